This design comes from an exercise in tuning for small area, a short achievable clock period and few clock cycles per item on the open sky130 flow, not from production work. Function was checked by simulation only, so behaviour that the tests miss may differ from the original. Order is by start time. A run may have started before the one above it ended, and the first run may already hold edits. Not every run is shown, and edits may drop behaviour that the tests do not exercise.

==> design.v <==
module ice_gfmul (
    input  wire [7:0] a,
    input  wire [7:0] b,
    input  wire [8:0] m,
    output wire [7:0] p
);
    wire [7:0] sh [0:7];
    wire [7:0] acc [0:8];
    assign sh[0]  = a;
    assign acc[0] = 8'h00;
    genvar i;
    generate
        for (i = 1; i < 8; i = i + 1) begin : g_shift
            assign sh[i] = {sh[i-1][6:0], 1'b0} ^ (sh[i-1][7] ? m[7:0] : 8'h00);
        end
        for (i = 0; i < 8; i = i + 1) begin : g_acc
            assign acc[i+1] = acc[i] ^ (b[i] ? sh[i] : 8'h00);
        end
    endgenerate
    assign p = acc[8];
endmodule
module ice_perm32 (
    input  wire [31:0] x,
    output wire [31:0] y
);
    assign y[ 0] = x[ 0];  assign y[ 7] = x[ 1];  assign y[10] = x[ 2];  assign y[13] = x[ 3];
    assign y[19] = x[ 4];  assign y[21] = x[ 5];  assign y[24] = x[ 6];  assign y[30] = x[ 7];
    assign y[ 3] = x[ 8];  assign y[ 5] = x[ 9];  assign y[ 8] = x[10];  assign y[14] = x[11];
    assign y[16] = x[12];  assign y[23] = x[13];  assign y[26] = x[14];  assign y[29] = x[15];
    assign y[ 2] = x[16];  assign y[ 4] = x[17];  assign y[ 9] = x[18];  assign y[15] = x[19];
    assign y[17] = x[20];  assign y[22] = x[21];  assign y[27] = x[22];  assign y[28] = x[23];
    assign y[ 1] = x[24];  assign y[ 6] = x[25];  assign y[11] = x[26];  assign y[12] = x[27];
    assign y[18] = x[28];  assign y[20] = x[29];  assign y[25] = x[30];  assign y[31] = x[31];
endmodule
module ice_sbox #(
    parameter integer T = 0
) (
    input  wire [9:0]  idx,
    output wire [31:0] out
);
    wire [1:0] row = {idx[9], idx[0]};
    wire [7:0] col = idx[8:1];
    reg [7:0] xc;
    reg [8:0] md;
    always @(*) begin
        case ({T[1:0], row})
            4'h0: begin xc = 8'h83; md = 9'h14d; end
            4'h1: begin xc = 8'h85; md = 9'h139; end
            4'h2: begin xc = 8'h9b; md = 9'h1f9; end
            4'h3: begin xc = 8'hcd; md = 9'h171; end
            4'h4: begin xc = 8'hcc; md = 9'h17b; end
            4'h5: begin xc = 8'ha7; md = 9'h177; end
            4'h6: begin xc = 8'had; md = 9'h13f; end
            4'h7: begin xc = 8'h41; md = 9'h187; end
            4'h8: begin xc = 8'h4b; md = 9'h169; end
            4'h9: begin xc = 8'h2e; md = 9'h1bd; end
            4'ha: begin xc = 8'hd4; md = 9'h1c3; end
            4'hb: begin xc = 8'h33; md = 9'h18d; end
            4'hc: begin xc = 8'hea; md = 9'h18d; end
            4'hd: begin xc = 8'hcb; md = 9'h1a9; end
            4'he: begin xc = 8'h2e; md = 9'h18b; end
            default: begin xc = 8'h04; md = 9'h1f9; end
        endcase
    end
    wire [7:0] b1 = col ^ xc;
    wire [7:0] b2, b3, b6, b7;
    ice_gfmul u_m2 (.a(b1), .b(b1), .m(md), .p(b2));    
    ice_gfmul u_m3 (.a(b1), .b(b2), .m(md), .p(b3));    
    ice_gfmul u_m6 (.a(b3), .b(b3), .m(md), .p(b6));    
    ice_gfmul u_m7 (.a(b1), .b(b6), .m(md), .p(b7));    
    wire [31:0] lane = {24'h000000, b7} << (24 - 8 * T);
    ice_perm32 u_perm (.x(lane), .y(out));
endmodule
module ice_round (
    input  wire [31:0] p,
    input  wire [59:0] sk,
    output wire [31:0] f
);
    wire [19:0] sk0 = sk[59:40];
    wire [19:0] sk1 = sk[39:20];
    wire [19:0] sk2 = sk[19:0];
    wire [19:0] tl = {p[1:0], p[31:24], p[25:16]};
    wire [19:0] tr = {p[17:8], p[9:0]};
    wire [19:0] sw = sk2 & (tl ^ tr);
    wire [19:0] al = sw ^ tl ^ sk0;
    wire [19:0] ar = sw ^ tr ^ sk1;
    wire [31:0] s0, s1, s2, s3;
    ice_sbox #(.T(0)) u_s0 (.idx(al[19:10]), .out(s0));
    ice_sbox #(.T(1)) u_s1 (.idx(al[9:0]),   .out(s1));
    ice_sbox #(.T(2)) u_s2 (.idx(ar[19:10]), .out(s2));
    ice_sbox #(.T(3)) u_s3 (.idx(ar[9:0]),   .out(s3));
    assign f = s0 | s1 | s2 | s3;
endmodule
module ice_keystep (
    input  wire [63:0] kb,
    input  wire [1:0]  kr,
    output reg  [59:0] sk,
    output reg  [63:0] kb_next
);
    reg [15:0] w [0:3];
    reg [19:0] lane [0:2];
    reg        bit_k;
    integer j, k;
    always @(*) begin
        for (k = 0; k < 4; k = k + 1)
            w[k] = kb[16 * ((k + kr) % 4) +: 16];
        for (j = 0; j < 3; j = j + 1)
            lane[j] = 20'h00000;
        for (j = 0; j < 15; j = j + 1) begin
            for (k = 0; k < 4; k = k + 1) begin
                bit_k       = w[k][0];
                lane[j % 3] = {lane[j % 3][18:0], bit_k};
                w[k]        = {~bit_k, w[k][15:1]};
            end
        end
        sk = {lane[0], lane[1], lane[2]};
        kb_next = 64'h0;
        for (k = 0; k < 4; k = k + 1)
            kb_next[16 * ((k + kr) % 4) +: 16] = w[k];
    end
endmodule
module ice_core (
    input  wire        clk,
    input  wire        rst,         
    input  wire        key_load,    
    input  wire        key_thin,    
    input  wire [63:0] key,
    input  wire        start,       
    input  wire        decrypt,     
    input  wire [63:0] din,
    output wire        ready,
    output wire        done,
    output wire [63:0] dout
);
    localparam [1:0] S_IDLE = 2'd0, S_KEY = 2'd1, S_RUN = 2'd2, S_DONE = 2'd3;
    reg  [1:0]  state;
    reg  [3:0]  cnt;
    reg         thin;
    reg         dec;
    reg  [63:0] kb;
    reg  [59:0] sched [0:15];
    reg  [31:0] a, b;              
    reg [1:0] kr;
    always @(*) begin
        case (cnt)
            4'd0:  kr = 2'd0;  4'd1:  kr = 2'd1;  4'd2:  kr = 2'd2;  4'd3:  kr = 2'd3;
            4'd4:  kr = 2'd2;  4'd5:  kr = 2'd1;  4'd6:  kr = 2'd3;  4'd7:  kr = 2'd0;
            4'd8:  kr = 2'd1;  4'd9:  kr = 2'd3;  4'd10: kr = 2'd2;  4'd11: kr = 2'd0;
            4'd12: kr = 2'd3;  4'd13: kr = 2'd1;  4'd14: kr = 2'd0;  default: kr = 2'd2;
        endcase
    end
    wire [59:0] ks_sk;
    wire [63:0] ks_kb;
    ice_keystep u_keystep (.kb(kb), .kr(kr), .sk(ks_sk), .kb_next(ks_kb));
    wire [3:0]  last = thin ? 4'd7 : 4'd15;
    wire [3:0]  ridx = dec ? (last - cnt) : cnt;
    wire [31:0] f;
    ice_round u_round (.p(b), .sk(sched[ridx]), .f(f));
    assign ready = (state == S_IDLE) || (state == S_DONE);
    assign done  = (state == S_DONE);
    assign dout  = {b, a};
    always @(posedge clk) begin
        if (rst) begin
            state <= S_IDLE;
            cnt   <= 4'd0;
        end else begin
            case (state)
                S_IDLE, S_DONE: begin
                    if (key_load) begin
                        kb    <= key;
                        thin  <= key_thin;
                        cnt   <= 4'd0;
                        state <= S_KEY;
                    end else if (start) begin
                        a     <= din[63:32];
                        b     <= din[31:0];
                        dec   <= decrypt;
                        cnt   <= 4'd0;
                        state <= S_RUN;
                    end else begin
                        state <= S_IDLE;
                    end
                end
                S_KEY: begin
                    sched[cnt] <= ks_sk;
                    kb         <= ks_kb;
                    cnt        <= cnt + 4'd1;
                    if (cnt == last)
                        state <= S_IDLE;
                end
                default: begin  
                    a   <= b;
                    b   <= a ^ f;
                    cnt <= cnt + 4'd1;
                    if (cnt == last)
                        state <= S_DONE;
                end
            endcase
        end
    end
endmodule
==> run.sh <==
#!/bin/bash
# synth_recipe.tcl (not shown) runs the flow's synth.tcl, then flattens the netlist and writes it again
# the make line also repeats each setting of config.mk as NAME=value (left out here)
make -C /OpenROAD-flow-scripts/flow DESIGN_CONFIG=/design/flow/config.mk WORK_HOME=/design/flow/orfs CLKGATE_MAP_FILE= SYNTH_SCRIPT=/design/flow/synth_recipe.tcl finish
==> config.mk <==
export PLATFORM = sky130hd
export DESIGN_NAME = ice_core
export DESIGN_NICKNAME = ice_core
export VERILOG_FILES = /design/flow/design.v
export SDC_FILE = /design/flow/constraint.sdc
export NUM_CORES = 4
export LEC_CHECK = 0
export CAP_MARGIN = 20
export CORE_MARGIN = 2
export CORE_UTILIZATION = 40
export SLEW_MARGIN = 20
==> constraint.sdc <==
create_clock -name core_clock -period 14.0 [get_ports {clk}]
set_input_delay 2.8000 -clock core_clock [delete_from_list [all_inputs] [get_ports {clk}]]
set_output_delay 2.8000 -clock core_clock [all_outputs]
set_load 0.01 [all_outputs]
==> results.py, run 1 <==
metrics = {
    "logic_synthesis": {
        "synth.area.mux_share": 0.134,
        "synthCells": 7630,
        "synth_top_cell_area_share": 0.390,
        "synth.cell_area_mm2": 0.0839,
        "synthXorXnorAreaFrac": 0.160,
        "synth_area_leaders": "edfxtp_1, mux4_2, xnor2_1",
        "synth_cell_type_count": 131,
        "yosysWarnings": 9,
        "synth-seq-area-share": 0.392,
        "synth_top_cell_by_area": "edfxtp_1",
        "syn_avg_cell_area_um2": 11.0,
        "ys_ff_latch": 1098,
        "synthSimpleGateAreaFrac": 0.118,
        "synthAdderAreaFrac": 0.00537,
        "synth_flop_cell": "edfxtp_1",
        "synthArstFlopShare": 0,
        "synth_edf_count": 1090,
        "synth_comb_area_leader": "XOR/XNOR gates",
        "synth-compound-area-share": 0.150,
        "synthesis.nets": 7800,
    },
    "worst_setup_path": {
        "reg2reg_to": "b[27]",
        "cp_slowest_cell": "a311oi_1",
        "rrSetupSlack_ns": 0.58,
        "crit_path_start_kind": "flop",
        "slowest_delay_ns": 0.68,
        "cp.required_ns": 14.45,
        "r2r-start": "dec",
        "crit_arrival_ns": 13.87,
        "cp_max_fo": 33,
        "r2r_cells": 50,
        "cpMostUsedCell": "xnor2_1",
        "endpoint_kind": "flop",
        "criticalPathCategory": "flop to flop",
    },
    "floorplan": {
        "dieArea_mm2": 0.213,
        "chipHeight_um": 462,
        "rows": 168,
        "initial_core_util": 0.401,
        "dieWidth_um": 462,
        "coreArea_mm2": 0.209,
        "ios": 200,
    },
    "run": {
        "maxCapViolCount": 0,
    },
    "timing": {
        "fin_crit_sh": 0.959,
        "setup_viol": 0,
        "slew_headroom": 0.216,
        "worst_pin_slew_ns": 1.14,
        "fmax_mhz": 74.5,
        "fin_crit_ns": 13.42,
        "finClkSkew_ns": 0.0747,
        "final-hold-violation-count": 0,
        "slew_viol_final": 0,
    },
    "placed_design": {
        "dp.cells": 10500,
        "port_buffers": 199,
        "gp_congestion": 0.968,
        "dp_hpwl_um": 204000,
        "placed_cell_area_mm2": 0.0898,
    },
    "routing": {
        "vias_per_cell": 6.37,
        "routed_wl_um": 298000,
        "wire_per_inst_um": 27.8,
        "firstDrtPassIters": 8,
        "drc_errors": 0,
        "drt_iter0_drc": 8980,
        "drtAntennaViolNets": 0,
        "vias": 68200,
    },
    "finish": {
        "final_util": 0.450,
        "drive_above_1_share": 0.173,
        "final_nets": 7968,
        "layout_commonest_cell": "edfxtp_1",
        "fin_area_mm2": 0.0941,
        "multiInputGateArea_mm2": 0.0482,
        "mostFrequentLayoutCells": "edfxtp_1, nor2_1, xnor2_1, nand2_1, buf_4",
        "regArea_mm2": 0.0329,
        "final_cells": 10700,
        "n_fill_cell": 19300,
        "area_delta_synth_final_pct": 12.2,
    },
    "min_path": {
        "worstHoldEndpoint": "state[1]",
        "hold_path.class": "flop to flop",
        "whs_path_depth": 2,
        "hp-start": "state[1]",
    },
    "cts": {
        "clk_pin_slew_ns": 0.06,
        "cts_tree": "done",
        "clk_path_buf_depth": 3,
        "clock_latency_ns": 0.77,
        "clock-sinks": 1098,
        "ctsRootBufferMaster": "clkbuf_16",
        "htree_levels": 3,
        "ctsHoldBuffers": 0,
        "cts_buffers": 116,
    },
    "status": {
        "status": "finished clean",
    },
    "grt": {
        "gr-usage-all-layers": 0.271,
        "grt_max_degree": 150,
        "grt_pass1_wl_um": 435000,
        "globalRouteOverflowTotal": 0,
        "grt_antenna_before_repair": 10,
        "first_global_vias": 64500,
    },
}
[synth_stat cells, types with 28 or more instances]
| master | instances |
|---|---|
| o211ai_1 | 67 |
| clkbuf_1 | 276 |
| inv_1 | 60 |
| mux2_2 | 49 |
| mux4_2 | 398 |
| xnor3_1 | 96 |
| xnor2_1 | 843 |
| edfxtp_1 | 1090 |
| and3_1 | 37 |
| or3_1 | 40 |
| o21a_1 | 32 |
| buf_6 | 63 |
| nand3_1 | 137 |
| a21oi_1 | 406 |
| nand2_1 | 536 |
| o21ai_1 | 85 |
| nor3_1 | 127 |
| nor2b_1 | 48 |
| o31ai_1 | 28 |
| mux2i_1 | 145 |
| buf_2 | 120 |
| a31oi_1 | 36 |
| ha_1 | 36 |
| o22ai_1 | 125 |
| nand4_1 | 55 |
| o221ai_1 | 165 |
| o32ai_1 | 29 |
| a211oi_1 | 56 |
| nor4_1 | 36 |
| buf_1 | 41 |
| a221oi_1 | 191 |
| o21ai_0 | 248 |
| nor2_1 | 909 |
| and2_1 | 67 |
| xnor2_2 | 47 |
| buf_4 | 56 |
| xor2_1 | 225 |
| nand2b_1 | 55 |
| a22oi_1 | 44 |
[critical path: cells and delay by family, from the launching register on]
kind / cells / cell delay (ns)
buf+inv: 11 / 2.01
flops: 1 / 0.50
compound gates: 14 / 3.41
simple gates: 6 / 1.65
fa+ha+maj: 3 / 0.78
mux: 3 / 1.28
xor+xnor: 13 / 3.42
[layer usage]
layer	GRT usage	part of all wire	vias to the layer above
met5	0	0.00012	-
met2	0.424	0.45	4016
met1	0.383	0.41	34100
met4	0.0891	0.037	6
li1	-	-	29500
met3	0.0455	0.10	606
[per-stage QoR]
step / hold slack [ns] / setup TNS [ns] / worst slack [ns]
after global routing: 0.673 / -0.0104 / -0.00976
after detailed placement: 0.624 / -0.202 / -0.102
after floorplan: 0.559 / 0 / 0.00750
final: 0.638 / 0 / 0.578
after CTS: 0.639 / 0 / 0.0340
after global placement: 0.586 / -0.881 / -0.277
[worst max path at each step]
stage                     startpoint    end  slack, ns
final                            dec  b[27]       0.58
after floorplan                  dec   b[4]      0.007
after detailed placement      cnt[2]   b[5]      -0.10
after global routing             dec  b[27]      -0.01
after global placement        cnt[2]   b[5]      -0.28
after CTS                        dec   b[5]       0.03
[area by class of cell]
cell class / count / area share
inverter: 76 / 0.00322
antenna: 2 / 0.0000532
tap: 2805 / 0.0373
multi-input combinational: 5888 / 0.512
clock buffer: 134 / 0.0316
clock inverter: 80 / 0.00934
timing repair buffer: 618 / 0.0562
sequential: 1098 / 0.350
[registers in the layout, indices dropped and copies added (netlist names)]
register and flops:
thin 1, cnt 4, sched 960, u_keystep.kr 2
state 2, a 32, b 32, kb 64
dec 1
[kinds of logic after synthesis]
group	after synthesis
xor+xnor	1261
compound gates	1807
flops	1098
fa+ha+maj	36
simple gates	2176
mux	608
buf+inv	644
[what timing repair did]
item / in CTS / in global routing
endpoints found under the hold margin: 0 / 0
endpoints found under the setup margin: 8 / 25
setup buffers: 2 / 12
gates resized for setup: 2 / 44
pin swaps: 1 / 5
Testbench counts, summed over its fixed seeds: cycles 12,000, blocks 768.
Power of run 1 is left out: the tool's default activity adds up to more than one toggle a clock period on the data nets, which glitch-free logic cannot reach.
==> run 2, diff against run 1 <==
==> design.v (replaced) <==
module ice_gf16mul (
    input  wire [3:0] a,
    input  wire [3:0] b,
    output wire [3:0] p
);
    wire [6:0] c;
    assign c[0] = a[0]&b[0];
    assign c[1] = (a[0]&b[1]) ^ (a[1]&b[0]);
    assign c[2] = (a[0]&b[2]) ^ (a[1]&b[1]) ^ (a[2]&b[0]);
    assign c[3] = (a[0]&b[3]) ^ (a[1]&b[2]) ^ (a[2]&b[1]) ^ (a[3]&b[0]);
    assign c[4] = (a[1]&b[3]) ^ (a[2]&b[2]) ^ (a[3]&b[1]);
    assign c[5] = (a[2]&b[3]) ^ (a[3]&b[2]);
    assign c[6] = a[3]&b[3];
    assign p = {c[3]^c[6], c[2]^c[5]^c[6], c[1]^c[4]^c[5], c[0]^c[4]};
endmodule
module ice_gfmul #(
    parameter [3:0] LAM = 4'd9
) (
    input  wire [7:0] a,
    input  wire [7:0] b,
    output wire [7:0] p
);
    wire [3:0] hh, ll, mm, hl;
    ice_gf16mul u_h (.a(a[7:4]), .b(b[7:4]), .p(hh));
    ice_gf16mul u_l (.a(a[3:0]), .b(b[3:0]), .p(ll));
    ice_gf16mul u_m (.a(a[7:4] ^ a[3:0]), .b(b[7:4] ^ b[3:0]), .p(mm));
    ice_gf16mul u_c (.a(hh), .b(LAM), .p(hl));     
    assign p = {mm ^ ll, ll ^ hl};
endmodule
module ice_perm32 (
    input  wire [31:0] x,
    output wire [31:0] y
);
    assign y[ 0] = x[ 0];  assign y[ 7] = x[ 1];  assign y[10] = x[ 2];  assign y[13] = x[ 3];
    assign y[19] = x[ 4];  assign y[21] = x[ 5];  assign y[24] = x[ 6];  assign y[30] = x[ 7];
    assign y[ 3] = x[ 8];  assign y[ 5] = x[ 9];  assign y[ 8] = x[10];  assign y[14] = x[11];
    assign y[16] = x[12];  assign y[23] = x[13];  assign y[26] = x[14];  assign y[29] = x[15];
    assign y[ 2] = x[16];  assign y[ 4] = x[17];  assign y[ 9] = x[18];  assign y[15] = x[19];
    assign y[17] = x[20];  assign y[22] = x[21];  assign y[27] = x[22];  assign y[28] = x[23];
    assign y[ 1] = x[24];  assign y[ 6] = x[25];  assign y[11] = x[26];  assign y[12] = x[27];
    assign y[18] = x[28];  assign y[20] = x[29];  assign y[25] = x[30];  assign y[31] = x[31];
endmodule
module ice_sbox0_in (
    input  wire [9:0] idx,
    output reg  [7:0] z,
    output wire [1:0] row
);
    wire [7:0] col = idx[8:1];
    assign row = {idx[9], idx[0]};
    always @(*) begin
        case (row)
            2'd0: z = {col[5]^col[7]^1'b1, col[1]^col[3]^col[4]^col[6]^1'b1, col[2]^col[3]^col[6], col[2]^col[4]^col[6], col[1]^col[3]^col[4]^col[7], col[1]^col[4]^col[7], col[1]^col[2]^col[3]^col[4]^col[6]^1'b1, col[0]^col[1]^col[3]^col[4]^col[6]};
            2'd1: z = {col[3]^col[5]^col[6]^col[7]^1'b1, col[1]^col[3]^col[4]^col[7]^1'b1, col[2]^col[3]^col[6]^1'b1, col[1]^col[3], col[5], col[3]^col[6], col[4]^col[5]^col[6]^col[7]^1'b1, col[0]^col[2]^col[3]^col[4]^col[6]};
            2'd2: z = {col[1]^col[2]^col[3]^col[4]^col[5]^col[6]^col[7], col[2]^col[4]^col[5]^1'b1, col[3]^col[4]^col[5], col[1]^col[2]^col[5]^1'b1, col[1]^col[5]^1'b1, col[2]^col[6], col[1]^col[2]^col[5]^col[7], col[0]^col[1]^col[3]^col[6]^col[7]};
            default: z = {col[3]^col[5]^col[6], col[2]^col[6]^col[7]^1'b1, col[1]^col[4]^col[5], col[3]^col[4]^col[5]^col[6]^col[7]^1'b1, col[4]^col[6]^1'b1, col[1]^col[6]^col[7], col[6]^1'b1, col[0]^col[2]^col[4]^col[5]^col[6]^1'b1};
        endcase
    end
endmodule
module ice_sbox0_mid (
    input  wire [7:0] z,
    output wire [7:0] z3,
    output wire [7:0] z4
);
    wire [7:0] z2 = {z[7], z[5]^z[7], z[6], z[4]^z[6], z[3]^z[4]^z[6], z[1]^z[3]^z[7], z[2]^z[5]^z[7], z[0]^z[2]^z[4]};
    assign z4 = {z[7], z[6]^z[7], z[5]^z[7], z[4]^z[5]^z[6]^z[7], z[3]^z[5]^z[7], z[2]^z[3]^z[4]^z[5]^z[6], z[1]^z[3]^z[6], z[0]^z[1]^z[2]^z[3]^z[6]^z[7]};
    ice_gfmul #(.LAM(4'd9)) u_m3 (.a(z), .b(z2), .p(z3));
endmodule
module ice_sbox0_out (
    input  wire [7:0] z3,
    input  wire [7:0] z4,
    input  wire [1:0] row,
    output reg  [7:0] e
);
    wire [7:0] w;
    ice_gfmul #(.LAM(4'd9)) u_m7 (.a(z3), .b(z4), .p(w));
    always @(*) begin
        case (row)
            2'd0: e = {w[1]^w[2]^w[5], w[1]^w[2]^w[3]^w[5]^w[6], w[1]^w[2]^w[5]^w[7], w[2]^w[3]^w[4]^w[5], w[2]^w[3], w[1]^w[6], w[1]^w[2]^w[3]^w[4], w[0]^w[6]};
            2'd1: e = {w[2]^w[3]^w[7], w[1]^w[3]^w[4]^w[6], w[3], w[2]^w[3]^w[4]^w[6]^w[7], w[1]^w[2]^w[3]^w[4]^w[6], w[2]^w[5], w[1]^w[2]^w[3]^w[6], w[0]^w[2]^w[3]^w[4]^w[5]^w[6]^w[7]};
            2'd2: e = {w[1]^w[4], w[2]^w[3]^w[4], w[1]^w[2]^w[3]^w[4]^w[5]^w[7], w[1]^w[2]^w[5]^w[6]^w[7], w[3]^w[4]^w[5]^w[6], w[3]^w[4], w[1]^w[2]^w[4]^w[5]^w[7], w[0]^w[6]^w[7]};
            default: e = {w[1]^w[3]^w[4]^w[7], w[1], w[1]^w[2]^w[4]^w[5]^w[7], w[1]^w[3], w[2]^w[4]^w[5], w[3]^w[4]^w[6]^w[7], w[2]^w[3]^w[4]^w[7], w[0]^w[1]^w[2]^w[5]^w[6]};
        endcase
    end
endmodule
module ice_sbox1_in (
    input  wire [9:0] idx,
    output reg  [7:0] z,
    output wire [1:0] row
);
    wire [7:0] col = idx[8:1];
    assign row = {idx[9], idx[0]};
    always @(*) begin
        case (row)
            2'd0: z = {col[3]^col[6], col[7]^1'b1, col[3]^col[5]^1'b1, col[1]^col[2]^col[3]^col[4]^col[5]^col[6]^1'b1, col[1]^col[4]^col[5]^col[6]^1'b1, col[1]^col[2]^col[3]^col[4]^col[5], col[2]^col[3]^col[4]^col[6]^1'b1, col[0]^col[3]^col[5]^col[6]};
            2'd1: z = {col[3]^col[5]^col[6]^col[7], col[1]^col[4]^1'b1, col[2]^col[3]^col[7], col[2]^col[4]^1'b1, col[2]^col[5], col[3]^col[4], col[3]^col[4]^col[5]^col[6]^col[7], col[0]^col[4]^col[6]^col[7]};
            2'd2: z = {col[3]^col[5]^col[6], col[1]^col[2]^col[4]^col[6]^1'b1, col[1]^col[2]^col[4]^1'b1, col[2]^col[7], col[2]^col[4]^1'b1, col[1]^col[2]^col[4]^col[6]^col[7], col[1]^col[5]^col[6]^col[7], col[0]^col[2]^col[3]^col[4]^col[6]^1'b1};
            default: z = {col[1]^col[2]^col[3]^col[4]^col[5]^col[6]^col[7]^1'b1, col[2]^col[3]^col[4]^col[7], col[3]^col[4]^col[6]^col[7]^1'b1, col[1]^col[2]^col[6]^col[7]^1'b1, col[1]^col[3], col[2]^col[3], col[1]^col[2]^col[6]^1'b1, col[0]^col[2]^col[3]^col[4]^col[7]^1'b1};
        endcase
    end
endmodule
module ice_sbox1_mid (
    input  wire [7:0] z,
    output wire [7:0] z3,
    output wire [7:0] z4
);
    wire [7:0] z2 = {z[7], z[5]^z[7], z[6], z[4]^z[6], z[3]^z[4]^z[6], z[1]^z[3]^z[7], z[2]^z[5]^z[7], z[0]^z[2]^z[4]};
    assign z4 = {z[7], z[6]^z[7], z[5]^z[7], z[4]^z[5]^z[6]^z[7], z[3]^z[5]^z[7], z[2]^z[3]^z[4]^z[5]^z[6], z[1]^z[3]^z[6], z[0]^z[1]^z[2]^z[3]^z[6]^z[7]};
    ice_gfmul #(.LAM(4'd9)) u_m3 (.a(z), .b(z2), .p(z3));
endmodule
module ice_sbox1_out (
    input  wire [7:0] z3,
    input  wire [7:0] z4,
    input  wire [1:0] row,
    output reg  [7:0] e
);
    wire [7:0] w;
    ice_gfmul #(.LAM(4'd9)) u_m7 (.a(z3), .b(z4), .p(w));
    always @(*) begin
        case (row)
            2'd0: e = {w[6], w[2]^w[4], w[2]^w[4]^w[5]^w[7], w[1]^w[2]^w[3], w[2]^w[4]^w[7], w[2]^w[3]^w[7], w[1]^w[2]^w[5]^w[7], w[0]^w[2]^w[4]^w[5]};
            2'd1: e = {w[2]^w[4]^w[5], w[3]^w[5]^w[7], w[1]^w[3]^w[4]^w[7], w[1]^w[7], w[1]^w[2]^w[7], w[1]^w[4]^w[7], w[1]^w[6]^w[7], w[0]^w[1]^w[2]^w[3]^w[4]};
            2'd2: e = {w[2]^w[6], w[5]^w[6], w[1]^w[2]^w[3], w[2]^w[3]^w[4]^w[6], w[1]^w[2]^w[3]^w[5]^w[6]^w[7], w[2]^w[4]^w[6], w[3]^w[5], w[0]^w[1]^w[2]^w[7]};
            default: e = {w[1]^w[4], w[1]^w[2]^w[3], w[2]^w[3]^w[5]^w[7], w[1]^w[2]^w[4]^w[6], w[1]^w[3]^w[5]^w[6], w[1]^w[2]^w[3]^w[5]^w[6], w[1]^w[5]^w[6], w[0]^w[6]};
        endcase
    end
endmodule
module ice_sbox2_in (
    input  wire [9:0] idx,
    output reg  [7:0] z,
    output wire [1:0] row
);
    wire [7:0] col = idx[8:1];
    assign row = {idx[9], idx[0]};
    always @(*) begin
        case (row)
            2'd0: z = {col[3]^col[6], col[5]^col[6]^col[7]^1'b1, col[7], col[1]^col[2]^col[4]^col[5]^col[7]^1'b1, col[2]^col[5], col[4]^col[5]^col[6]^1'b1, col[6]^1'b1, col[0]^col[1]^col[3]^col[4]^col[6]^col[7]};
            2'd1: z = {col[1]^col[2]^col[4]^col[7], col[3]^col[4]^col[6]^col[7]^1'b1, col[1]^col[3]^col[5]^col[6]^col[7]^1'b1, col[3]^1'b1, col[7], col[1]^col[3]^col[7], col[1]^col[2]^col[4]^col[5]^1'b1, col[0]^col[2]^col[4]^col[5]^col[7]};
            2'd2: z = {col[1]^col[2]^col[4]^col[5], col[3]^col[4]^col[7], col[1]^col[5]^col[6]^col[7], col[1]^col[2]^col[4]^col[5]^col[6]^1'b1, col[2]^col[6]^col[7]^1'b1, col[1]^col[2]^col[4], col[2]^1'b1, col[0]^col[1]^col[2]^col[4]^col[5]^col[7]^1'b1};
            default: z = {col[1]^col[2]^col[3]^col[4]^col[6]^col[7], col[4]^col[5]^col[7], col[1]^col[3]^1'b1, col[7], col[5]^col[7]^1'b1, col[1]^col[2]^col[6]^1'b1, col[2], col[0]^col[2]^col[3]^col[5]^col[6]^col[7]};
        endcase
    end
endmodule
module ice_sbox2_mid (
    input  wire [7:0] z,
    output wire [7:0] z3,
    output wire [7:0] z4
);
    wire [7:0] z2 = {z[7], z[5]^z[7], z[6], z[4]^z[6], z[3]^z[4]^z[6], z[1]^z[3]^z[7], z[2]^z[5]^z[7], z[0]^z[2]^z[4]};
    assign z4 = {z[7], z[6]^z[7], z[5]^z[7], z[4]^z[5]^z[6]^z[7], z[3]^z[5]^z[7], z[2]^z[3]^z[4]^z[5]^z[6], z[1]^z[3]^z[6], z[0]^z[1]^z[2]^z[3]^z[6]^z[7]};
    ice_gfmul #(.LAM(4'd9)) u_m3 (.a(z), .b(z2), .p(z3));
endmodule
module ice_sbox2_out (
    input  wire [7:0] z3,
    input  wire [7:0] z4,
    input  wire [1:0] row,
    output reg  [7:0] e
);
    wire [7:0] w;
    ice_gfmul #(.LAM(4'd9)) u_m7 (.a(z3), .b(z4), .p(w));
    always @(*) begin
        case (row)
            2'd0: e = {w[5], w[1], w[1]^w[5]^w[6], w[2]^w[5]^w[6], w[1]^w[7], w[1]^w[3]^w[5]^w[6], w[2]^w[3]^w[4]^w[6], w[0]^w[3]^w[4]^w[7]};
            2'd1: e = {w[3], w[1]^w[2]^w[3]^w[5]^w[7], w[1]^w[3]^w[7], w[1]^w[2]^w[4]^w[5]^w[6]^w[7], w[4], w[1]^w[5]^w[6], w[2]^w[3]^w[4], w[0]^w[1]^w[2]^w[4]};
            2'd2: e = {w[1]^w[3]^w[4]^w[7], w[4]^w[7], w[2]^w[7], w[3]^w[5]^w[7], w[1]^w[4]^w[5]^w[6], w[1], w[1]^w[2]^w[3]^w[5]^w[7], w[0]^w[1]^w[3]^w[4]};
            default: e = {w[4], w[1]^w[3]^w[4]^w[5]^w[6]^w[7], w[3]^w[4], w[3]^w[6], w[2]^w[3]^w[4]^w[6]^w[7], w[1], w[2]^w[3]^w[4]^w[5]^w[6]^w[7], w[0]^w[2]^w[3]^w[5]};
        endcase
    end
endmodule
module ice_sbox3_in (
    input  wire [9:0] idx,
    output reg  [7:0] z,
    output wire [1:0] row
);
    wire [7:0] col = idx[8:1];
    assign row = {idx[9], idx[0]};
    always @(*) begin
        case (row)
            2'd0: z = {col[1]^col[2]^col[3]^col[4]^col[6]^col[7], col[4]^col[5]^col[7], col[1]^col[3], col[7]^1'b1, col[5]^1'b1, col[3]^col[4]^col[7], col[2]^col[4]^col[5]^col[7], col[0]^col[1]^col[2]^col[5]^col[6]^1'b1};
            2'd1: z = {col[1]^col[2]^col[4]^col[5]^1'b1, col[1]^col[3]^col[6]^1'b1, col[1]^col[2]^col[3]^col[6]^col[7], col[2]^col[3]^col[4]^col[5]^col[7], col[4]^col[5]^col[6]^col[7], col[3]^col[6], col[1]^col[2]^col[3]^col[4]^col[6]^1'b1, col[0]^col[1]^col[2]^col[3]^1'b1};
            2'd2: z = {col[1]^col[2]^col[3]^col[4]^col[6]^col[7]^1'b1, col[2]^col[4]^1'b1, col[3]^col[4]^col[5], col[3]^col[4]^col[6]^col[7]^1'b1, col[3]^1'b1, col[1]^col[3]^col[4]^col[6]^col[7], col[3]^col[4]^col[7]^1'b1, col[0]^col[1]^col[2]};
            default: z = {col[1]^col[2]^col[3]^col[4]^col[5]^col[6]^col[7]^1'b1, col[2]^col[4]^col[5]^1'b1, col[3]^col[4]^col[5], col[1]^col[2]^col[5]^1'b1, col[2]^1'b1, col[1]^col[3]^col[4]^col[5]^col[7], col[1]^col[4]^col[7], col[0]^col[2]^col[4]^col[6]^col[7]^1'b1};
        endcase
    end
endmodule
module ice_sbox3_mid (
    input  wire [7:0] z,
    output wire [7:0] z3,
    output wire [7:0] z4
);
    wire [7:0] z2 = {z[7], z[5]^z[7], z[6], z[4]^z[6], z[3]^z[4], z[1]^z[3]^z[4]^z[6], z[2]^z[7], z[0]^z[2]^z[4]^z[5]^z[7]};
    assign z4 = {z[7], z[6]^z[7], z[5]^z[7], z[4]^z[5]^z[6]^z[7], z[3]^z[6], z[2]^z[3]^z[5]^z[6], z[1]^z[3]^z[4]^z[6]^z[7], z[0]^z[1]^z[2]^z[3]^z[4]^z[5]^z[6]};
    ice_gfmul #(.LAM(4'd13)) u_m3 (.a(z), .b(z2), .p(z3));
endmodule
module ice_sbox3_out (
    input  wire [7:0] z3,
    input  wire [7:0] z4,
    input  wire [1:0] row,
    output reg  [7:0] e
);
    wire [7:0] w;
    ice_gfmul #(.LAM(4'd13)) u_m7 (.a(z3), .b(z4), .p(w));
    always @(*) begin
        case (row)
            2'd0: e = {w[4], w[1]^w[3]^w[5]^w[7], w[3], w[3]^w[4]^w[6], w[2]^w[3]^w[6], w[1]^w[6], w[2]^w[3]^w[5]^w[6], w[0]^w[2]^w[3]^w[7]};
            2'd1: e = {w[2]^w[3]^w[4]^w[5]^w[6], w[2]^w[3]^w[5]^w[7], w[1]^w[2]^w[7], w[1]^w[2]^w[3]^w[4]^w[6], w[3]^w[5]^w[7], w[2]^w[3]^w[4], w[2]^w[6], w[0]^w[4]^w[5]^w[6]^w[7]};
            2'd2: e = {w[1]^w[2]^w[3]^w[6]^w[7], w[1]^w[4], w[2]^w[3]^w[5]^w[6]^w[7], w[2]^w[6]^w[7], w[3], w[2]^w[7], w[2]^w[4], w[0]^w[4]^w[7]};
            default: e = {w[1]^w[4]^w[6], w[2]^w[3]^w[7], w[1]^w[2]^w[3]^w[5]^w[6], w[1]^w[2]^w[5], w[3]^w[5]^w[6], w[3], w[1]^w[2]^w[4]^w[5]^w[6], w[0]^w[4]^w[5]^w[6]^w[7]};
        endcase
    end
endmodule
module ice_round (
    input  wire [31:0] p,
    input  wire [59:0] sk,
    output wire [39:0] idx
);
    wire [19:0] sk0 = sk[59:40];
    wire [19:0] sk1 = sk[39:20];
    wire [19:0] sk2 = sk[19:0];
    wire [19:0] tl = {p[1:0], p[31:24], p[25:16]};
    wire [19:0] tr = {p[17:8], p[9:0]};
    wire [19:0] sw = sk2 & (tl ^ tr);
    wire [19:0] al = sw ^ tl ^ sk0;
    wire [19:0] ar = sw ^ tr ^ sk1;
    assign idx = {al, ar};
endmodule
module ice_keystep (
    input  wire [63:0] key,
    input  wire [15:0] sel,
    output wire [59:0] sk
);
    assign sk[0] = (sel[0] & key[62]) | (sel[1] & ~key[13]) | (sel[2] & key[28]) | (sel[3] & ~key[43]) | (sel[4] & key[26]) | (sel[5] & ~key[9]) | (sel[6] & key[40]) | (sel[7] & ~key[55]) | (sel[8] & key[6]) | (sel[9] & ~key[37]) | (sel[10] & key[20]) | (sel[11] & ~key[51]) | (sel[12] & key[34]) | (sel[13] & ~key[1]) | (sel[14] & key[48]) | (sel[15] & key[31]);
    assign sk[1] = (sel[0] & key[46]) | (sel[1] & ~key[61]) | (sel[2] & key[12]) | (sel[3] & ~key[27]) | (sel[4] & key[10]) | (sel[5] & ~key[57]) | (sel[6] & key[24]) | (sel[7] & ~key[39]) | (sel[8] & key[54]) | (sel[9] & ~key[21]) | (sel[10] & key[4]) | (sel[11] & ~key[35]) | (sel[12] & key[18]) | (sel[13] & ~key[49]) | (sel[14] & key[32]) | (sel[15] & key[15]);
    assign sk[2] = (sel[0] & key[30]) | (sel[1] & ~key[45]) | (sel[2] & key[60]) | (sel[3] & ~key[11]) | (sel[4] & key[58]) | (sel[5] & ~key[41]) | (sel[6] & key[8]) | (sel[7] & ~key[23]) | (sel[8] & key[38]) | (sel[9] & ~key[5]) | (sel[10] & key[52]) | (sel[11] & ~key[19]) | (sel[12] & key[2]) | (sel[13] & ~key[33]) | (sel[14] & key[16]) | (sel[15] & key[63]);
    assign sk[3] = (sel[0] & key[14]) | (sel[1] & ~key[29]) | (sel[2] & key[44]) | (sel[3] & ~key[59]) | (sel[4] & key[42]) | (sel[5] & ~key[25]) | (sel[6] & key[56]) | (sel[7] & ~key[7]) | (sel[8] & key[22]) | (sel[9] & ~key[53]) | (sel[10] & key[36]) | (sel[11] & ~key[3]) | (sel[12] & key[50]) | (sel[13] & ~key[17]) | (sel[14] & key[0]) | (sel[15] & key[47]);
    assign sk[4] = (sel[0] & key[59]) | (sel[1] & ~key[10]) | (sel[2] & key[25]) | (sel[3] & ~key[40]) | (sel[4] & key[23]) | (sel[5] & ~key[6]) | (sel[6] & key[37]) | (sel[7] & ~key[52]) | (sel[8] & key[3]) | (sel[9] & ~key[34]) | (sel[10] & key[17]) | (sel[11] & ~key[48]) | (sel[12] & ~key[47]) | (sel[13] & key[14]) | (sel[14] & ~key[61]) | (sel[15] & key[28]);
    assign sk[5] = (sel[0] & key[43]) | (sel[1] & ~key[58]) | (sel[2] & key[9]) | (sel[3] & ~key[24]) | (sel[4] & key[7]) | (sel[5] & ~key[54]) | (sel[6] & key[21]) | (sel[7] & ~key[36]) | (sel[8] & key[51]) | (sel[9] & ~key[18]) | (sel[10] & key[1]) | (sel[11] & ~key[32]) | (sel[12] & ~key[31]) | (sel[13] & key[62]) | (sel[14] & ~key[45]) | (sel[15] & key[12]);
    assign sk[6] = (sel[0] & key[27]) | (sel[1] & ~key[42]) | (sel[2] & key[57]) | (sel[3] & ~key[8]) | (sel[4] & key[55]) | (sel[5] & ~key[38]) | (sel[6] & key[5]) | (sel[7] & ~key[20]) | (sel[8] & key[35]) | (sel[9] & ~key[2]) | (sel[10] & key[49]) | (sel[11] & ~key[16]) | (sel[12] & ~key[15]) | (sel[13] & key[46]) | (sel[14] & ~key[29]) | (sel[15] & key[60]);
    assign sk[7] = (sel[0] & key[11]) | (sel[1] & ~key[26]) | (sel[2] & key[41]) | (sel[3] & ~key[56]) | (sel[4] & key[39]) | (sel[5] & ~key[22]) | (sel[6] & key[53]) | (sel[7] & ~key[4]) | (sel[8] & key[19]) | (sel[9] & ~key[50]) | (sel[10] & key[33]) | (sel[11] & ~key[0]) | (sel[12] & ~key[63]) | (sel[13] & key[30]) | (sel[14] & ~key[13]) | (sel[15] & key[44]);
    assign sk[8] = (sel[0] & key[56]) | (sel[1] & ~key[7]) | (sel[2] & key[22]) | (sel[3] & ~key[37]) | (sel[4] & key[20]) | (sel[5] & ~key[3]) | (sel[6] & key[34]) | (sel[7] & ~key[49]) | (sel[8] & key[0]) | (sel[9] & key[47]) | (sel[10] & ~key[30]) | (sel[11] & key[61]) | (sel[12] & ~key[44]) | (sel[13] & key[11]) | (sel[14] & ~key[58]) | (sel[15] & key[25]);
    assign sk[9] = (sel[0] & key[40]) | (sel[1] & ~key[55]) | (sel[2] & key[6]) | (sel[3] & ~key[21]) | (sel[4] & key[4]) | (sel[5] & ~key[51]) | (sel[6] & key[18]) | (sel[7] & ~key[33]) | (sel[8] & key[48]) | (sel[9] & key[31]) | (sel[10] & ~key[14]) | (sel[11] & key[45]) | (sel[12] & ~key[28]) | (sel[13] & key[59]) | (sel[14] & ~key[42]) | (sel[15] & key[9]);
    assign sk[10] = (sel[0] & key[24]) | (sel[1] & ~key[39]) | (sel[2] & key[54]) | (sel[3] & ~key[5]) | (sel[4] & key[52]) | (sel[5] & ~key[35]) | (sel[6] & key[2]) | (sel[7] & ~key[17]) | (sel[8] & key[32]) | (sel[9] & key[15]) | (sel[10] & ~key[62]) | (sel[11] & key[29]) | (sel[12] & ~key[12]) | (sel[13] & key[43]) | (sel[14] & ~key[26]) | (sel[15] & key[57]);
    assign sk[11] = (sel[0] & key[8]) | (sel[1] & ~key[23]) | (sel[2] & key[38]) | (sel[3] & ~key[53]) | (sel[4] & key[36]) | (sel[5] & ~key[19]) | (sel[6] & key[50]) | (sel[7] & ~key[1]) | (sel[8] & key[16]) | (sel[9] & key[63]) | (sel[10] & ~key[46]) | (sel[11] & key[13]) | (sel[12] & ~key[60]) | (sel[13] & key[27]) | (sel[14] & ~key[10]) | (sel[15] & key[41]);
    assign sk[12] = (sel[0] & key[53]) | (sel[1] & ~key[4]) | (sel[2] & key[19]) | (sel[3] & ~key[34]) | (sel[4] & key[17]) | (sel[5] & ~key[0]) | (sel[6] & ~key[47]) | (sel[7] & key[62]) | (sel[8] & ~key[13]) | (sel[9] & key[44]) | (sel[10] & ~key[27]) | (sel[11] & key[58]) | (sel[12] & ~key[41]) | (sel[13] & key[8]) | (sel[14] & ~key[55]) | (sel[15] & key[22]);
    assign sk[13] = (sel[0] & key[37]) | (sel[1] & ~key[52]) | (sel[2] & key[3]) | (sel[3] & ~key[18]) | (sel[4] & key[1]) | (sel[5] & ~key[48]) | (sel[6] & ~key[31]) | (sel[7] & key[46]) | (sel[8] & ~key[61]) | (sel[9] & key[28]) | (sel[10] & ~key[11]) | (sel[11] & key[42]) | (sel[12] & ~key[25]) | (sel[13] & key[56]) | (sel[14] & ~key[39]) | (sel[15] & key[6]);
    assign sk[14] = (sel[0] & key[21]) | (sel[1] & ~key[36]) | (sel[2] & key[51]) | (sel[3] & ~key[2]) | (sel[4] & key[49]) | (sel[5] & ~key[32]) | (sel[6] & ~key[15]) | (sel[7] & key[30]) | (sel[8] & ~key[45]) | (sel[9] & key[12]) | (sel[10] & ~key[59]) | (sel[11] & key[26]) | (sel[12] & ~key[9]) | (sel[13] & key[40]) | (sel[14] & ~key[23]) | (sel[15] & key[54]);
    assign sk[15] = (sel[0] & key[5]) | (sel[1] & ~key[20]) | (sel[2] & key[35]) | (sel[3] & ~key[50]) | (sel[4] & key[33]) | (sel[5] & ~key[16]) | (sel[6] & ~key[63]) | (sel[7] & key[14]) | (sel[8] & ~key[29]) | (sel[9] & key[60]) | (sel[10] & ~key[43]) | (sel[11] & key[10]) | (sel[12] & ~key[57]) | (sel[13] & key[24]) | (sel[14] & ~key[7]) | (sel[15] & key[38]);
    assign sk[16] = (sel[0] & key[50]) | (sel[1] & ~key[1]) | (sel[2] & key[16]) | (sel[3] & key[47]) | (sel[4] & ~key[30]) | (sel[5] & key[13]) | (sel[6] & ~key[44]) | (sel[7] & key[59]) | (sel[8] & ~key[10]) | (sel[9] & key[41]) | (sel[10] & ~key[24]) | (sel[11] & key[55]) | (sel[12] & ~key[38]) | (sel[13] & key[5]) | (sel[14] & ~key[52]) | (sel[15] & key[19]);
    assign sk[17] = (sel[0] & key[34]) | (sel[1] & ~key[49]) | (sel[2] & key[0]) | (sel[3] & key[31]) | (sel[4] & ~key[14]) | (sel[5] & key[61]) | (sel[6] & ~key[28]) | (sel[7] & key[43]) | (sel[8] & ~key[58]) | (sel[9] & key[25]) | (sel[10] & ~key[8]) | (sel[11] & key[39]) | (sel[12] & ~key[22]) | (sel[13] & key[53]) | (sel[14] & ~key[36]) | (sel[15] & key[3]);
    assign sk[18] = (sel[0] & key[18]) | (sel[1] & ~key[33]) | (sel[2] & key[48]) | (sel[3] & key[15]) | (sel[4] & ~key[62]) | (sel[5] & key[45]) | (sel[6] & ~key[12]) | (sel[7] & key[27]) | (sel[8] & ~key[42]) | (sel[9] & key[9]) | (sel[10] & ~key[56]) | (sel[11] & key[23]) | (sel[12] & ~key[6]) | (sel[13] & key[37]) | (sel[14] & ~key[20]) | (sel[15] & key[51]);
    assign sk[19] = (sel[0] & key[2]) | (sel[1] & ~key[17]) | (sel[2] & key[32]) | (sel[3] & key[63]) | (sel[4] & ~key[46]) | (sel[5] & key[29]) | (sel[6] & ~key[60]) | (sel[7] & key[11]) | (sel[8] & ~key[26]) | (sel[9] & key[57]) | (sel[10] & ~key[40]) | (sel[11] & key[7]) | (sel[12] & ~key[54]) | (sel[13] & key[21]) | (sel[14] & ~key[4]) | (sel[15] & key[35]);
    assign sk[20] = (sel[0] & key[61]) | (sel[1] & ~key[12]) | (sel[2] & key[27]) | (sel[3] & ~key[42]) | (sel[4] & key[25]) | (sel[5] & ~key[8]) | (sel[6] & key[39]) | (sel[7] & ~key[54]) | (sel[8] & key[5]) | (sel[9] & ~key[36]) | (sel[10] & key[19]) | (sel[11] & ~key[50]) | (sel[12] & key[33]) | (sel[13] & ~key[0]) | (sel[14] & ~key[63]) | (sel[15] & key[30]);
    assign sk[21] = (sel[0] & key[45]) | (sel[1] & ~key[60]) | (sel[2] & key[11]) | (sel[3] & ~key[26]) | (sel[4] & key[9]) | (sel[5] & ~key[56]) | (sel[6] & key[23]) | (sel[7] & ~key[38]) | (sel[8] & key[53]) | (sel[9] & ~key[20]) | (sel[10] & key[3]) | (sel[11] & ~key[34]) | (sel[12] & key[17]) | (sel[13] & ~key[48]) | (sel[14] & ~key[47]) | (sel[15] & key[14]);
    assign sk[22] = (sel[0] & key[29]) | (sel[1] & ~key[44]) | (sel[2] & key[59]) | (sel[3] & ~key[10]) | (sel[4] & key[57]) | (sel[5] & ~key[40]) | (sel[6] & key[7]) | (sel[7] & ~key[22]) | (sel[8] & key[37]) | (sel[9] & ~key[4]) | (sel[10] & key[51]) | (sel[11] & ~key[18]) | (sel[12] & key[1]) | (sel[13] & ~key[32]) | (sel[14] & ~key[31]) | (sel[15] & key[62]);
    assign sk[23] = (sel[0] & key[13]) | (sel[1] & ~key[28]) | (sel[2] & key[43]) | (sel[3] & ~key[58]) | (sel[4] & key[41]) | (sel[5] & ~key[24]) | (sel[6] & key[55]) | (sel[7] & ~key[6]) | (sel[8] & key[21]) | (sel[9] & ~key[52]) | (sel[10] & key[35]) | (sel[11] & ~key[2]) | (sel[12] & key[49]) | (sel[13] & ~key[16]) | (sel[14] & ~key[15]) | (sel[15] & key[46]);
    assign sk[24] = (sel[0] & key[58]) | (sel[1] & ~key[9]) | (sel[2] & key[24]) | (sel[3] & ~key[39]) | (sel[4] & key[22]) | (sel[5] & ~key[5]) | (sel[6] & key[36]) | (sel[7] & ~key[51]) | (sel[8] & key[2]) | (sel[9] & ~key[33]) | (sel[10] & key[16]) | (sel[11] & key[63]) | (sel[12] & ~key[46]) | (sel[13] & key[13]) | (sel[14] & ~key[60]) | (sel[15] & key[27]);
    assign sk[25] = (sel[0] & key[42]) | (sel[1] & ~key[57]) | (sel[2] & key[8]) | (sel[3] & ~key[23]) | (sel[4] & key[6]) | (sel[5] & ~key[53]) | (sel[6] & key[20]) | (sel[7] & ~key[35]) | (sel[8] & key[50]) | (sel[9] & ~key[17]) | (sel[10] & key[0]) | (sel[11] & key[47]) | (sel[12] & ~key[30]) | (sel[13] & key[61]) | (sel[14] & ~key[44]) | (sel[15] & key[11]);
    assign sk[26] = (sel[0] & key[26]) | (sel[1] & ~key[41]) | (sel[2] & key[56]) | (sel[3] & ~key[7]) | (sel[4] & key[54]) | (sel[5] & ~key[37]) | (sel[6] & key[4]) | (sel[7] & ~key[19]) | (sel[8] & key[34]) | (sel[9] & ~key[1]) | (sel[10] & key[48]) | (sel[11] & key[31]) | (sel[12] & ~key[14]) | (sel[13] & key[45]) | (sel[14] & ~key[28]) | (sel[15] & key[59]);
    assign sk[27] = (sel[0] & key[10]) | (sel[1] & ~key[25]) | (sel[2] & key[40]) | (sel[3] & ~key[55]) | (sel[4] & key[38]) | (sel[5] & ~key[21]) | (sel[6] & key[52]) | (sel[7] & ~key[3]) | (sel[8] & key[18]) | (sel[9] & ~key[49]) | (sel[10] & key[32]) | (sel[11] & key[15]) | (sel[12] & ~key[62]) | (sel[13] & key[29]) | (sel[14] & ~key[12]) | (sel[15] & key[43]);
    assign sk[28] = (sel[0] & key[55]) | (sel[1] & ~key[6]) | (sel[2] & key[21]) | (sel[3] & ~key[36]) | (sel[4] & key[19]) | (sel[5] & ~key[2]) | (sel[6] & key[33]) | (sel[7] & ~key[48]) | (sel[8] & ~key[15]) | (sel[9] & key[46]) | (sel[10] & ~key[29]) | (sel[11] & key[60]) | (sel[12] & ~key[43]) | (sel[13] & key[10]) | (sel[14] & ~key[57]) | (sel[15] & key[24]);
    assign sk[29] = (sel[0] & key[39]) | (sel[1] & ~key[54]) | (sel[2] & key[5]) | (sel[3] & ~key[20]) | (sel[4] & key[3]) | (sel[5] & ~key[50]) | (sel[6] & key[17]) | (sel[7] & ~key[32]) | (sel[8] & ~key[63]) | (sel[9] & key[30]) | (sel[10] & ~key[13]) | (sel[11] & key[44]) | (sel[12] & ~key[27]) | (sel[13] & key[58]) | (sel[14] & ~key[41]) | (sel[15] & key[8]);
    assign sk[30] = (sel[0] & key[23]) | (sel[1] & ~key[38]) | (sel[2] & key[53]) | (sel[3] & ~key[4]) | (sel[4] & key[51]) | (sel[5] & ~key[34]) | (sel[6] & key[1]) | (sel[7] & ~key[16]) | (sel[8] & ~key[47]) | (sel[9] & key[14]) | (sel[10] & ~key[61]) | (sel[11] & key[28]) | (sel[12] & ~key[11]) | (sel[13] & key[42]) | (sel[14] & ~key[25]) | (sel[15] & key[56]);
    assign sk[31] = (sel[0] & key[7]) | (sel[1] & ~key[22]) | (sel[2] & key[37]) | (sel[3] & ~key[52]) | (sel[4] & key[35]) | (sel[5] & ~key[18]) | (sel[6] & key[49]) | (sel[7] & ~key[0]) | (sel[8] & ~key[31]) | (sel[9] & key[62]) | (sel[10] & ~key[45]) | (sel[11] & key[12]) | (sel[12] & ~key[59]) | (sel[13] & key[26]) | (sel[14] & ~key[9]) | (sel[15] & key[40]);
    assign sk[32] = (sel[0] & key[52]) | (sel[1] & ~key[3]) | (sel[2] & key[18]) | (sel[3] & ~key[33]) | (sel[4] & key[16]) | (sel[5] & key[15]) | (sel[6] & ~key[46]) | (sel[7] & key[61]) | (sel[8] & ~key[12]) | (sel[9] & key[43]) | (sel[10] & ~key[26]) | (sel[11] & key[57]) | (sel[12] & ~key[40]) | (sel[13] & key[7]) | (sel[14] & ~key[54]) | (sel[15] & key[21]);
    assign sk[33] = (sel[0] & key[36]) | (sel[1] & ~key[51]) | (sel[2] & key[2]) | (sel[3] & ~key[17]) | (sel[4] & key[0]) | (sel[5] & key[63]) | (sel[6] & ~key[30]) | (sel[7] & key[45]) | (sel[8] & ~key[60]) | (sel[9] & key[27]) | (sel[10] & ~key[10]) | (sel[11] & key[41]) | (sel[12] & ~key[24]) | (sel[13] & key[55]) | (sel[14] & ~key[38]) | (sel[15] & key[5]);
    assign sk[34] = (sel[0] & key[20]) | (sel[1] & ~key[35]) | (sel[2] & key[50]) | (sel[3] & ~key[1]) | (sel[4] & key[48]) | (sel[5] & key[47]) | (sel[6] & ~key[14]) | (sel[7] & key[29]) | (sel[8] & ~key[44]) | (sel[9] & key[11]) | (sel[10] & ~key[58]) | (sel[11] & key[25]) | (sel[12] & ~key[8]) | (sel[13] & key[39]) | (sel[14] & ~key[22]) | (sel[15] & key[53]);
    assign sk[35] = (sel[0] & key[4]) | (sel[1] & ~key[19]) | (sel[2] & key[34]) | (sel[3] & ~key[49]) | (sel[4] & key[32]) | (sel[5] & key[31]) | (sel[6] & ~key[62]) | (sel[7] & key[13]) | (sel[8] & ~key[28]) | (sel[9] & key[59]) | (sel[10] & ~key[42]) | (sel[11] & key[9]) | (sel[12] & ~key[56]) | (sel[13] & key[23]) | (sel[14] & ~key[6]) | (sel[15] & key[37]);
    assign sk[36] = (sel[0] & key[49]) | (sel[1] & ~key[0]) | (sel[2] & ~key[31]) | (sel[3] & key[46]) | (sel[4] & ~key[29]) | (sel[5] & key[12]) | (sel[6] & ~key[43]) | (sel[7] & key[58]) | (sel[8] & ~key[9]) | (sel[9] & key[40]) | (sel[10] & ~key[23]) | (sel[11] & key[54]) | (sel[12] & ~key[37]) | (sel[13] & key[4]) | (sel[14] & ~key[51]) | (sel[15] & key[18]);
    assign sk[37] = (sel[0] & key[33]) | (sel[1] & ~key[48]) | (sel[2] & ~key[15]) | (sel[3] & key[30]) | (sel[4] & ~key[13]) | (sel[5] & key[60]) | (sel[6] & ~key[27]) | (sel[7] & key[42]) | (sel[8] & ~key[57]) | (sel[9] & key[24]) | (sel[10] & ~key[7]) | (sel[11] & key[38]) | (sel[12] & ~key[21]) | (sel[13] & key[52]) | (sel[14] & ~key[35]) | (sel[15] & key[2]);
    assign sk[38] = (sel[0] & key[17]) | (sel[1] & ~key[32]) | (sel[2] & ~key[63]) | (sel[3] & key[14]) | (sel[4] & ~key[61]) | (sel[5] & key[44]) | (sel[6] & ~key[11]) | (sel[7] & key[26]) | (sel[8] & ~key[41]) | (sel[9] & key[8]) | (sel[10] & ~key[55]) | (sel[11] & key[22]) | (sel[12] & ~key[5]) | (sel[13] & key[36]) | (sel[14] & ~key[19]) | (sel[15] & key[50]);
    assign sk[39] = (sel[0] & key[1]) | (sel[1] & ~key[16]) | (sel[2] & ~key[47]) | (sel[3] & key[62]) | (sel[4] & ~key[45]) | (sel[5] & key[28]) | (sel[6] & ~key[59]) | (sel[7] & key[10]) | (sel[8] & ~key[25]) | (sel[9] & key[56]) | (sel[10] & ~key[39]) | (sel[11] & key[6]) | (sel[12] & ~key[53]) | (sel[13] & key[20]) | (sel[14] & ~key[3]) | (sel[15] & key[34]);
    assign sk[40] = (sel[0] & key[60]) | (sel[1] & ~key[11]) | (sel[2] & key[26]) | (sel[3] & ~key[41]) | (sel[4] & key[24]) | (sel[5] & ~key[7]) | (sel[6] & key[38]) | (sel[7] & ~key[53]) | (sel[8] & key[4]) | (sel[9] & ~key[35]) | (sel[10] & key[18]) | (sel[11] & ~key[49]) | (sel[12] & key[32]) | (sel[13] & key[15]) | (sel[14] & ~key[62]) | (sel[15] & key[29]);
    assign sk[41] = (sel[0] & key[44]) | (sel[1] & ~key[59]) | (sel[2] & key[10]) | (sel[3] & ~key[25]) | (sel[4] & key[8]) | (sel[5] & ~key[55]) | (sel[6] & key[22]) | (sel[7] & ~key[37]) | (sel[8] & key[52]) | (sel[9] & ~key[19]) | (sel[10] & key[2]) | (sel[11] & ~key[33]) | (sel[12] & key[16]) | (sel[13] & key[63]) | (sel[14] & ~key[46]) | (sel[15] & key[13]);
    assign sk[42] = (sel[0] & key[28]) | (sel[1] & ~key[43]) | (sel[2] & key[58]) | (sel[3] & ~key[9]) | (sel[4] & key[56]) | (sel[5] & ~key[39]) | (sel[6] & key[6]) | (sel[7] & ~key[21]) | (sel[8] & key[36]) | (sel[9] & ~key[3]) | (sel[10] & key[50]) | (sel[11] & ~key[17]) | (sel[12] & key[0]) | (sel[13] & key[47]) | (sel[14] & ~key[30]) | (sel[15] & key[61]);
    assign sk[43] = (sel[0] & key[12]) | (sel[1] & ~key[27]) | (sel[2] & key[42]) | (sel[3] & ~key[57]) | (sel[4] & key[40]) | (sel[5] & ~key[23]) | (sel[6] & key[54]) | (sel[7] & ~key[5]) | (sel[8] & key[20]) | (sel[9] & ~key[51]) | (sel[10] & key[34]) | (sel[11] & ~key[1]) | (sel[12] & key[48]) | (sel[13] & key[31]) | (sel[14] & ~key[14]) | (sel[15] & key[45]);
    assign sk[44] = (sel[0] & key[57]) | (sel[1] & ~key[8]) | (sel[2] & key[23]) | (sel[3] & ~key[38]) | (sel[4] & key[21]) | (sel[5] & ~key[4]) | (sel[6] & key[35]) | (sel[7] & ~key[50]) | (sel[8] & key[1]) | (sel[9] & ~key[32]) | (sel[10] & ~key[31]) | (sel[11] & key[62]) | (sel[12] & ~key[45]) | (sel[13] & key[12]) | (sel[14] & ~key[59]) | (sel[15] & key[26]);
    assign sk[45] = (sel[0] & key[41]) | (sel[1] & ~key[56]) | (sel[2] & key[7]) | (sel[3] & ~key[22]) | (sel[4] & key[5]) | (sel[5] & ~key[52]) | (sel[6] & key[19]) | (sel[7] & ~key[34]) | (sel[8] & key[49]) | (sel[9] & ~key[16]) | (sel[10] & ~key[15]) | (sel[11] & key[46]) | (sel[12] & ~key[29]) | (sel[13] & key[60]) | (sel[14] & ~key[43]) | (sel[15] & key[10]);
    assign sk[46] = (sel[0] & key[25]) | (sel[1] & ~key[40]) | (sel[2] & key[55]) | (sel[3] & ~key[6]) | (sel[4] & key[53]) | (sel[5] & ~key[36]) | (sel[6] & key[3]) | (sel[7] & ~key[18]) | (sel[8] & key[33]) | (sel[9] & ~key[0]) | (sel[10] & ~key[63]) | (sel[11] & key[30]) | (sel[12] & ~key[13]) | (sel[13] & key[44]) | (sel[14] & ~key[27]) | (sel[15] & key[58]);
    assign sk[47] = (sel[0] & key[9]) | (sel[1] & ~key[24]) | (sel[2] & key[39]) | (sel[3] & ~key[54]) | (sel[4] & key[37]) | (sel[5] & ~key[20]) | (sel[6] & key[51]) | (sel[7] & ~key[2]) | (sel[8] & key[17]) | (sel[9] & ~key[48]) | (sel[10] & ~key[47]) | (sel[11] & key[14]) | (sel[12] & ~key[61]) | (sel[13] & key[28]) | (sel[14] & ~key[11]) | (sel[15] & key[42]);
    assign sk[48] = (sel[0] & key[54]) | (sel[1] & ~key[5]) | (sel[2] & key[20]) | (sel[3] & ~key[35]) | (sel[4] & key[18]) | (sel[5] & ~key[1]) | (sel[6] & key[32]) | (sel[7] & key[63]) | (sel[8] & ~key[14]) | (sel[9] & key[45]) | (sel[10] & ~key[28]) | (sel[11] & key[59]) | (sel[12] & ~key[42]) | (sel[13] & key[9]) | (sel[14] & ~key[56]) | (sel[15] & key[23]);
    assign sk[49] = (sel[0] & key[38]) | (sel[1] & ~key[53]) | (sel[2] & key[4]) | (sel[3] & ~key[19]) | (sel[4] & key[2]) | (sel[5] & ~key[49]) | (sel[6] & key[16]) | (sel[7] & key[47]) | (sel[8] & ~key[62]) | (sel[9] & key[29]) | (sel[10] & ~key[12]) | (sel[11] & key[43]) | (sel[12] & ~key[26]) | (sel[13] & key[57]) | (sel[14] & ~key[40]) | (sel[15] & key[7]);
    assign sk[50] = (sel[0] & key[22]) | (sel[1] & ~key[37]) | (sel[2] & key[52]) | (sel[3] & ~key[3]) | (sel[4] & key[50]) | (sel[5] & ~key[33]) | (sel[6] & key[0]) | (sel[7] & key[31]) | (sel[8] & ~key[46]) | (sel[9] & key[13]) | (sel[10] & ~key[60]) | (sel[11] & key[27]) | (sel[12] & ~key[10]) | (sel[13] & key[41]) | (sel[14] & ~key[24]) | (sel[15] & key[55]);
    assign sk[51] = (sel[0] & key[6]) | (sel[1] & ~key[21]) | (sel[2] & key[36]) | (sel[3] & ~key[51]) | (sel[4] & key[34]) | (sel[5] & ~key[17]) | (sel[6] & key[48]) | (sel[7] & key[15]) | (sel[8] & ~key[30]) | (sel[9] & key[61]) | (sel[10] & ~key[44]) | (sel[11] & key[11]) | (sel[12] & ~key[58]) | (sel[13] & key[25]) | (sel[14] & ~key[8]) | (sel[15] & key[39]);
    assign sk[52] = (sel[0] & key[51]) | (sel[1] & ~key[2]) | (sel[2] & key[17]) | (sel[3] & ~key[32]) | (sel[4] & ~key[31]) | (sel[5] & key[14]) | (sel[6] & ~key[45]) | (sel[7] & key[60]) | (sel[8] & ~key[11]) | (sel[9] & key[42]) | (sel[10] & ~key[25]) | (sel[11] & key[56]) | (sel[12] & ~key[39]) | (sel[13] & key[6]) | (sel[14] & ~key[53]) | (sel[15] & key[20]);
    assign sk[53] = (sel[0] & key[35]) | (sel[1] & ~key[50]) | (sel[2] & key[1]) | (sel[3] & ~key[16]) | (sel[4] & ~key[15]) | (sel[5] & key[62]) | (sel[6] & ~key[29]) | (sel[7] & key[44]) | (sel[8] & ~key[59]) | (sel[9] & key[26]) | (sel[10] & ~key[9]) | (sel[11] & key[40]) | (sel[12] & ~key[23]) | (sel[13] & key[54]) | (sel[14] & ~key[37]) | (sel[15] & key[4]);
    assign sk[54] = (sel[0] & key[19]) | (sel[1] & ~key[34]) | (sel[2] & key[49]) | (sel[3] & ~key[0]) | (sel[4] & ~key[63]) | (sel[5] & key[46]) | (sel[6] & ~key[13]) | (sel[7] & key[28]) | (sel[8] & ~key[43]) | (sel[9] & key[10]) | (sel[10] & ~key[57]) | (sel[11] & key[24]) | (sel[12] & ~key[7]) | (sel[13] & key[38]) | (sel[14] & ~key[21]) | (sel[15] & key[52]);
    assign sk[55] = (sel[0] & key[3]) | (sel[1] & ~key[18]) | (sel[2] & key[33]) | (sel[3] & ~key[48]) | (sel[4] & ~key[47]) | (sel[5] & key[30]) | (sel[6] & ~key[61]) | (sel[7] & key[12]) | (sel[8] & ~key[27]) | (sel[9] & key[58]) | (sel[10] & ~key[41]) | (sel[11] & key[8]) | (sel[12] & ~key[55]) | (sel[13] & key[22]) | (sel[14] & ~key[5]) | (sel[15] & key[36]);
    assign sk[56] = (sel[0] & key[48]) | (sel[1] & key[15]) | (sel[2] & ~key[30]) | (sel[3] & key[45]) | (sel[4] & ~key[28]) | (sel[5] & key[11]) | (sel[6] & ~key[42]) | (sel[7] & key[57]) | (sel[8] & ~key[8]) | (sel[9] & key[39]) | (sel[10] & ~key[22]) | (sel[11] & key[53]) | (sel[12] & ~key[36]) | (sel[13] & key[3]) | (sel[14] & ~key[50]) | (sel[15] & key[17]);
    assign sk[57] = (sel[0] & key[32]) | (sel[1] & key[63]) | (sel[2] & ~key[14]) | (sel[3] & key[29]) | (sel[4] & ~key[12]) | (sel[5] & key[59]) | (sel[6] & ~key[26]) | (sel[7] & key[41]) | (sel[8] & ~key[56]) | (sel[9] & key[23]) | (sel[10] & ~key[6]) | (sel[11] & key[37]) | (sel[12] & ~key[20]) | (sel[13] & key[51]) | (sel[14] & ~key[34]) | (sel[15] & key[1]);
    assign sk[58] = (sel[0] & key[16]) | (sel[1] & key[47]) | (sel[2] & ~key[62]) | (sel[3] & key[13]) | (sel[4] & ~key[60]) | (sel[5] & key[43]) | (sel[6] & ~key[10]) | (sel[7] & key[25]) | (sel[8] & ~key[40]) | (sel[9] & key[7]) | (sel[10] & ~key[54]) | (sel[11] & key[21]) | (sel[12] & ~key[4]) | (sel[13] & key[35]) | (sel[14] & ~key[18]) | (sel[15] & key[49]);
    assign sk[59] = (sel[0] & key[0]) | (sel[1] & key[31]) | (sel[2] & ~key[46]) | (sel[3] & key[61]) | (sel[4] & ~key[44]) | (sel[5] & key[27]) | (sel[6] & ~key[58]) | (sel[7] & key[9]) | (sel[8] & ~key[24]) | (sel[9] & key[55]) | (sel[10] & ~key[38]) | (sel[11] & key[5]) | (sel[12] & ~key[52]) | (sel[13] & key[19]) | (sel[14] & ~key[2]) | (sel[15] & key[33]);
endmodule
module ice_core (
    input  wire        clk,
    input  wire        rst,         
    input  wire        key_load,    
    input  wire        key_thin,    
    input  wire [63:0] key,
    input  wire        start,       
    input  wire        decrypt,     
    input  wire [63:0] din,
    output reg         ready,
    output reg         done,
    output reg  [63:0] dout
);
    reg         v0, v1, v2;         
    reg         l0, l1, l2;         
    reg         d0, d1, d2;         
    reg  [3:0]  n0, n1;             
    reg  [3:0]  nn2;                
    reg         ln2;                
    reg  [15:0] oh0;                
    reg  [31:0] a0, b0, a1, b1, a2, b2;
    reg  [39:0] x1;                 
    reg  [7:0]  row2;
    reg  [63:0] zz2;                
    reg  [63:0] key_in, key_act;
    reg         thin_in, thin_act;
    reg         kp;                 
    wire [59:0] sk;
    wire [39:0] idx;
    ice_keystep u_ks (.key(key_act), .sel(oh0), .sk(sk));
    ice_round   u_rf (.p(b0), .sk(sk), .idx(idx));
    wire [31:0] z1;
    wire [7:0]  row1;
    ice_sbox0_in u_i0 (.idx(x1[39:30]), .z(z1[31:24]), .row(row1[7:6]));
    ice_sbox1_in u_i1 (.idx(x1[29:20]), .z(z1[23:16]), .row(row1[5:4]));
    ice_sbox2_in u_i2 (.idx(x1[19:10]), .z(z1[15:8]),  .row(row1[3:2]));
    ice_sbox3_in u_i3 (.idx(x1[9:0]),   .z(z1[7:0]),   .row(row1[1:0]));
    wire [63:0] zz1;
    ice_sbox0_mid u_m0 (.z(z1[31:24]), .z3(zz1[63:56]), .z4(zz1[55:48]));
    ice_sbox1_mid u_m1 (.z(z1[23:16]), .z3(zz1[47:40]), .z4(zz1[39:32]));
    ice_sbox2_mid u_m2 (.z(z1[15:8]),  .z3(zz1[31:24]), .z4(zz1[23:16]));
    ice_sbox3_mid u_m3 (.z(z1[7:0]),   .z3(zz1[15:8]),  .z4(zz1[7:0]));
    wire [31:0] e, f;
    ice_sbox0_out u_o0 (.z3(zz2[63:56]), .z4(zz2[55:48]), .row(row2[7:6]), .e(e[31:24]));
    ice_sbox1_out u_o1 (.z3(zz2[47:40]), .z4(zz2[39:32]), .row(row2[5:4]), .e(e[23:16]));
    ice_sbox2_out u_o2 (.z3(zz2[31:24]), .z4(zz2[23:16]), .row(row2[3:2]), .e(e[15:8]));
    ice_sbox3_out u_o3 (.z3(zz2[15:8]),  .z4(zz2[7:0]),   .row(row2[1:0]), .e(e[7:0]));
    ice_perm32 u_p (.x(e), .y(f));
    wire [31:0] bn = a2 ^ f;        
    wire need  = (v0 & ~l0) | (v1 & ~l1) | (v2 & ~l2);
    wire xfer  = kp & ~need;
    wire accept_start = ready & start & ~key_load;
    wire accept_key   = ready & key_load;
    wire cont  = v2 & ~l2;          
    wire kp_n  = accept_key | (kp & need);
    wire [3:0]  last   = thin_act ? 4'd7 : 4'd15;
    wire [3:0]  nn1    = d1 ? n1 - 4'd1 : n1 + 4'd1;
    wire        ln1    = d1 ? (nn1 == 4'd0) : (nn1 == last);
    wire        thin_n = xfer ? thin_in : thin_act;
    wire [3:0]  nx     = cont ? nn2 : (decrypt & thin_n ? 4'd7 : decrypt ? 4'd15 : 4'd0);
    wire        dx     = cont ? d2 : decrypt;
    wire        lx     = cont & ln2;    
    wire need_n = (cont & ~ln2) | (v0 & ~l0) | (v1 & ~l1);
    always @(posedge clk) begin
        if (cont) begin
            a0 <= b2;
            b0 <= bn;
        end else begin
            a0 <= din[63:32];
            b0 <= din[31:0];
        end
        n0 <= nx;  d0 <= dx;  l0 <= lx;
        oh0 <= 16'd1 << nx;
        a1 <= a0;  b1 <= b0;  x1 <= idx;  n1 <= n0;  d1 <= d0;  l1 <= l0;
        a2 <= a1;  b2 <= b1;  zz2 <= zz1; row2 <= row1; nn2 <= nn1; ln2 <= ln1; d2 <= d1;  l2 <= l1;
        dout <= {bn, b2};
        if (ready)
            {key_in, thin_in} <= {key, key_thin};
        if (xfer)
            {key_act, thin_act} <= {key_in, thin_in};
    end
    always @(posedge clk) begin
        if (rst) begin
            v0 <= 1'b0;  v1 <= 1'b0;  v2 <= 1'b0;
            kp <= 1'b0;
            done <= 1'b0;
            ready <= 1'b0;
        end else begin
            v0 <= cont | accept_start;
            v1 <= v0;
            v2 <= v1;
            kp <= kp_n;
            done <= v2 & l2;
            ready <= (~v1 | l1) & ~(kp_n & need_n);
        end
    end
endmodule
==> flow/run.sh (new file) <==
#!/bin/bash
# The standard layout with three changes to how it optimises, under the design's own
# clock period and constraints:
#  - synthesis is the standard flow's, except that abc maps the logic with flow/abc_area.script
#    (flow/synth.tcl); registers come out exactly as in the standard synthesis;
#  - the port buffers are sky130_fd_sc_hd__buf_2 instead of the delay buffer buffer_ports
#    picks by default (every port still gets its buffer);
#  - ORFS's timing repair aims at a setup margin of 10 ns, so the critical paths get sized.
set -e
mkdir -p logs
F=$(pwd)/flow
bash standard.sh SYNTH_SCRIPT=$F/synth.tcl MY_ABC_SCRIPT=$F/abc_area.script SETUP_SLACK_MARGIN=10 \
  "BUFFER_PORTS_ARGS=-buffer_cell sky130_fd_sc_hd__buf_2" finish > logs/standard.log 2>&1
==> flow/abc_area.script (new file) <==
&get -n
&st
&dch
&nf -R 1000
&put
buffer -c
topo
stime -c
upsize -c
dnsize -c
==> flow/synth.tcl (new file) <==
# The standard flow's synthesis script (synth_recipe.tcl), with one change: Yosys's abc pass maps the
# combinational logic with flow/abc_area.script (area-oriented mapping, then gate sizing
# towards a 4 ns delay target) instead of ORFS's abc_speed.script. Registers are mapped
# before abc runs, so they are exactly the standard synthesis's.
proc synth {args} { yosys synth -nofsm -noshare {*}$args }
proc abc {args} {
  set i [lsearch -exact $args -script]
  if { $i >= 0 } { set args [lreplace $args $i [expr { $i + 1 }]] }
  set i [lsearch -exact $args -D]
  if { $i >= 0 } { set args [lreplace $args $i [expr { $i + 1 }]] }
  yosys abc -script $::env(MY_ABC_SCRIPT) -D 4000 {*}$args
}
source $::env(SCRIPTS_DIR)/synth.tcl
# left out here: clear keep_hierarchy, flatten, clean up, hide names made inside functions, write 1_2_yosys.v
==> standard.sh (new file) <==
#!/bin/bash
# synth_recipe.tcl (not shown) runs the flow's synth.tcl, then flattens the netlist and writes it again
# the make line also repeats each setting of config.mk as NAME=value (left out here)
make -C /OpenROAD-flow-scripts/flow DESIGN_CONFIG=/design/flow/config.mk WORK_HOME=/design/flow/orfs CLKGATE_MAP_FILE= SYNTH_SCRIPT=/design/flow/synth_recipe.tcl "${@:-finish}"
--- a/config.mk
+++ b/config.mk
@@ -6,6 +6,9 @@
 export NUM_CORES = 4
 export LEC_CHECK = 0
 export CAP_MARGIN = 20
+export CELL_PAD_IN_SITES_DETAIL_PLACEMENT = 1
+export CELL_PAD_IN_SITES_GLOBAL_PLACEMENT = 1
 export CORE_MARGIN = 2
-export CORE_UTILIZATION = 40
+export CORE_UTILIZATION = 35
+export PLACE_DENSITY = 0.45
 export SLEW_MARGIN = 20
removed: run.sh
==> results.py, run 2 <==
metrics = {
    "placed_design": {
        "gp_congestion": 1.00,
        "port_buffers": 199,
        "dp_hpwl_um": 86200,
    },
    "logic_synthesis": {
        "synthesis.nets": 3453,
        "syn_avg_cell_area_um2": 9.35,
        "synth_edf_count": 129,
        "synth_area_leaders": "dfxtp_1, xnor2_1, edfxtp_1",
        "synthCells": 3282,
        "synthArstFlopShare": 0,
        "ys_ff_latch": 539,
        "synth_common_cells": "xnor2_1, dfxtp_1, nand2_1, nor2_1, xor2_1",
        "synth.cell_area_mm2": 0.0307,
        "synth_cell_type_count": 65,
        "yosysMostFrequentCell": "xnor2_1",
        "synth_top_cell_area_share": 0.267,
        "synth-seq-area-share": 0.394,
        "yosysWarnings": 9,
        "synth_top_cell_by_area": "dfxtp_1",
        "synth_flop_cell": "dfxtp_1",
    },
    "grt": {
        "grt_antenna_before_repair": 5,
        "globalRouteOverflowTotal": 0,
        "grt_pass1_wl_um": 184000,
        "gr-usage-all-layers": 0.270,
        "grt_max_degree": 65,
        "first_global_vias": 27500,
    },
    "floorplan": {
        "rows": 108,
        "dieArea_mm2": 0.0901,
        "ios": 200,
        "initial_core_util": 0.353,
        "coreArea_mm2": 0.0869,
        "chipHeight_um": 300,
        "dieWidth_um": 300,
    },
    "worst_setup_path": {
        "crit_arrival_ns": 1.18,
        "r2r_cells": 14,
        "crit_cells": 1,
        "criticalPathCategory": "flop to primary output",
        "cp_top_family": "flip-flops",
        "crit_path_start_kind": "flop",
        "critical_path.cell_chain": "buf_6",
        "slowest_delay_ns": 0.41,
        "endpoint_kind": "primary output",
        "cp_slowest_cell": "dfxtp_4",
        "cp_max_fo": 4,
        "critPathBufInv": 1,
        "rrSetupSlack_ns": 10.16,
        "cp.required_ns": 11.20,
    },
    "routing": {
        "routed_wl_um": 125000,
        "vias": 26500,
        "drc_errors": 0,
        "drt_iter0_drc": 4244,
        "wire_per_inst_um": 27.2,
        "drtAntennaViolNets": 0,
        "firstDrtPassIters": 17,
        "vias_per_cell": 5.75,
    },
    "min_path": {
        "whs_path_depth": 0,
        "hold_path.class": "flop to flop",
    },
    "finish": {
        "mostFrequentLayoutCells": "xnor2_1, nand2_1, dfxtp_1, nor2_1, xor2_1",
        "n_fill_cell": 9801,
        "drive_above_1_share": 0.152,
        "layout_commonest_cell": "xnor2_1",
        "area_delta_synth_final_pct": 15.9,
        "insertedDiodeCount": 0,
        "final_nets": 3563,
    },
    "timing": {
        "worst_pin_slew_ns": 1.06,
        "rsz0062_at_grt": "true",
        "final-hold-violation-count": 0,
        "fin_crit_sh": 0.284,
        "fmax_mhz": 252,
        "slew_viol_final": 0,
        "slew_headroom": 0.290,
        "fin_crit_ns": 3.98,
        "setup_viol": 0,
        "setup_tns_ns": 0,
        "finClkSkew_ns": 0.0523,
    },
    "status": {
        "status": "finished clean",
    },
    "cts": {
        "ctsRootBufferMaster": "clkbuf_16",
        "clock_latency_ns": 0.66,
        "clk_pin_slew_ns": 0.06,
        "cts_buffers": 61,
        "clock-sinks": 539,
        "htree_levels": 2,
        "clk_path_buf_depth": 3,
        "cts_tree": "done",
    },
    "run": {
        "maxCapViolCount": 0,
    },
}
==> run 2: cell types whose count changed after synthesis, sizes merged, moves of 121 or more <==
cell and change:
a222oi +179, xnor2 -268, mux4 -400, a21oi -341, nand2 -139, a221oi -157, nor2 -634, o221ai -133
o21ai -266, dfxtp +402, nor3 -121, buf -243, edfxtp -961
==> run 2: kinds of logic (layout without fill, tap and decap cells) <==
family	Yosys count	count (layout)	synth area share
compound gates	610	610	0.161
xor+xnor	870	870	0.257
fa+ha+maj	37	37	0.0163
buf+inv	340	502	0.0429
flops	539	539	0.394
mux	50	50	0.0164
simple gates	836	836	0.113
==> run 2: worst paths after layout <==
kind | endpoint | start
min reg2reg | a2[23] | a1[23]
max | ready | ready
min | a2[23] | a1[23]
max reg2reg | b0[7] | zz2[9]
==> run 2: layout make-up <==
class                   count  area [um2]  area share
multi-input cells        2403       17800       0.500
well taps                1155        1450      0.0406
inverters                 119         450      0.0127
clock inverters            37         549      0.0154
flip-flops and latches    539       12100       0.340
clock buffers              78        1700      0.0478
repair buffers            268        1540      0.0432
==> run 2: layer usage <==
metal / wire [um] / GRT usage / share of wire
met3: 12900 / 0.0854 / 0.10
met5: 35 / 0.00265 / 0.00028
met4: 6780 / 0.126 / 0.054
met2: 53200 / 0.411 / 0.43
met1: 51900 / 0.349 / 0.42
==> run 2: what timing repair did <==
item / 4_1_cts / 5_1_grt
setup endpoints to repair: 14 / 50
setup buffers: 1 / 24
hold buffers: 0 / 0
gates resized for setup: 18 / 68
pin swaps: 0 / 8
gates cloned: 0 / 0
==> run 2: stage by stage <==
| stage | hold WS, ns | utilization | setup WS (ns) | instances | instance area (um2) |
|---|---|---|---|---|---|
| floorplan | 0.310 | - | 10.11 | 3282 | 30700 |
| global placement | 0.310 | 0.375 | 9.82 | 4459 | 32600 |
| detailed placement | 0.313 | 0.375 | 9.74 | 4459 | 32600 |
| CTS | 0.322 | 0.403 | 9.93 | 4575 | 35000 |
| global route | 0.325 | 0.409 | 9.90 | 4599 | 35600 |
| finish | 0.322 | 0.409 | 10.02 | 4599 | 35600 |
Testbench counts for the RTL of run 2, summed over its fixed seeds: cycles 10,808, blocks 768.
Power of run 2 is left out for the same reason.
==> run 3, diff against run 2 <==
--- a/design.v
+++ b/design.v
@@ -313,9 +313,10 @@
     reg  [39:0] x1;                 
     reg  [7:0]  row2;
     reg  [63:0] zz2;                
-    reg  [63:0] key_in, key_act;
-    reg         thin_in, thin_act;
-    reg         kp;                 
+    reg  [63:0] key_act;
+    reg         thin_c, thin_act;
+    reg         kc0, kc1, kc2;      
+    reg         p0, p1, p2;         
     wire [59:0] sk;
     wire [39:0] idx;
     ice_keystep u_ks (.key(key_act), .sel(oh0), .sk(sk));
@@ -338,24 +339,29 @@
     ice_sbox3_out u_o3 (.z3(zz2[15:8]),  .z4(zz2[7:0]),   .row(row2[1:0]), .e(e[7:0]));
     ice_perm32 u_p (.x(e), .y(f));
     wire [31:0] bn = a2 ^ f;        
-    wire need  = (v0 & ~l0) | (v1 & ~l1) | (v2 & ~l2);
-    wire xfer  = kp & ~need;
     wire accept_start = ready & start & ~key_load;
     wire accept_key   = ready & key_load;
-    wire cont  = v2 & ~l2;          
-    wire kp_n  = accept_key | (kp & need);
+    wire need_x = (v1 & ~l1) | (v2 & ~l2);
+    wire xfer  = kc0 & ~p0 & ~need_x;
+    wire cont  = (v2 & ~l2) | kc2;
     wire [3:0]  last   = thin_act ? 4'd7 : 4'd15;
     wire [3:0]  nn1    = d1 ? n1 - 4'd1 : n1 + 4'd1;
     wire        ln1    = d1 ? (nn1 == 4'd0) : (nn1 == last);
-    wire        thin_n = xfer ? thin_in : thin_act;
+    wire        thin_n = xfer ? thin_c : thin_act;
     wire [3:0]  nx     = cont ? nn2 : (decrypt & thin_n ? 4'd7 : decrypt ? 4'd15 : 4'd0);
     wire        dx     = cont ? d2 : decrypt;
     wire        lx     = cont & ln2;    
-    wire need_n = (cont & ~ln2) | (v0 & ~l0) | (v1 & ~l1);
+    wire kc0_n  = kc2 | accept_key;
+    wire p0_n   = kc2 & ~p2;
+    wire kc1_n  = kc0 & ~xfer;
+    wire need_xn = (v0 & ~l0) | (v1 & ~l1);
     always @(posedge clk) begin
         if (cont) begin
             a0 <= b2;
             b0 <= bn;
+        end else if (key_load) begin
+            a0 <= key[63:32];
+            b0 <= key[31:0];
         end else begin
             a0 <= din[63:32];
             b0 <= din[31:0];
@@ -363,26 +369,29 @@
         n0 <= nx;  d0 <= dx;  l0 <= lx;
         oh0 <= 16'd1 << nx;
         a1 <= a0;  b1 <= b0;  x1 <= idx;  n1 <= n0;  d1 <= d0;  l1 <= l0;
-        a2 <= a1;  b2 <= b1;  zz2 <= zz1; row2 <= row1; nn2 <= nn1; ln2 <= ln1; d2 <= d1;  l2 <= l1;
+        a2 <= a1;  b2 <= b1;  zz2 <= zz1 & ~({64{kc1}} & 64'hff00ff00ff00ff00); row2 <= row1; nn2 <= nn1; ln2 <= ln1; d2 <= d1;  l2 <= l1;
         dout <= {bn, b2};
-        if (ready)
-            {key_in, thin_in} <= {key, key_thin};
+        if (accept_key)
+            thin_c <= key_thin;
         if (xfer)
-            {key_act, thin_act} <= {key_in, thin_in};
+            {key_act, thin_act} <= {a0, b0, thin_c};
+        p1 <= p0;  p2 <= p1;  p0 <= p0_n;
     end
     always @(posedge clk) begin
         if (rst) begin
             v0 <= 1'b0;  v1 <= 1'b0;  v2 <= 1'b0;
-            kp <= 1'b0;
+            kc0 <= 1'b0;  kc1 <= 1'b0;  kc2 <= 1'b0;
             done <= 1'b0;
             ready <= 1'b0;
         end else begin
-            v0 <= cont | accept_start;
+            v0 <= (v2 & ~l2) | accept_start;
             v1 <= v0;
             v2 <= v1;
-            kp <= kp_n;
+            kc0 <= kc0_n;
+            kc1 <= kc1_n;
+            kc2 <= kc1;
             done <= v2 & l2;
-            ready <= (~v1 | l1) & ~(kp_n & need_n);
+            ready <= (~v1 | l1) & ~kc1 & ~kc1_n & (~kc0_n | (~p0_n & ~need_xn));
         end
     end
 endmodule
==> results.py, run 3 <==
metrics = {
    "routing": {
        "vias": 27100,
        "drtAntennaViolNets": 0,
        "firstDrtPassIters": 15,
        "wire_per_inst_um": 29.2,
        "drc_errors": 0,
        "routed_wl_um": 134000,
        "vias_per_cell": 5.90,
        "drt_iter0_drc": 3630,
    },
    "worst_setup_path": {
        "critical_path.cell_chain": "inv_1, a222oi_1, nand4_1, a221oi_1, o21ai_0, a221oi_1, o2111ai_1, mux2i_1, xnor2_1",
        "cpMostUsedCell": "a221oi_1",
        "cp.required_ns": 14.45,
        "crit_path_start_kind": "flop",
        "r2r_cells": 9,
        "cp_max_fo": 12,
        "cp_top_family": "compound AO/OA/AOI/OAI gates",
        "endpoint_kind": "flop",
        "crit_start": "key_act[14]",
        "criticalPathCategory": "flop to flop",
        "critPathCapture": "x1[17]",
        "critPathBufInv": 1,
        "r2r-start": "key_act[14]",
        "reg2reg_to": "x1[17]",
        "cp_slowest_cell": "edfxtp_1",
        "crit_arrival_ns": 4.44,
        "slowest_delay_ns": 1.01,
        "rrSetupSlack_ns": 10.01,
        "crit_cells": 9,
    },
    "grt": {
        "globalRouteOverflowTotal": 0,
        "grt_antenna_before_repair": 2,
        "grt_pass1_wl_um": 194000,
        "first_global_vias": 27600,
        "grt_max_degree": 63,
        "gr-usage-all-layers": 0.301,
    },
    "finish": {
        "final_nets": 3582,
        "area_delta_synth_final_pct": 16.7,
        "mostFrequentLayoutCells": "xnor2_1, dfxtp_1, nand2_1, nor2_1, xor2_1",
        "fin_area_mm2": 0.0345,
        "multiInputGateArea_mm2": 0.0187,
        "final_util": 0.412,
        "n_fill_cell": 9573,
        "drive_above_1_share": 0.163,
        "regArea_mm2": 0.0103,
        "layout_commonest_cell": "xnor2_1",
    },
    "floorplan": {
        "coreArea_mm2": 0.0837,
        "chipHeight_um": 295,
        "dieArea_mm2": 0.0869,
        "dieWidth_um": 295,
        "rows": 106,
        "initial_core_util": 0.353,
        "ios": 200,
    },
    "logic_synthesis": {
        "synth_top_cell_area_share": 0.281,
        "synth_top_cell_by_area": "dfxtp_1",
        "ys_ff_latch": 480,
        "synth_cell_type_count": 71,
        "synthArstFlopShare": 0,
        "synthesis.nets": 3449,
        "synth_area_leaders": "dfxtp_1, xnor2_1, xor2_1",
        "synth_flop_cell": "dfxtp_1",
        "synth_common_cells": "xnor2_1, dfxtp_1, nand2_1, nor2_1, xor2_1",
        "synth.cell_area_mm2": 0.0296,
        "yosysMostFrequentCell": "xnor2_1",
        "synthCells": 3276,
        "yosysWarnings": 9,
        "synth_edf_count": 65,
        "synth-seq-area-share": 0.347,
        "syn_avg_cell_area_um2": 9.03,
    },
    "timing": {
        "worst_pin_slew_ns": 1.03,
        "setup_tns_ns": 0,
        "final-hold-violation-count": 0,
        "fin_crit_sh": 0.285,
        "fmax_mhz": 251,
        "fin_crit_ns": 3.99,
        "setup_viol": 0,
        "rsz0062_at_grt": "true",
        "slew_viol_final": 0,
        "slew_headroom": 0.292,
        "finClkSkew_ns": 0.0280,
    },
    "placed_design": {
        "dp_hpwl_um": 90900,
        "gp_congestion": 0.987,
        "port_buffers": 199,
        "placed_cell_area_mm2": 0.0317,
    },
    "cts": {
        "ctsRootBufferMaster": "clkbuf_16",
        "clock-sinks": 480,
        "clk_pin_slew_ns": 0.06,
        "cts_buffers": 56,
        "clock_latency_ns": 0.64,
        "cts_tree": "done",
        "clk_path_buf_depth": 3,
        "ctsHoldBuffers": 0,
        "htree_levels": 2,
    },
    "min_path": {
        "hold_path.class": "flop to flop",
        "whs_path_depth": 0,
    },
    "run": {
        "maxCapViolCount": 0,
    },
    "status": {
        "status": "finished clean",
    },
}
run 3: cell types whose count changed after synthesis, sizes merged, moves of 10 or more:
cell	before	now
xnor2	637	608
a21oi	76	113
mux2i	48	114
a22oi	67	57
o21ai	71	127
nor2	292	251
xor2	233	257
a222oi	183	167
nand2	398	330
a221oi	36	53
clkbuf	172	189
edfxtp	129	65
run 3: timing repair:
action,in CTS,in global routing
setup buffers,2,30
cloned,0,0
setup endpoints to repair,43,74
pin swaps,0,12
resized for setup,49,85
run 3: cell families after synthesis:
family / Yosys count / share of synthesized area
flops: 480 / 0.347
xor+xnor: 865 / 0.266
buf+inv: 343 / 0.0458
fa+ha+maj: 39 / 0.0178
compound gates: 696 / 0.179
mux: 114 / 0.0386
simple gates: 739 / 0.106
run 3: worst min path at each step:
stage | startpoint | to | slack [ns]
floorplan | a1[0] | a2[0] | 0.31
CTS | a1[8] | a2[8] | 0.32
global route | a1[19] | a2[19] | 0.33
detailed placement | a1[20] | a2[20] | 0.31
global placement | a1[7] | a2[7] | 0.31
finish | a1[8] | a2[8] | 0.32
run 3: final cells by class:
cell class | instances | share of cell area
Timing Repair Buffer | 309 | 0.0532
Tap cell | 1134 | 0.0411
Antenna cell | 4 | 0.000290
Clock inverter | 28 | 0.00830
Clock buffer | 75 | 0.0457
Sequential cell | 480 | 0.299
Multi-Input combinational cell | 2453 | 0.541
Inverter | 109 | 0.0120
run 3: stage by stage:
stage,worst slack [ns],hold slack [ns],cells
2_1_floorplan,9.95,0.310,3276
3_3_place_gp,9.45,0.311,4453
3_5_place_dp,9.39,0.313,4453
4_1_cts,9.92,0.321,4558
5_1_grt,9.93,0.327,4588
6_report,10.01,0.319,4592
run 3: layer usage:
layer	track usage	wire length, um
met5	0.0102	120
met2	0.447	56000
met4	0.138	7370
met3	0.106	14900
met1	0.389	55500
Testbench counts for the RTL of run 3, summed over its fixed seeds: cycles 10,808, blocks 768.
Power of run 3 is left out for the same reason.
==> run 4, diff against run 3 <==
==> flow/abc_area.script (replaced) <==
strash
&get -n
&st
&dch
&nf -R 1000
&put
topo
stime -c
==> results.py, run 4 <==
metrics = {
    "status": {
        "status": "finished clean",
    },
    "finish": {
        "final_nets": 3590,
        "final_util": 0.430,
        "layout_commonest_cell": "xnor2_1",
        "n_fill_cell": 9219,
        "area_delta_synth_final_pct": 22.2,
        "mostFrequentLayoutCells": "xnor2_1, dfxtp_1, nand2_1, nor2_1, xor2_1",
        "drive_above_1_share": 0.166,
    },
    "logic_synthesis": {
        "synth_flop_cell": "dfxtp_1",
        "synthesis.nets": 3215,
        "synth_area_leaders": "dfxtp_1, xnor2_1, xor2_1",
        "yosysMostFrequentCell": "xnor2_1",
        "synthArstFlopShare": 0,
        "synthCells": 3042,
        "synth_edf_count": 65,
        "synth_common_cells": "xnor2_1, dfxtp_1, nand2_1, xor2_1, nor2_1",
        "yosysWarnings": 9,
        "synth.cell_area_mm2": 0.0282,
        "synth_top_cell_area_share": 0.294,
        "ys_ff_latch": 480,
        "synth-seq-area-share": 0.363,
        "synth_cell_type_count": 48,
        "syn_avg_cell_area_um2": 9.28,
        "synth_top_cell_by_area": "dfxtp_1",
    },
    "grt": {
        "grt_antenna_before_repair": 3,
        "first_global_vias": 27600,
        "grt-busiest-layer": "met2",
        "grtUsageMet1": 0.358,
        "use_met2": 0.441,
        "grt_pass1_wl_um": 182000,
        "globalRouteOverflowTotal": 0,
        "grt_max_degree": 72,
        "met3_usage": 0.115,
        "gr-usage-all-layers": 0.290,
    },
    "timing": {
        "rsz0062_at_grt": "true",
        "fin_crit_ns": 3.94,
        "holdWs_ns": 0.321,
        "setup_tns_ns": 0,
        "finClkSkew_ns": 0.0318,
        "worst_pin_slew_ns": 1.08,
        "slew_headroom": 0.277,
        "final-hold-violation-count": 0,
        "slew_viol_final": 0,
        "setup_ws_ns": 10.06,
        "setup_viol": 0,
        "fmax_mhz": 254,
        "fin_crit_sh": 0.281,
    },
    "run": {
        "maxCapViolCount": 0,
    },
    "routing": {
        "wire_per_inst_um": 27.4,
        "vias_per_cell": 5.98,
        "firstDrtPassIters": 14,
        "routed_wl_um": 124000,
        "drtAntennaViolNets": 0,
        "drt_iter0_drc": 3969,
        "drc_errors": 0,
        "vias": 27100,
    },
    "cts": {
        "clk_path_buf_depth": 3,
        "htree_levels": 2,
        "cts_tree": "done",
        "clk_pin_slew_ns": 0.07,
        "ctsRootBufferMaster": "clkbuf_16",
        "ctsHoldBuffers": 0,
        "clock_latency_ns": 0.65,
        "cts_buffers": 55,
        "clock-sinks": 480,
    },
    "worst_setup_path": {
        "r2r_cells": 7,
        "critPathBufInv": 1,
        "crit_start": "dout[63]",
        "endpoint_kind": "primary output",
        "r2r-start": "oh0[8]",
        "cp_slowest_cell": "dfxtp_2",
        "reg2reg_to": "x1[14]",
        "crit_arrival_ns": 1.14,
        "cp.required_ns": 11.20,
        "crit_cells": 1,
        "cp_max_fo": 1,
        "criticalPathCategory": "flop to primary output",
        "critical_path.cell_chain": "buf_2",
        "crit_path_start_kind": "flop",
        "rrSetupSlack_ns": 10.12,
        "cp_top_family": "flip-flops",
        "slowest_delay_ns": 0.36,
        "critPathCapture": "dout[63]",
    },
    "floorplan": {
        "dieWidth_um": 288,
        "dieArea_mm2": 0.0830,
        "coreArea_mm2": 0.0802,
        "initial_core_util": 0.352,
        "chipHeight_um": 288,
        "rows": 104,
        "ios": 200,
    },
    "placed_design": {
        "gp_congestion": 1.01,
        "pre_cts_ws_ns": 9.18,
        "dp_hpwl_um": 81600,
        "port_buffers": 199,
    },
    "min_path": {
        "hold_path.class": "flop to flop",
    },
}
## run 4: cell count changes after synthesis, moves of 9 or more
cell and change:
and2_0 +11, and2_1 -11, buf_1 -15, buf_2 -20
buf_4 -9, clkbuf_1 -188, clkinv_1 +101, inv_1 -101
xnor2_1 +20, xnor2_2 -19, xor2_1 +11
## run 4: repair_timing
action / CTS / global route
gates cloned: 0 / 0
resized for setup: 77 / 111
setup endpoints to repair: 45 / 56
pin swaps: 4 / 19
setup buffers: 6 / 43
## run 4: kinds of logic after synthesis
| kind of cell | share of synthesized area |
|---|---|
| xor+xnor | 0.268 |
| simple gates | 0.111 |
| compound gates | 0.184 |
| flops | 0.363 |
| mux | 0.0404 |
| buf+inv | 0.0145 |
| fa+ha+maj | 0.0186 |
## run 4: worst min path at each step
stage | start | to | slack, ns | cells after the start
2_1_floorplan | a1[0] | a2[0] | 0.31 | 0
3_3_place_gp | a1[15] | a2[15] | 0.31 | 0
3_5_place_dp | b1[22] | b2[22] | 0.31 | 0
4_1_cts | a1[2] | a2[2] | 0.32 | 0
5_1_grt | a1[23] | a2[23] | 0.33 | 0
6_report | a1[2] | a2[2] | 0.32 | 0
## run 4: through the flow
| step | cell area (um2) | std cells |
|---|---|---|
| after detailed placement | 31100 | 4371 |
| after global placement | 31100 | 4371 |
| after floorplan | 28300 | 3042 |
| after global routing | 34500 | 4524 |
| after CTS | 33500 | 4481 |
| final | 34500 | 4525 |
## run 4: per-layer routing
layer  wire, um  up-vias  share of wire
li1           -    11800              -
met3      13800      525           0.11
met1      49100    13200           0.40
met4       6960        4          0.056
met2      53900     1493           0.44
met5         87        -        0.00070
## run 4: cell type report
| cell class | count | area, um2 | area share |
|---|---|---|---|
| diodes | 1 | 2.50 | 0.0000725 |
| clock buffers | 79 | 1580 | 0.0457 |
| clock inverters | 25 | 307 | 0.00888 |
| inverters | 109 | 419 | 0.0121 |
| multi-input cells | 2453 | 18700 | 0.541 |
| flip-flops and latches | 480 | 10300 | 0.299 |
| well taps | 1060 | 1330 | 0.0384 |
| repair buffers | 318 | 1900 | 0.0550 |
Power of run 4 is left out for the same reason.
==> run 5, diff against run 4 <==
--- a/config.mk
+++ b/config.mk
@@ -10,5 +10,7 @@
 export CELL_PAD_IN_SITES_GLOBAL_PLACEMENT = 1
 export CORE_MARGIN = 2
 export CORE_UTILIZATION = 35
+export CTS_CLUSTER_DIAMETER = 100
+export CTS_CLUSTER_SIZE = 25
 export PLACE_DENSITY = 0.45
 export SLEW_MARGIN = 20
==> results.py, run 5 <==
metrics = {
    "status": {
        "status": "finished clean",
    },
    "finish": {
        "n_fill_cell": 9276,
        "final_cells": 4475,
        "mostFrequentLayoutCells": "xnor2_1, dfxtp_1, nand2_1, nor2_1, xor2_1",
        "area_delta_synth_final_pct": 18.8,
        "final_nets": 3564,
        "drive_above_1_share": 0.156,
        "layout_commonest_cell": "xnor2_1",
        "final_util": 0.418,
    },
    "routing": {
        "vias_per_cell": 6.01,
        "drtAntennaViolNets": 0,
        "drt_iter0_drc": 4185,
        "routed_wl_um": 123000,
        "firstDrtPassIters": 13,
        "vias": 26900,
        "drc_errors": 0,
        "wire_per_inst_um": 27.4,
    },
    "worst_setup_path": {
        "crit_path_start_kind": "flop",
        "endpoint_kind": "flop",
        "crit_cells": 7,
        "cp_max_fo": 43,
        "cp_top_family": "buffers and inverters",
        "cp_slowest_cell": "clkinv_1",
        "r2r_cells": 7,
        "cp.required_ns": 14.47,
        "slowest_delay_ns": 1.02,
        "critical_path.cell_chain": "buf_4, clkinv_1, o221ai_1, a2111oi_0, nand3_1, mux2i_1, xor2_1",
        "critPathBufInv": 2,
        "criticalPathCategory": "flop to flop",
        "crit_arrival_ns": 4.51,
    },
    "cts": {
        "cts_tree": "done",
        "cts_buffers": 28,
        "htree_levels": 1,
        "ctsHoldBuffers": 0,
        "clock-sinks": 480,
        "clock_latency_ns": 0.65,
        "clk_pin_slew_ns": 0.10,
        "clk_path_buf_depth": 3,
        "ctsRootBufferMaster": "clkbuf_16",
    },
    "logic_synthesis": {
        "synthArstFlopShare": 0,
        "synthCells": 3042,
        "synth_common_cells": "xnor2_1, dfxtp_1, nand2_1, xor2_1, nor2_1",
        "synth_top_cell_by_area": "dfxtp_1",
        "synth_top_cell_area_share": 0.294,
        "ys_ff_latch": 480,
        "synth_area_leaders": "dfxtp_1, xnor2_1, xor2_1",
        "synth_flop_cell": "dfxtp_1",
        "yosysMostFrequentCell": "xnor2_1",
        "synthesis.nets": 3215,
        "syn_avg_cell_area_um2": 9.28,
        "synth.cell_area_mm2": 0.0282,
        "synth_cell_type_count": 48,
        "synth-seq-area-share": 0.363,
        "synth_edf_count": 65,
        "yosysWarnings": 9,
    },
    "timing": {
        "fin_crit_ns": 4.05,
        "finClkSkew_ns": 0.0446,
        "worst_pin_slew_ns": 1.13,
        "fmax_mhz": 247,
        "slew_headroom": 0.245,
        "setup_tns_ns": 0,
        "slew_viol_final": 0,
        "fin_crit_sh": 0.289,
        "rsz0062_at_grt": "true",
        "setup_viol": 0,
        "final-hold-violation-count": 0,
    },
    "placed_design": {
        "dp.cells": 4371,
        "port_buffers": 199,
        "gp_congestion": 1.01,
        "dp_hpwl_um": 81600,
    },
    "grt": {
        "grt_pass1_wl_um": 180000,
        "gr-usage-all-layers": 0.287,
        "grt_antenna_before_repair": 4,
        "grt_max_degree": 72,
        "first_global_vias": 27200,
        "globalRouteOverflowTotal": 0,
    },
    "min_path": {
        "hold_path.class": "flop to flop",
        "whs_path_depth": 0,
    },
    "floorplan": {
        "chipHeight_um": 288,
        "coreArea_mm2": 0.0802,
        "dieWidth_um": 288,
        "initial_core_util": 0.352,
        "dieArea_mm2": 0.0830,
        "ios": 200,
        "rows": 104,
    },
    "run": {
        "maxCapViolCount": 0,
    },
}
## run 5: logic make-up after synthesis
family / synth area share
AO/OA/AOI/OAI: 0.184
XOR/XNOR: 0.268
adder cells (fa/ha/maj): 0.0186
buffers and inverters: 0.0145
flip-flops: 0.363
multiplexers: 0.0404
AND/OR/NAND/NOR: 0.111
## run 5: final timing paths
kind                            startpoint     end  slack, ns
worst min register to register      b1[18]  b2[18]       0.33
worst max register to register     oh0[12]  x1[14]       9.95
worst max-delay path               oh0[12]  x1[14]       9.95
worst min-delay path                b1[18]  b2[18]       0.33
## run 5: routing by layer
layer / vias to the layer above / wire, um / GRT usage
met5: - / 72 / 0.00291
met4: 6 / 7400 / 0.130
met3: 527 / 13700 / 0.108
met2: 1481 / 52900 / 0.436
met1: 13100 / 48600 / 0.359
li1: 11700 / - / -
## run 5: metrics by stage
step	instance area [um2]	hold WS [ns]	setup slack, ns
2_1_floorplan	28300	0.310	10.01
3_3_place_gp	31100	0.310	9.21
3_5_place_dp	31100	0.313	9.18
4_1_cts	32500	0.328	9.88
5_1_grt	33500	0.336	9.79
6_report	33500	0.330	9.95
## run 5: cell type report
type / instances / area (um2) / area share
multi-input cells: 2453 / 18700 / 0.556
flip-flops and latches: 480 / 10300 / 0.307
repair buffers: 319 / 1910 / 0.0569
well taps: 1060 / 1330 / 0.0396
clock buffers: 36 / 731 / 0.0218
inverters: 109 / 415 / 0.0124
clock inverters: 15 / 184 / 0.00548
diodes: 3 / 7.51 / 0.000224
## run 5: worst reg2reg max path: cells and delay by family (launching register included)
kind	cells	cell delay, ns
flip-flops	1	0.33
multiplexers	1	0.48
XOR/XNOR	1	0.55
AND/OR/NAND/NOR	1	0.19
AO/OA/AOI/OAI	2	0.77
buffers and inverters	2	1.57
## run 5: timing repair
item | in CTS | in global routing
pin swaps | 4 | 19
resized for setup | 80 | 112
endpoints found under the setup margin | 46 | 52
gates cloned | 0 | 0
setup buffers | 6 | 44
Power of run 5 is left out for the same reason.
==> run 6, diff against run 5 <==
==> flow/run.sh (replaced) <==
#!/bin/bash
# The standard layout with three changes to how it optimises, under the design's own
# clock period and constraints:
#  - synthesis is the standard flow's, except that abc maps the logic with flow/abc_area.script
#    (flow/synth.tcl); registers come out exactly as in the standard synthesis;
#  - the port buffers are sky130_fd_sc_hd__buf_2 instead of the delay buffer buffer_ports
#    picks by default (every port still gets its buffer);
#  - ORFS's timing repair aims at a setup margin of 10.25 ns, so the critical paths get sized.
set -e
mkdir -p logs
F=$(pwd)/flow
bash standard.sh SYNTH_SCRIPT=$F/synth.tcl MY_ABC_SCRIPT=$F/abc_area.script SETUP_SLACK_MARGIN=10.25 \
  "BUFFER_PORTS_ARGS=-buffer_cell sky130_fd_sc_hd__buf_2" finish > logs/standard.log 2>&1
==> results.py, run 6 <==
metrics = {
    "worst_setup_path": {
        "crit_cells": 1,
        "slowest_delay_ns": 0.36,
        "cp_max_fo": 3,
        "crit_start": "ready",
        "r2r_cells": 7,
        "endpoint_kind": "primary output",
        "critPathBufInv": 1,
        "reg2reg_to": "x1[27]",
        "critPathCapture": "ready",
        "critical_path.cell_chain": "buf_6",
        "r2r-start": "oh0[5]",
        "crit_path_start_kind": "flop",
        "cp_top_family": "flip-flops",
        "crit_arrival_ns": 1.10,
        "rrSetupSlack_ns": 10.16,
        "criticalPathCategory": "flop to primary output",
        "cp.required_ns": 11.20,
        "cp_slowest_cell": "dfxtp_2",
    },
    "logic_synthesis": {
        "synth.area.mux_share": 0.0404,
        "synth_area_leaders": "dfxtp_1, xnor2_1, xor2_1",
        "synth-compound-area-share": 0.184,
        "synth_top_cell_area_share": 0.294,
        "synth_top_cell_by_area": "dfxtp_1",
        "synthAdderAreaFrac": 0.0186,
        "synthXorXnorAreaFrac": 0.268,
        "synthesis.nets": 3215,
        "synth_flop_cell": "dfxtp_1",
        "synth_edf_count": 65,
        "syn_avg_cell_area_um2": 9.28,
        "synth_comb_area_leader": "XOR/XNOR gates",
        "synthSimpleGateAreaFrac": 0.111,
        "yosysWarnings": 9,
        "synth_common_cells": "xnor2_1, dfxtp_1, nand2_1, xor2_1, nor2_1",
        "yosysMostFrequentCell": "xnor2_1",
        "synthCells": 3042,
        "synth_cell_type_count": 48,
        "synth.cell_area_mm2": 0.0282,
        "synth-seq-area-share": 0.363,
        "synthArstFlopShare": 0,
        "ys_ff_latch": 480,
    },
    "cts": {
        "clk_pin_slew_ns": 0.10,
        "cts_buffers": 28,
        "clk_path_buf_depth": 3,
        "clock-sinks": 480,
        "ctsRootBufferMaster": "clkbuf_16",
        "cts_tree": "done",
        "clock_latency_ns": 0.63,
        "htree_levels": 1,
    },
    "grt": {
        "grt_antenna_before_repair": 10,
        "first_global_vias": 27800,
        "grt_pass1_wl_um": 187000,
        "gr-usage-all-layers": 0.299,
        "globalRouteOverflowTotal": 0,
        "grt_max_degree": 72,
    },
    "finish": {
        "n_fill_cell": 9132,
        "final_nets": 3616,
        "mostFrequentLayoutCells": "xnor2_1, nand2_1, dfxtp_1, nor2_1, xor2_1",
        "layout_commonest_cell": "xnor2_1",
        "drive_above_1_share": 0.205,
        "area_delta_synth_final_pct": 24.1,
    },
    "routing": {
        "drt-met1-wl_um": 51600,
        "drc_errors": 0,
        "dr.max_layer_used": "met5",
        "vias_per_cell": 6.01,
        "routed_wl_um": 129000,
        "firstDrtPassIters": 15,
        "drtAntennaViolNets": 0,
        "route.met2.wl_um": 56400,
        "wl_met3_um": 13600,
        "drt_iter0_drc": 4197,
        "wire_per_inst_um": 28.4,
        "vias": 27200,
    },
    "timing": {
        "setup_viol": 0,
        "setup_tns_ns": 0,
        "setup_ws_ns": 10.10,
        "slew_headroom": 0.313,
        "finClkSkew_ns": 0.0216,
        "fin_crit_ns": 3.90,
        "final-hold-violation-count": 0,
        "fmax_mhz": 256,
        "rsz0062_at_grt": "true",
        "worst_pin_slew_ns": 1.03,
        "slew_viol_final": 0,
        "fin_crit_sh": 0.278,
    },
    "placed_design": {
        "dp_hpwl_um": 83800,
        "pre_cts_ws_ns": 9.36,
        "port_buffers": 199,
        "gp_congestion": 0.985,
    },
    "floorplan": {
        "dieArea_mm2": 0.0830,
        "initial_core_util": 0.352,
        "chipHeight_um": 288,
        "coreArea_mm2": 0.0802,
        "rows": 104,
        "dieWidth_um": 288,
        "ios": 200,
    },
    "run": {
        "maxCapViolCount": 0,
    },
    "min_path": {
        "hold_path.class": "flop to flop",
    },
    "status": {
        "status": "finished clean",
    },
}
-- run 6: cell counts after synthesis --
Identical to the previous run, type by type.
-- run 6: cell families after synthesis --
family                     Yosys count
buffers and inverters              109
DFF                                480
and+or+nand+nor                    739
AOI/OAI and AO/OA                  696
muxes                              114
adders and majority gates           39
xor gates and xnor gates           865
-- run 6: worst min path at each step --
stage                 from      to  slack, ns  cells past startpoint
floorplan            a1[0]   a2[0]       0.31                      0
global placement    b1[19]  b2[19]       0.31                      0
detailed placement  a1[21]  a2[21]       0.31                      0
CTS                 b1[16]  b2[16]       0.32                      0
global route        a1[25]  a2[25]       0.32                      0
finish              b1[16]  b2[16]       0.32                      0
-- run 6: layer usage --
metal / vias up / GRT usage
met5: - / 0
met4: 2 / 0.128
met3: 527 / 0.0994
met2: 1580 / 0.463
met1: 13300 / 0.379
li1: 11800 / -
-- run 6: area by class of cell --
class,instances,area (um2),share of cell area
Clock inverter,12,186,0.00532
Tap cell,1060,1330,0.0378
Antenna cell,4,10.0,0.000286
Multi-Input combinational cell,2453,19300,0.552
Sequential cell,480,10400,0.297
Timing Repair Buffer,371,2550,0.0728
Clock buffer,40,788,0.0225
Inverter,109,437,0.0125
-- run 6: per-stage QoR --
step	std cells	util	hold slack [ns]	instance area, um2
finish	4529	0.437	0.325	35000
global route	4525	0.437	0.322	35000
CTS	4433	0.413	0.324	33100
detailed placement	4365	0.388	0.313	31100
global placement	4365	0.388	0.310	31100
floorplan	3042	-	0.310	28300
-- run 6: timing repair --
item                       CTS  global route
hold buffers                 0             0
setup buffers               16            92
resized for setup          172           222
pin swaps                   14            37
setup endpoints to repair  155           167
cloned                       0             0
Power of run 6 is left out for the same reason.
==> run 7, diff against run 6 <==
==> flow/run.sh (replaced) <==
#!/bin/bash
# The standard layout with three changes to how it optimises, under the design's own
# clock period and constraints:
#  - synthesis is the standard flow's, except that abc maps the logic with flow/abc_area.script
#    (flow/synth.tcl); registers come out exactly as in the standard synthesis;
#  - the port buffers are sky130_fd_sc_hd__buf_2 instead of the delay buffer buffer_ports
#    picks by default (every port still gets its buffer);
#  - ORFS's timing repair aims at a setup margin of 10.4 ns, so the critical paths get sized.
set -e
mkdir -p logs
F=$(pwd)/flow
bash standard.sh SYNTH_SCRIPT=$F/synth.tcl MY_ABC_SCRIPT=$F/abc_area.script SETUP_SLACK_MARGIN=10.4 \
  "BUFFER_PORTS_ARGS=-buffer_cell sky130_fd_sc_hd__buf_2" finish > logs/standard.log 2>&1
==> results.py, run 7 <==
metrics = {
    "worst_setup_path": {
        "critical_path.cell_chain": "buf_6",
        "cp_top_family": "flip-flops",
        "critPathBufInv": 1,
        "cp_max_fo": 1,
        "slowest_delay_ns": 0.36,
        "cp.required_ns": 11.20,
        "crit_arrival_ns": 1.09,
        "cp_slowest_cell": "dfxtp_2",
        "crit_path_start_kind": "flop",
        "endpoint_kind": "primary output",
        "criticalPathCategory": "flop to primary output",
    },
    "timing": {
        "final-hold-violation-count": 0,
        "setup_viol": 0,
        "setup_tns_ns": 0,
        "slew_headroom": 0.269,
        "fin_crit_ns": 3.89,
        "fin_crit_sh": 0.278,
        "worst_pin_slew_ns": 1.07,
        "fmax_mhz": 257,
        "finClkSkew_ns": 0.0203,
        "rsz0062_at_grt": "true",
        "slew_viol_final": 0,
    },
    "cts": {
        "clock_latency_ns": 0.62,
        "clock-sinks": 480,
        "clk_pin_slew_ns": 0.10,
        "cts_tree": "done",
        "clk_path_buf_depth": 3,
        "ctsRootBufferMaster": "clkbuf_16",
        "cts_buffers": 27,
        "htree_levels": 1,
    },
    "logic_synthesis": {
        "synth_common_cells": "xnor2_1, dfxtp_1, nand2_1, xor2_1, nor2_1",
        "synth_area_leaders": "dfxtp_1, xnor2_1, xor2_1",
        "ys_ff_latch": 480,
        "synth_edf_count": 65,
        "yosysWarnings": 9,
        "synthArstFlopShare": 0,
        "synth_top_cell_by_area": "dfxtp_1",
        "synthesis.nets": 3215,
        "synthCells": 3042,
        "synth_top_cell_area_share": 0.294,
        "syn_avg_cell_area_um2": 9.28,
        "synth_cell_type_count": 48,
        "synth_flop_cell": "dfxtp_1",
        "synth.cell_area_mm2": 0.0282,
        "synth-seq-area-share": 0.363,
        "yosysMostFrequentCell": "xnor2_1",
    },
    "status": {
        "status": "finished clean",
    },
    "placed_design": {
        "dp_hpwl_um": 83400,
        "dp.cells": 4372,
        "port_buffers": 199,
        "gp_congestion": 1.02,
    },
    "grt": {
        "grt_max_degree": 61,
        "grt_pass1_wl_um": 185000,
        "first_global_vias": 27700,
        "gr-usage-all-layers": 0.294,
        "globalRouteOverflowTotal": 0,
        "grt_antenna_before_repair": 3,
    },
    "routing": {
        "routed_wl_um": 128000,
        "drc_errors": 0,
        "drt_iter0_drc": 4319,
        "firstDrtPassIters": 17,
        "drtAntennaViolNets": 0,
        "wire_per_inst_um": 28.0,
        "vias_per_cell": 6.04,
        "vias": 27700,
    },
    "floorplan": {
        "dieWidth_um": 288,
        "chipHeight_um": 288,
        "rows": 104,
        "dieArea_mm2": 0.0830,
        "initial_core_util": 0.352,
        "ios": 200,
        "coreArea_mm2": 0.0802,
    },
    "finish": {
        "final_cells": 4579,
        "drive_above_1_share": 0.250,
        "final_util": 0.453,
        "area_delta_synth_final_pct": 28.6,
        "layout_commonest_cell": "xnor2_1",
        "final_nets": 3671,
        "mostFrequentLayoutCells": "xnor2_1, nand2_1, dfxtp_1, nor2_1, buf_4",
    },
    "run": {
        "maxCapViolCount": 0,
    },
    "min_path": {
        "hold_path.class": "flop to flop",
    },
}
-- run 7: changes by cell type in the layout (fill, tap and decap cells not counted), moves of 12 or more --
cell | before | now
xor2_1 | 217 | 198
dfxtp_4 | 13 | 32
xor2_2 | 31 | 43
xnor2_2 | 91 | 128
buf_4 | 168 | 217
xnor2_1 | 499 | 454
dfxtp_1 | 327 | 293
dfxtp_2 | 75 | 90
-- run 7: final timing paths --
path              slack (ns)        start       end  cells after the start
setup / recovery       10.11     dout[50]  dout[50]                      1
setup reg to reg       10.28  key_act[12]    x1[30]                      7
hold reg to reg         0.33       a1[14]    a2[14]                      0
hold / removal          0.33       a1[14]    a2[14]                      0
-- run 7: per-layer routing --
| layer | track usage | part of all wire |
|---|---|---|
| met4 | 0.114 | 0.054 |
| met2 | 0.434 | 0.42 |
| met1 | 0.390 | 0.42 |
| met5 | 0.000581 | 0.000094 |
| met3 | 0.107 | 0.11 |
-- run 7: timing repair --
item | in CTS | in global routing
endpoints found under the setup margin | 170 | 152
endpoints found under the hold margin | 0 | 0
hold buffers | 0 | 0
setup buffers | 44 | 113
resized for setup | 257 | 294
pin swaps | 29 | 101
-- run 7: cell type report --
class / instances / area [um2]
Clock inverter: 12 / 168
Timing Repair Buffer: 427 / 3090
Multi-Input combinational cell: 2453 / 20100
Clock buffer: 36 / 731
Antenna cell: 2 / 5.00
Tap cell: 1060 / 1330
Sequential cell: 480 / 10500
Inverter: 109 / 429
Fill cell: 9050 / 43800
-- run 7: kinds of logic (layout without fill, tap and decap cells) --
family / after synthesis / count (layout) / synth area share
fa+ha+maj: 39 / 39 / 0.0186
compound gates: 696 / 696 / 0.184
flops: 480 / 480 / 0.363
simple gates: 739 / 739 / 0.111
buf+inv: 109 / 584 / 0.0145
xor+xnor: 865 / 865 / 0.268
mux: 114 / 114 / 0.0404
other cells: 0 / 2 / 0
-- run 7: metrics by stage --
| step | setup slack [ns] | hold slack [ns] | instance area (um2) |
|---|---|---|---|
| after global placement | 9.14 | 0.310 | 31200 |
| after CTS | 10.08 | 0.333 | 33800 |
| after floorplan | 10.08 | 0.310 | 28400 |
| final | 10.11 | 0.328 | 36300 |
| after global routing | 10.07 | 0.336 | 36300 |
| after detailed placement | 9.13 | 0.313 | 31200 |
Power of run 7 is left out for the same reason.

[re-timing with driven ports]
The results above use ideal ports. As a check the final layouts listed here were re-extracted and re-timed, cells and wires unchanged.
Step 1 (the two cells are an assumption about what drives the block):
set clk [get_ports {clk}]
set_driving_cell -lib_cell sky130_fd_sc_hd__clkbuf_16 $clk
set_driving_cell -lib_cell sky130_fd_sc_hd__buf_2 [delete_from_list [all_inputs] $clk]
Step 2 also shifts input and output timing later by t, the mid clock arrival at the registers, as if the neighbouring blocks saw the same clock.
Three values: no drivers, after step 1, after step 2; two values: the first two.
| run | t, ns | slack for setup (ns) | clock arrival spread, ns |
|---|---|---|---|
| run 1 | 0.818 | 0.578 / 0.578 / 0.578 | 0.076 / 0.076 |
| run 2 | 0.708 | 10.025 / 9.954 / 9.687 | 0.057 / 0.057 |
| run 3 | 0.695 | 10.012 / 9.975 / 9.611 | 0.029 / 0.028 |
| run 4 | 0.696 | 10.062 / 9.998 / 9.517 | 0.033 / 0.032 |
| run 5 | 0.700 | 9.953 / 9.953 / 9.532 | 0.045 / 0.044 |
| run 6 | 0.688 | 10.101 / 10.035 / 9.725 | 0.022 / 0.022 |
| run 7 | 0.684 | 10.113 / 10.045 / 9.820 | 0.026 / 0.026 |
After both steps setup and hold are still met in every run listed. For run 4, which loses most, drivers alone change the setup slack by -0.064 ns; drivers and shift together by -0.545 ns.
